Context: an optimization exercise on an open-source flow, tuned for small area, a short achievable clock period and few clock cycles. The choices shown serve that exercise and are no tape-out recipe. In this exercise RTL edits were held to simulation tests only and were not proved equivalent to the original. Runs are listed by start time; runs that overlapped did not see each other's results, and the first one shown may already differ from the original design. Not every run is shown, and edits may drop behaviour that the tests do not exercise. Power is estimated from default activity; no workload was simulated.

<file path="flow/run.sh">
#!/bin/bash
# synth_recipe.tcl (not shown) runs the flow's synth.tcl, then flattens the netlist and writes it again
# the make line also repeats each setting of config.mk as NAME=value (left out here)
make -C /OpenROAD-flow-scripts/flow DESIGN_CONFIG=/design/flow/config.mk WORK_HOME=/design/flow/orfs CLKGATE_MAP_FILE= SYNTH_SCRIPT=/design/flow/synth_recipe.tcl finish
</file>
<file path="flow/config.mk">
export PLATFORM = sky130hd
export DESIGN_NAME = gfle_core
export DESIGN_NICKNAME = gfle_core
export VERILOG_FILES = /design/flow/design.v
export SDC_FILE = /design/flow/constraint.sdc
export NUM_CORES = 4
export LEC_CHECK = 0
export ABC_CLOCK_PERIOD_IN_PS = 6000
export CAP_MARGIN = 20
export CELL_PAD_IN_SITES_DETAIL_PLACEMENT = 1
export CELL_PAD_IN_SITES_GLOBAL_PLACEMENT = 2
export CORE_MARGIN = 2
export CORE_UTILIZATION = 45
export PLACE_DENSITY = 0.6
export SETUP_SLACK_MARGIN = 3
export SLEW_MARGIN = 20
</file>
<file path="flow/constraint.sdc">
create_clock -name core_clock -period 10.0 [get_ports {clk}]
set_input_delay 2.0000 -clock core_clock [delete_from_list [all_inputs] [get_ports {clk}]]
set_output_delay 2.0000 -clock core_clock [all_outputs]
set_load 0.01 [all_outputs]
</file>
<file path="flow/design.v">
module gfle_core #(
    parameter VLMAX      = 16,
    parameter IMEM_WORDS = 1024,
    parameter DMEM_BYTES = 4096
) (
    input             clk,
    input             rst,             
    input             start,           
    input      [15:0] start_pc,
    input             abort_req,           
    output     [1:0]  state,           
    output     [7:0]  cause,
    output     [15:0] fault_pc,
    output     [31:0] fault_instr,
    output     [15:0] pc,
    output            abort_pending,
    output            imem_re,
    output     [9:0]  imem_addr,
    input      [31:0] imem_rdata,
    output            dmem_re,
    output            dmem_we,
    output     [11:0] dmem_addr,
    output     [7:0]  dmem_wdata,
    input      [7:0]  dmem_rdata
);
    localparam ROW = 128;
    localparam LW  = 5;
    localparam [1:0] ST_IDLE = 2'd0, ST_RUN = 2'd1, ST_DONE = 2'd2, ST_FAULT = 2'd3;
    localparam [7:0] C_ILLEGAL = 8'h01, C_FETCH = 8'h02, C_DMEM = 8'h03, C_INDEX = 8'h04,
                     C_LENGTH  = 8'h05, C_CAP   = 8'h06, C_ZINV = 8'h07, C_DUPX  = 8'h08,
                     C_ABORT   = 8'h09;
    localparam [7:0] OP_HALT = 8'h01, OP_NOP = 8'h02, OP_JMP = 8'h03, OP_BEQ = 8'h04, OP_BNE = 8'h05,
                     OP_GADD = 8'h10, OP_GNEG = 8'h11, OP_GMUL = 8'h12, OP_GINV = 8'h13,
                     OP_PEVAL = 8'h20, OP_PADD = 8'h21, OP_PMUL = 8'h22, OP_PSCALE = 8'h23,
                     OP_LBASIS = 8'h30, OP_LINTERP = 8'h31,
                     OP_ELI = 8'h40, OP_EMOV = 8'h41, OP_EINC = 8'h42, OP_ELD = 8'h43, OP_EST = 8'h44,
                     OP_VLD = 8'h48, OP_VST = 8'h49, OP_VMOV = 8'h4A, OP_VLEN = 8'h4B,
                     OP_VGET = 8'h4C, OP_VSET = 8'h4D, OP_VCLR = 8'h4E;
    localparam [3:0] P0 = 4'd0, P_ELD = 4'd1, P_PMUL = 4'd2, P_BPROD = 4'd3, P_HORN = 4'd4,
                     P_SQ = 4'd5, P_LINV = 4'd6, P_WGT = 4'd7, P_SA = 4'd8, P_SB = 4'd9,
                     P_GLD = 4'd10, P_COMMIT = 4'd11;
    function [7:0] red15(input [14:0] p);
        reg [14:0] t;
        integer n;
        begin
            t = p;
            for (n = 14; n >= 8; n = n - 1)
                if (t[n]) t = t ^ (15'h011B << (n - 8));
            red15 = t[7:0];
        end
    endfunction
    function [7:0] gf_mul(input [7:0] a, input [7:0] b);
        reg [14:0] p;
        integer n;
        begin
            p = 15'h0;
            for (n = 0; n < 8; n = n + 1)
                if (b[n]) p = p ^ ({7'h0, a} << n);
            gf_mul = red15(p);
        end
    endfunction
    function [7:0] gf_sq(input [7:0] a);
        gf_sq = red15({a[7], 1'b0, a[6], 1'b0, a[5], 1'b0, a[4], 1'b0,
                       a[3], 1'b0, a[2], 1'b0, a[1], 1'b0, a[0]});
    endfunction
    function [7:0] gf_sqrt(input [7:0] a);
        gf_sqrt = gf_sq(gf_sq(gf_sq(gf_sq(gf_sq(gf_sq(gf_sq(a)))))));
    endfunction
    function legal(input [31:0] w);
        begin
            case (w[31:24])
                OP_GADD, OP_GMUL:               legal = (w & 32'h00000FFF) == 0;
                OP_GNEG, OP_GINV:               legal = (w & 32'h0000FFFF) == 0;
                OP_PEVAL:                       legal = (w & 32'h00080FFF) == 0;
                OP_PADD, OP_PMUL, OP_LINTERP:   legal = (w & 32'h00888FFF) == 0;
                OP_PSCALE, OP_LBASIS:           legal = (w & 32'h00880FFF) == 0;
                OP_ELI:                         legal = (w & 32'h000FFF00) == 0;
                OP_EMOV, OP_EINC:               legal = (w & 32'h0000FFFF) == 0;
                OP_ELD, OP_EST:                 legal = (w & 32'h000FF000) == 0;
                OP_VLD:                         legal = (w & 32'h00800000) == 0;
                OP_VST:                         legal = (w & 32'h008FF000) == 0;
                OP_VMOV:                        legal = (w & 32'h0088FFFF) == 0;
                OP_VLEN:                        legal = (w & 32'h0008FFFF) == 0;
                OP_VGET:                        legal = (w & 32'h00080FFF) == 0;
                OP_VSET:                        legal = (w & 32'h00800FFF) == 0;
                OP_VCLR:                        legal = (w & 32'h008FFF00) == 0;
                OP_HALT, OP_NOP:                legal = (w & 32'h00FFFFFF) == 0;
                OP_JMP:                         legal = (w & 32'h00FF0000) == 0;
                OP_BEQ, OP_BNE:                 legal = 1'b1;
                default:                        legal = 1'b0;
            endcase
        end
    endfunction
    reg  [1:0]        eng_state;
    reg  [7:0]        cause_r;
    reg  [15:0]       fault_pc_r;
    reg  [31:0]       fault_instr_r;
    reg  [15:0]       pc_r;
    reg               abort_pend;
    reg  [16*8-1:0]   efile;
    reg  [8*ROW-1:0]  vfile;
    reg  [8*LW-1:0]   vlen;
    reg  [9:0]        fpc;
    reg  [32:0]       q0, q1;          
    reg  [1:0]        qcnt;
    reg               inflight, inf_pred;
    reg  [31:0]       ir;
    reg               irv;             
    reg               ir_pred;         
    reg               btb_v;
    reg  [9:0]        btb_pc, btb_tgt;
    reg  [26:0]       dop;             
    reg               d_legal;
    reg  [3:0]        d_eaidx;
    reg  [2:0]        d_vaidx;
    reg  [3:0]        ph;
    reg  [4:0]        cnt;
    reg  [7:0]        bc;              
    reg  [7:0]        r0;              
    reg  [ROW-1:0]    MR, Q, W;
    reg               ae_busy;
    reg  [2:0]        ae_lvl, ae_L;
    reg  [3:0]        ae_dst;
    reg               dv_valid;        
    reg  [2:0]        dv_reg;
    reg  [3:0]        dv_idx;
    reg               me_busy, me_store;
    reg  [2:0]        me_reg;
    reg  [4:0]        me_cnt, me_len;
    reg               me_rdq;          
    reg               mp_v;            
    reg  [2:0]        mp_reg;
    reg  [4:0]        mp_len;
    reg  [11:0]       mp_addr;
    reg  [11:0]       me_addr;
    reg               dm_we_r;
    reg  [11:0]       dm_addr_r;
    reg  [7:0]        dm_wdata_r;
    wire [7:0]  op     = ir[31:24];
    wire [3:0]  fd     = ir[23:20];
    wire [3:0]  fa     = ir[19:16];
    wire [3:0]  fb     = ir[15:12];
    wire [7:0]  imm8   = ir[7:0];
    wire [7:0]  len8   = ir[19:12];
    wire [11:0] addr12 = ir[11:0];
    wire [15:0] off16  = ir[15:0];
    wire        running = (eng_state == ST_RUN);
    wire        ph0     = (ph == P0);
    function [26:0] decode(input [7:0] o);
        begin
            decode = 27'd0;
            case (o)
                OP_HALT:    decode[0]  = 1'b1;
                OP_JMP:     decode[1]  = 1'b1;
                OP_BEQ:     decode[2]  = 1'b1;
                OP_BNE:     decode[3]  = 1'b1;
                OP_GADD:    decode[4]  = 1'b1;
                OP_GNEG:    decode[5]  = 1'b1;
                OP_GMUL:    decode[6]  = 1'b1;
                OP_GINV:    decode[7]  = 1'b1;
                OP_PEVAL:   decode[8]  = 1'b1;
                OP_PADD:    decode[9]  = 1'b1;
                OP_PMUL:    decode[10] = 1'b1;
                OP_PSCALE:  decode[11] = 1'b1;
                OP_LBASIS:  decode[12] = 1'b1;
                OP_LINTERP: decode[13] = 1'b1;
                OP_ELI:     decode[14] = 1'b1;
                OP_EMOV:    decode[15] = 1'b1;
                OP_EINC:    decode[16] = 1'b1;
                OP_ELD:     decode[17] = 1'b1;
                OP_EST:     decode[18] = 1'b1;
                OP_VLD:     decode[19] = 1'b1;
                OP_VST:     decode[20] = 1'b1;
                OP_VMOV:    decode[21] = 1'b1;
                OP_VLEN:    decode[22] = 1'b1;
                OP_VGET:    decode[23] = 1'b1;
                OP_VSET:    decode[24] = 1'b1;
                OP_VCLR:    decode[25] = 1'b1;
                OP_NOP:     decode[26] = 1'b1;
                default:    ;
            endcase
        end
    endfunction
    wire o_halt = dop[0],  o_jmp  = dop[1],  o_beq  = dop[2],  o_bne   = dop[3];
    wire o_gadd = dop[4],  o_gneg = dop[5],  o_gmul = dop[6],  o_ginv  = dop[7];
    wire o_peval = dop[8], o_padd = dop[9],  o_pmul = dop[10], o_pscale = dop[11];
    wire o_lbas = dop[12], o_lint = dop[13], o_eli  = dop[14], o_emov  = dop[15];
    wire o_einc = dop[16], o_eld  = dop[17], o_est  = dop[18], o_vld   = dop[19];
    wire o_vst  = dop[20], o_vmov = dop[21], o_vlen = dop[22], o_vget  = dop[23];
    wire o_vset = dop[24], o_vclr = dop[25], o_nop  = dop[26];
    wire o_br   = o_jmp || o_beq || o_bne;
    wire [7:0]  e_a     = efile[d_eaidx*8 +: 8];
    wire [7:0]  e_b     = efile[fb*8 +: 8];
    wire [ROW-1:0]  VA     = vfile[d_vaidx*ROW +: ROW];
    wire [ROW-1:0]  VB     = vfile[fb[2:0]*ROW +: ROW];
    wire [LW-1:0]   la     = vlen[d_vaidx*LW +: LW];
    wire [LW-1:0]   lb     = vlen[fb[2:0]*LW +: LW];
    reg  [ROW-1:0]  VAm, VBm;
    integer p;
    always @(*) begin
        for (p = 0; p < 16; p = p + 1) begin
            VAm[p*8 +: 8] = (p < la) ? VA[p*8 +: 8] : 8'h00;
            VBm[p*8 +: 8] = (p < lb) ? VB[p*8 +: 8] : 8'h00;
        end
    end
    wire [15:0] pc1 = pc_r + 16'd1;
    wire [15:0] pc2 = pc_r + 16'd2;
    wire [15:0] tgt = pc_r + off16;
    wire        eq_ab    = (e_a == e_b);
    wire        br_taken = o_jmp || (o_beq && eq_ab) || (o_bne && !eq_ab);
    wire [2:0]  pev_l = (la > 8) ? 3'd4 : (la > 4) ? 3'd3 : (la > 2) ? 3'd2 : 3'd1;
    wire [4:0]  lam1    = la - 5'd1;
    wire [4:0]  cm1     = cnt - 5'd1;
    wire [3:0]  ela_idx = o_vget ? e_b[3:0] : (o_pmul && ph0) ? lam1[3:0] :
                          o_pmul ? cm1[3:0] : (cnt[3:0] + 4'd1);
    wire [7:0]  ela     = VA[ela_idx*8 +: 8];
    wire [3:0]  elm_idx = (ph == P_HORN) ? {cm1[2:0], 1'b1} : cm1[3:0];
    wire [7:0]  elm     = MR[elm_idx*8 +: 8];
    wire [7:0]  bce     = (ph0 && !ae_busy) ? e_b : bc;
    wire [12:0] vld_end  = {1'b0, addr12} + {5'b0, len8};
    wire [12:0] vst_end  = {1'b0, addr12} + {8'b0, la};
    wire [5:0]  pm_len   = {1'b0, la} + {1'b0, lb} - 6'd1;
    wire [4:0]  padd_len = (la > lb) ? la : lb;
    reg         flt;
    reg  [7:0]  flt_c;
    always @(*) begin
        flt = 1'b1;
        flt_c = C_ILLEGAL;
        if (abort_pend)                              flt_c = C_ABORT;
        else if (pc_r >= IMEM_WORDS)                 flt_c = C_FETCH;
        else if (!d_legal)                           flt_c = C_ILLEGAL;
        else if (o_ginv && e_a == 8'h00)             flt_c = C_ZINV;
        else if (o_pmul && la != 0 && lb != 0 && pm_len > VLMAX) flt_c = C_CAP;
        else if ((o_lbas || o_vget) && e_b >= {3'b0, la}) flt_c = C_INDEX;
        else if (o_lint && la != lb)                 flt_c = C_LENGTH;
        else if (o_vld && len8 > VLMAX)              flt_c = C_CAP;
        else if (o_vld && vld_end > DMEM_BYTES)      flt_c = C_DMEM;
        else if (o_vst && vst_end > DMEM_BYTES)      flt_c = C_DMEM;
        else if (o_vset && e_a >= {3'b0, la})        flt_c = C_INDEX;
        else if (o_vclr && imm8 > VLMAX)             flt_c = C_CAP;
        else flt = 1'b0;
    end
    wire stop_req = flt || o_halt;
    wire lane_op  = o_peval || o_pscale || o_pmul || o_lbas || o_lint || o_gmul || o_ginv;
    wire mem_op   = o_eld || o_est || o_vld || o_vst;
    wire wr_e0    = o_gadd || o_gneg || o_gmul || o_eli || o_emov || o_einc || o_vlen || o_vget;
    wire wr_v0    = o_padd || o_vmov || o_vclr || o_pscale || o_vset || o_pmul || o_lbas || o_vld;
    wire uses_ea  = o_beq || o_bne || o_gadd || o_gmul || o_gneg || o_emov || o_einc || o_ginv || o_vset;
    wire uses_eb  = o_beq || o_bne || o_gadd || o_gmul || o_peval || o_pscale || o_lbas || o_vget || o_vset;
    wire uses_ed  = o_gadd || o_gmul || o_gneg || o_emov || o_einc || o_ginv || o_peval || o_eli ||
                    o_eld || o_vlen || o_vget || o_est;
    wire uses_va  = o_peval || o_padd || o_pmul || o_pscale || o_lbas || o_lint || o_vmov || o_vlen || o_vget;
    wire uses_vb  = o_padd || o_pmul || o_lint;
    wire uses_vd  = o_padd || o_pmul || o_pscale || o_lbas || o_lint || o_vld || o_vst || o_vmov ||
                    o_vset || o_vclr;
    wire any_busy = ae_busy || me_busy;
    wire ae_last  = ae_busy && (ae_lvl == ae_L - 3'd1);
    wire me_load  = me_busy && !me_store;
    wire e_haz    = ae_busy && ((uses_ea && fa == ae_dst) || (uses_eb && fb == ae_dst) ||
                                (uses_ed && fd == ae_dst));
    wire defer    = o_vset && ae_busy && !ae_last && !dv_valid && !me_busy &&
                    fb == ae_dst && fa != ae_dst && !flt;
    wire vm_dv    = dv_valid && ((uses_va && fa[2:0] == dv_reg) || (uses_vb && fb[2:0] == dv_reg) ||
                                 (uses_vd && fd[2:0] == dv_reg));
    wire vm_me    = me_load && !o_lint &&
                    ((uses_va && fa[2:0] == me_reg) || (uses_vb && fb[2:0] == me_reg) ||
                     (uses_vd && fd[2:0] == me_reg) ||
                     (mp_v && ((uses_va && fa[2:0] == mp_reg) || (uses_vb && fb[2:0] == mp_reg) ||
                               (uses_vd && fd[2:0] == mp_reg))));
    wire lint_h   = o_lint && me_busy && (me_store || la == 0 ||
                    (fa[2:0] == me_reg && me_cnt < 5'd2) || (mp_v && fa[2:0] == mp_reg));
    wire vfwd     = o_vset && ae_last && !dv_valid && !me_load &&
                    fb == ae_dst && fa != ae_dst;
    wire vld_h    = o_vld && (ae_busy || (me_busy && me_store) || (me_busy && (mp_v || me_cnt == me_len)) || (!me_busy && dm_we_r));
    wire hold = (any_busy && stop_req) ||
                (e_haz && !defer && !vfwd) ||
                vm_dv || vm_me ||
                (((me_load) || (ae_last && dv_valid)) && wr_v0 && !o_vld) ||
                (ae_busy && lane_op) ||
                vld_h ||
                ((o_eld || o_est || o_vst) && (any_busy || (o_eld && dm_we_r))) ||
                (me_busy && (o_pmul || o_pscale || o_lbas || o_ginv)) ||
                lint_h;
    wire go0 = running && irv && ph0 && !hold;
    wire s0       = irv && ph0 && !ae_busy;
    wire m_pev0   = s0 && o_peval;
    wire m_pscale = s0 && o_pscale;
    wire m_gmul   = s0 && o_gmul;
    wire m_wload  = s0 && o_vst;
    wire g_pev0   = go0 && o_peval;
    wire g_pscale = go0 && o_pscale;
    wire g_wload  = go0 && o_vst;
    wire m_init   = go0 && (o_lbas || o_lint);
    wire m_pev    = ae_busy;
    wire m_prod   = (ph == P_BPROD) && !bp_wait;
    wire m_pmul   = (ph == P_PMUL);
    wire m_gld    = (ph == P_GLD);
    wire m_horn   = ((ph == P_HORN) && !hn_wait) || (ph == P_SB);
    wire m_copy   = ((ph == P_HORN) && !hn_wait && (cnt == 5'd0)) || m_gld;
    wire m_sq     = (ph == P_SQ);
    wire m_linv   = (ph == P_LINV);
    wire m_wgt    = (ph == P_WGT) && !me_busy;
    wire bp_wait  = me_load && me_reg == fa[2:0] && (cnt + 5'd3 > me_cnt);
    wire hn_wait  = me_load && me_reg == fa[2:0];
    wire m_sa     = (ph == P_SA);
    wire m_wshift = me_busy && me_store;
    wire pm_first = (cnt == lam1);
    wire sx_mr  = m_prod;
    wire sx_va  = m_pscale || m_horn || m_wload;
    wire sx_va2 = m_pev0;
    wire sx_mr2 = m_pev;
    wire sx_q   = m_linv || m_sa;
    wire sx_vb  = m_pmul || (m_wgt && o_lint);
    wire sx_one = m_sq;
    wire sx_bi  = m_wgt && o_lbas;
    wire sy_bc  = m_prod || m_pmul || m_pscale || m_pev0 || m_pev || m_gmul;
    wire sy_q   = m_horn;
    wire sy_w   = m_linv || m_sa || m_wgt || m_sq;
    wire sy_one = m_wload;
    reg  [ROW-1:0] prod, mr_nx, q_nx, w_nx;
    wire [ROW-1:0] MRsh = {MR[ROW-9:0], 8'h00};    
    reg  [7:0]     xt, lx, ly, lp, sbc;
    integer i;
    always @(*) begin
        xt  = 8'h00;
        sbc = gf_sq(bc);
        for (i = 0; i < 16; i = i + 1) begin
            lx = ({8{sx_mr}} & MR[i*8 +: 8]) |
                 ({8{sx_va}} & VAm[i*8 +: 8]) |
                 ({8{sx_q}}  & Q[i*8 +: 8]) |
                 ({8{sx_vb}} & VBm[i*8 +: 8]) |
                 {7'b0, sx_one || (sx_bi && e_b[3:0] == i)};
            if (i < 8)
                lx = lx | ({8{sx_va2}} & VAm[(2*i+1)*8 +: 8]) |
                          ({8{sx_mr2}} & MR[(2*i+1)*8 +: 8]);
            if (i == 0)
                lx = lx | ({8{m_gmul}} & e_a);
            ly = ({8{sy_bc}} & bce) |
                 ({8{sy_q}}  & Q[i*8 +: 8]) |
                 ({8{sy_w}}  & W[i*8 +: 8]) |
                 {7'b0, sy_one};
            lp = gf_mul(lx, ly);
            prod[i*8 +: 8] = lp;
            xt = xt ^ lp;
        end
        for (i = 0; i < 16; i = i + 1) begin
            lp = prod[i*8 +: 8];
            if (m_init)
                mr_nx[i*8 +: 8] = (i == 0) ? 8'h01 : 8'h00;
            else if (m_prod)
                mr_nx[i*8 +: 8] = MRsh[i*8 +: 8] ^ lp;
            else if (m_pmul)
                mr_nx[i*8 +: 8] = (pm_first ? 8'h00 : MRsh[i*8 +: 8]) ^ lp;
            else if (g_pev0)
                mr_nx[i*8 +: 8] = ((i < 8) ? VAm[(2*i)*8 +: 8] : 8'h00) ^ lp;
            else if (m_pev)
                mr_nx[i*8 +: 8] = ((i < 8) ? MR[(2*i)*8 +: 8] : 8'h00) ^ lp;
            else if (g_pscale)
                mr_nx[i*8 +: 8] = lp;
            else if ((ph == P_SB) && cnt[3:0] == i)
                mr_nx[i*8 +: 8] = r0;
            else
                mr_nx[i*8 +: 8] = MR[i*8 +: 8];
            if (m_init)
                q_nx[i*8 +: 8] = 8'h00;
            else if (m_horn || m_gld)
                q_nx[i*8 +: 8] = lp ^ bc;
            else if (m_wgt)
                q_nx[i*8 +: 8] = 8'h01;
            else
                q_nx[i*8 +: 8] = Q[i*8 +: 8];
            if (m_copy)
                w_nx[i*8 +: 8] = gf_sq(lp) ^ sbc;
            else if (m_linv || m_sq)
                w_nx[i*8 +: 8] = gf_sq(lp);
            else if (m_wgt || g_wload)
                w_nx[i*8 +: 8] = lp;
            else if (m_wshift)
                w_nx[i*8 +: 8] = (i < 15) ? W[(i+1)*8 +: 8] : 8'h00;
            else
                w_nx[i*8 +: 8] = W[i*8 +: 8];
        end
    end
    wire [7:0] ae_res  = MR[7:0] ^ gf_mul(MR[15:8], bc);
    wire [7:0] pev_res = VAm[7:0] ^ prod[7:0];
    reg dupx;
    always @(*) begin
        dupx = 1'b0;
        for (i = 0; i < 16; i = i + 1)
            if (Q[i*8 +: 8] == 8'h00 && (o_lbas ? (e_b[3:0] == i) : (i < la))) dupx = 1'b1;
    end
    wire fetch_ok = (qcnt == 2'd0) || (qcnt == 2'd1 && !inflight);
    wire btb_hit  = btb_v && (fpc == btb_pc);
    assign imem_re   = running && fetch_ok;
    assign imem_addr = fpc;
    wire        fg_rd   = irv && ph0 && (o_eld || o_vld) && !dm_we_r && !me_busy;
    assign dmem_re    = running && (fg_rd || me_rdq);
    assign dmem_we    = dm_we_r;
    assign dmem_addr  = dm_we_r ? dm_addr_r : me_busy ? me_addr : addr12;
    assign dmem_wdata = dm_wdata_r;
    assign state         = eng_state;
    assign cause         = cause_r;
    assign fault_pc      = fault_pc_r;
    assign fault_instr   = fault_instr_r;
    assign pc            = pc_r;
    assign abort_pending = abort_pend;
    reg             fin, stop, flush, take;
    reg  [9:0]      ftgt;
    reg  [32:0]     nxt;
    integer         r, k;
    reg             we_e;
    reg  [3:0]      e_widx;
    reg  [7:0]      e_wdata;
    reg             wv_en, wl_en, we_el;
    reg  [ROW-1:0]  wv_row;
    reg  [LW-1:0]   wl_val;
    reg  [2:0]      v_widx;
    reg  [3:0]      el_idx;
    reg  [7:0]      el_data;
    task stop_fault(input [7:0] c, input [31:0] w);
        begin
            eng_state     <= ST_FAULT;
            cause_r       <= c;
            fault_pc_r    <= pc_r;
            fault_instr_r <= w;
            abort_pend    <= 1'b0;
            stop           = 1'b1;
        end
    endtask
    task write_e(input [7:0] val);
        begin
            we_e    = 1'b1;
            e_wdata = val;
        end
    endtask
    task write_v(input [ROW-1:0] row, input [LW-1:0] n);
        begin
            wv_en  = 1'b1;
            wv_row = row;
            wl_en  = 1'b1;
            wl_val = n;
        end
    endtask
    always @(posedge clk) begin
        dm_we_r <= 1'b0;
        fin     = 1'b0;
        stop    = 1'b0;
        we_e    = 1'b0;
        e_widx  = fd;
        e_wdata = 8'h00;
        wv_en   = 1'b0;
        wv_row  = {ROW{1'b0}};
        wl_en   = 1'b0;
        wl_val  = 5'd0;
        v_widx  = fd[2:0];
        we_el   = 1'b0;
        el_idx  = 4'd0;
        el_data = 8'h00;
        if (rst) begin
            eng_state     <= ST_IDLE;
            cause_r       <= 8'h00;
            fault_pc_r    <= 16'h0000;
            fault_instr_r <= 32'h0;
            pc_r          <= 16'h0000;
            abort_pend    <= 1'b0;
            efile         <= {16*8{1'b0}};
            vlen          <= {8*LW{1'b0}};
            irv           <= 1'b0;
            qcnt          <= 2'd0;
            inflight      <= 1'b0;
            btb_v         <= 1'b0;
            ph            <= P0;
            ae_busy       <= 1'b0;
            dv_valid      <= 1'b0;
            me_busy       <= 1'b0;
            me_rdq        <= 1'b0;
            mp_v <= 1'b0;
        end else if (!running) begin
            irv      <= 1'b0;
            qcnt     <= 2'd0;
            inflight <= 1'b0;
            btb_v    <= 1'b0;
            fpc      <= start_pc[9:0];
            ph      <= P0;
            ae_busy <= 1'b0;
            dv_valid <= 1'b0;
            me_busy <= 1'b0;
            me_rdq  <= 1'b0;
            mp_v <= 1'b0;
            if (start) begin
                eng_state     <= ST_RUN;
                cause_r       <= 8'h00;
                fault_pc_r    <= 16'h0000;
                fault_instr_r <= 32'h0;
                abort_pend    <= 1'b0;
                pc_r          <= start_pc;
            end
        end else begin
            if (abort_req) abort_pend <= 1'b1;
            MR <= mr_nx;
            Q  <= q_nx;
            W  <= w_nx;
            if (ae_busy) begin
                bc <= sbc;
                if (ae_last) begin
                    ae_busy  <= 1'b0;
                    dv_valid <= 1'b0;
                end else begin
                    ae_lvl <= ae_lvl + 3'd1;
                end
            end
            if (me_busy) begin
                if (me_store) begin
                    dm_we_r    <= 1'b1;
                    dm_addr_r  <= me_addr;
                    dm_wdata_r <= W[7:0];
                    me_addr    <= me_addr + 12'd1;
                    me_cnt     <= me_cnt + 5'd1;
                    if (me_cnt == me_len - 5'd1) me_busy <= 1'b0;
                end else begin
                    if (me_rdq) me_addr <= me_addr + 12'd1;
                    me_cnt <= me_cnt + 5'd1;
                    me_rdq <= (me_cnt + 5'd1 < me_len);
                    if (me_cnt == me_len) begin
                        if (mp_v) begin
                            mp_v    <= 1'b0;
                            me_reg  <= mp_reg;
                            me_len  <= mp_len;
                            me_cnt  <= 5'd0;
                            me_rdq  <= 1'b1;
                            me_addr <= mp_addr;
                        end else begin
                            me_busy <= 1'b0;
                        end
                    end
                end
            end
            if (irv) begin
                case (ph)
                P0: if (!hold) begin
                    if (flt) begin
                        stop_fault(flt_c, (flt_c == C_ABORT || flt_c == C_FETCH) ? 32'h0 : ir);
                    end else begin
                        case (op)
                        OP_HALT: begin
                            pc_r       <= pc1;
                            eng_state  <= ST_DONE;
                            abort_pend <= 1'b0;
                            stop        = 1'b1;
                        end
                        OP_GADD: write_e(e_a ^ e_b);
                        OP_GNEG, OP_EMOV: write_e(e_a);
                        OP_GMUL: write_e(prod[7:0]);
                        OP_ELI:  write_e(imm8);
                        OP_EINC: write_e(e_a + 8'd1);
                        OP_VLEN: write_e({3'b0, la});
                        OP_VGET: write_e(ela);
                        OP_GINV: begin
                            bc <= e_a;
                            ph <= P_GLD;
                        end
                        OP_PEVAL: begin
                            bc <= gf_sq(e_b);
                            if (pev_l == 3'd1) begin
                                write_e(pev_res);
                            end else begin
                                ae_busy <= 1'b1;
                                ae_lvl  <= 3'd1;
                                ae_L    <= pev_l;
                                ae_dst  <= fd;
                            end
                        end
                        OP_PADD:   write_v(VAm ^ VBm, padd_len);
                        OP_VMOV:   write_v(VAm, la);
                        OP_VCLR:   write_v({ROW{1'b0}}, imm8[LW-1:0]);
                        OP_PSCALE: ph <= P_COMMIT;
                        OP_VSET: begin
                            if (defer) begin
                                dv_valid <= 1'b1;
                                dv_reg   <= fd[2:0];
                                dv_idx   <= e_a[3:0];
                            end else begin
                                we_el   = 1'b1;
                                el_idx  = e_a[3:0];
                                el_data = vfwd ? ae_res : e_b;
                            end
                        end
                        OP_PMUL: begin
                            if (la == 0 || lb == 0) begin
                                write_v({ROW{1'b0}}, 5'd0);
                            end else begin
                                bc     <= ela;
                                cnt    <= lam1;
                                ph     <= P_PMUL;
                            end
                        end
                        OP_LBASIS, OP_LINTERP: begin
                            if (la == 0) begin
                                write_v({ROW{1'b0}}, 5'd0);
                            end else begin
                                bc  <= VA[7:0];
                                cnt <= 5'd0;
                                ph  <= P_BPROD;
                            end
                        end
                        OP_ELD: begin
                            ph     <= P_ELD;
                        end
                        OP_EST: begin
                            dm_we_r    <= 1'b1;
                            dm_addr_r  <= addr12;
                            dm_wdata_r <= e_a;
                        end
                        OP_VLD: begin
                            wl_en  = 1'b1;
                            wl_val = len8[4:0];
                            if (len8 != 8'd0 && me_busy) begin
                                mp_v    <= 1'b1;
                                mp_reg  <= fd[2:0];
                                mp_len  <= len8[4:0];
                                mp_addr <= addr12;
                            end else if (len8 != 8'd0) begin
                                me_busy  <= 1'b1;
                                me_store <= 1'b0;
                                me_reg   <= fd[2:0];
                                me_len   <= len8[4:0];
                                me_cnt   <= 5'd1;
                                me_rdq   <= (len8 > 8'd1);
                                me_addr  <= addr12 + 12'd1;
                            end
                        end
                        OP_VST: begin
                            if (la != 5'd0) begin
                                me_busy  <= 1'b1;
                                me_store <= 1'b1;
                                me_len   <= la;
                                me_cnt   <= 5'd0;
                                me_addr  <= addr12;
                            end
                        end
                        default: ;
                        endcase
                        if (!stop && !(o_pmul && la != 0 && lb != 0) && !((o_lbas || o_lint) && la != 0) &&
                            !o_ginv && !o_eld && !o_pscale)
                            fin = 1'b1;
                    end
                end
                P_ELD: begin
                    write_e(dmem_rdata);
                    fin = 1'b1;
                end
                P_PMUL: begin
                    bc <= ela;
                    if (cnt == 5'd0) begin
                        ph <= P_COMMIT;
                    end else begin
                        cnt    <= cm1;
                    end
                end
                P_BPROD: if (!bp_wait) begin
                    bc <= ela;
                    if (cnt == lam1) begin
                        bc  <= 8'h00;
                        cnt <= {1'b0, lam1[4:1]} + 5'd1;
                        ph  <= P_HORN;
                    end else begin
                        cnt <= cnt + 5'd1;
                    end
                end
                P_HORN: if (!hn_wait) begin
                    bc <= gf_sqrt(elm);
                    if (cnt == 5'd0) begin
                        cnt <= 5'd0;
                        ph  <= P_LINV;
                    end else begin
                        cnt <= cm1;
                    end
                end
                P_LINV: begin
                    if (cnt == 5'd0 && dupx) begin
                        if (!me_busy) stop_fault(o_lint ? C_DUPX : C_ZINV, ir);
                    end else if (cnt == 5'd5) begin
                        cnt <= 5'd0;
                        ph  <= P_SQ;
                    end else begin
                        cnt <= cnt + 5'd1;
                    end
                end
                P_SQ: begin
                    if (o_ginv) begin
                        write_e(W[7:0]);
                        fin = 1'b1;
                    end else begin
                        cnt <= la;
                        ph  <= P_WGT;
                    end
                end
                P_WGT: begin
                    if (!me_busy) begin
                        bc     <= elm;
                        cnt    <= lam1;
                        ph     <= P_SA;
                    end
                end
                P_SA: begin
                    r0 <= xt;
                    if (cnt == 5'd0) begin
                        ph <= P_COMMIT;
                    end else begin
                        ph <= P_SB;
                    end
                end
                P_SB: begin
                    bc     <= elm;
                    cnt    <= cm1;
                    ph     <= P_SA;
                end
                P_COMMIT: begin
                    write_v((o_lint || o_lbas) ? {MR[ROW-1:8], r0} : MR, o_pmul ? pm_len[4:0] : la);
                    fin = 1'b1;
                end
                P_GLD: begin
                    cnt <= 5'd0;
                    ph  <= P_LINV;
                end
                default: ph <= P0;
                endcase
            end
            flush = 1'b0;
            ftgt  = pc1[9:0];
            if (fin && o_br && !stop) begin
                if (br_taken) begin
                    btb_v   <= 1'b1;
                    btb_pc  <= pc_r[9:0];
                    btb_tgt <= tgt[9:0];
                end
                flush = (br_taken != ir_pred);
                ftgt  = br_taken ? tgt[9:0] : pc1[9:0];
            end else if (fin && ir_pred) begin
                flush = 1'b1;
            end
            if (fin && !stop)
                pc_r <= (o_br && br_taken) ? tgt : pc1;
            if (stop || flush) begin
                irv      <= 1'b0;
                qcnt     <= 2'd0;
                inflight <= 1'b0;
                ph       <= P0;
                fpc      <= ftgt;
            end else begin
                if (fin) ph <= P0;
                take = (!irv || fin) && (qcnt != 2'd0 || inflight);
                if (!irv || fin) irv <= take;
                if (take) begin
                    nxt      = (qcnt != 2'd0) ? q0 : {inf_pred, imem_rdata};
                    ir       <= nxt[31:0];
                    ir_pred  <= nxt[32];
                    dop      <= decode(nxt[31:24]);
                    d_legal  <= legal(nxt[31:0]);
                    d_eaidx  <= (nxt[31:24] == OP_EST) ? nxt[23:20] : nxt[19:16];
                    d_vaidx  <= (nxt[31:24] == OP_VST || nxt[31:24] == OP_VSET) ? nxt[22:20] : nxt[18:16];
                end
                case (qcnt)
                    2'd0: if (inflight && !take) begin
                              q0 <= {inf_pred, imem_rdata};
                              qcnt <= 2'd1;
                          end
                    2'd1: if (take) begin
                              if (inflight) q0 <= {inf_pred, imem_rdata};
                              else qcnt <= 2'd0;
                          end else if (inflight) begin
                              q1 <= {inf_pred, imem_rdata};
                              qcnt <= 2'd2;
                          end
                    default: if (take) begin
                              q0 <= q1;
                              qcnt <= 2'd1;
                          end
                endcase
                inflight <= fetch_ok;
                if (fetch_ok) begin
                    inf_pred <= btb_hit;
                    fpc      <= btb_hit ? btb_tgt : fpc + 10'd1;
                end
            end
            if (ae_last) begin
                if (dv_valid) begin
                    we_el   = 1'b1;
                    v_widx  = dv_reg;
                    el_idx  = dv_idx;
                    el_data = ae_res;
                end
            end
            if (me_load && me_cnt != 5'd0) begin
                we_el   = 1'b1;
                v_widx  = me_reg;
                el_idx  = me_cnt[3:0] - 4'd1;
                el_data = dmem_rdata;
            end
            for (r = 0; r < 16; r = r + 1)
                if (ae_last && ae_dst == r)
                    efile[r*8 +: 8] <= ae_res;
                else if (we_e && e_widx == r)
                    efile[r*8 +: 8] <= e_wdata;
            if (wl_en)
                vlen[fd[2:0]*LW +: LW] <= wl_val;
            for (r = 0; r < 8; r = r + 1)
                for (k = 0; k < 16; k = k + 1)
                    if (v_widx == r && (wv_en || (we_el && el_idx == k)))
                        vfile[r*ROW + k*8 +: 8] <= we_el ? el_data : wv_row[k*8 +: 8];
        end
    end
endmodule
</file>
==> results.json, run 1 <==
{
  "outcome": "finished with violations",
  "checkFailReasons": "capacitance limit",
  "max_freq_mhz": 137.7,
  "wl_per_cell_um": 46.69,
  "fin_cells": 19640,
  "grt_antenna_before_repair": 110,
  "period_minus_slack_ns": 7.262,
  "avgSynthCellArea_um2": 9.871,
  "holdPathStages": 2,
  "via_per_inst": 7.591,
  "power_density_mw_per_mm2": 108.7,
  "layout-drive-gt1-share_pct": 19.49,
  "cts_buffers": 223,
  "root_buffer": "clkbuf_16",
  "portBuffers": 163,
  "hold_buffers": 0,
  "clock_latency_ns": 1.05,
  "synth_seq_area_share_pct": 38.01,
  "tightest_slew_ns": 1.442,
  "final_nets": 15200,
  "p_sw_share_pct": 25.58,
  "grt_pass1_wl_um": 1191000,
  "startpoint_type": "register",
  "ff2ff_path_depth": 18,
  "finalCritPeriodShare_pct": 72.62,
  "layout_commonest_cell": "nand2_1",
  "grt_max_degree": 104,
  "fillCellCount": 34530,
  "clock_power_share_pct": 48.1,
  "synthArstFlopShare_pct": 0,
  "drc_errors": 0,
  "dp_cells": 18930,
  "die_w_um": 573.2,
  "dieArea_mm2": 0.3285,
  "final_hold_viol_count": 0,
  "layout_common_cells": "1,710 x nand2_1, 1,676 x edfxtp_1, 1,551 x nor2_1",
  "grt_overflow_total": 0,
  "crit_fanout": 39,
  "clk_path_buf_depth": 4,
  "synth_seq_cells": 1930,
  "crit_required_ns": 10.68,
  "synthFlopType": "edfxtp_1",
  "num_rows": 208,
  "maxCapViolations": 1,
  "largest-register": "vfile",
  "fin_tns_setup_ns": 0,
  "p_int_mw": 13.68,
  "h-tree-depth": 4,
  "initial_core_util_pct": 45.32,
  "seqPwrFrac_pct": 47.4,
  "met2_usage_pct": 68.76,
  "netlist_area_mm2": 0.1458,
  "initialDrtViolationCount": 27590,
  "slew_violations": 0,
  "grt_use_total_pct": 52.18,
  "die_h_um": 573.2,
  "synthCells": 14770,
  "peakVddDrop_mv": 0.2084,
  "gp_congestion": 1.127,
  "top_usage_layer": "met2",
  "largest_reg_flops": 1024,
  "rsz0062_at_grt": "yes",
  "combPwrFrac_pct": 4.5,
  "p_leak_nw": 52.74,
  "tritoncts": "built",
  "core_mm2": 0.3217,
  "synth-edff-count": 1676,
  "arrival_ns": 7.94,
  "slew_headroom_pct": 1.147,
  "clk_pin_slew_ns": 0.07,
  "syn_to_final_growth_pct": 16.02,
  "drt_pass1_iterations": 13,
  "power_switching_mw": 4.701,
  "place_hpwl_um": 643400,
  "clock-sinks": 1930,
  "hold_path_class": "reg2reg",
  "ys_warn_count": 1,
  "wl_um": 917100,
  "clock_skew_ns": 0.1346,
  "yosysUniqueCellTypes": 130,
  "num_io_pins": 168,
  "setup_viol": 0,
  "grtUsageMet3_pct": 27.88,
  "use_met1_pct": 65.84,
  "critPathKind": "reg2reg",
  "hold_slack_ns": 0.4872,
  "grt_pass1_vias": 137100,
  "ant_nets": 0,
  "vias": 149100,
  "fin_util_pct": 52.58,
  "end_kind": "register"
}
==> cell type report <==
type                       count  area (µm²)  area share, %
clock buffer                 274        5833          3.449
inverter                     185       713.2         0.4217
timing repair buffer        1227       11080          6.550
tap                         4305        5386          3.185
sequential                  1930       55420          32.77
antenna                      108       270.3         0.1598
clock inverter               135        1479         0.8745
multi-input combinational  11480       88940          52.59
==> power groups by stage <==
stage,registers [mW],clock network [mW],logic [mW]
after floorplan,8.86,0,0.411
after global placement,8.88,0,0.744
after detailed placement,8.88,0,0.764
after CTS,8.71,8.60,0.780
after global routing,8.70,8.95,0.844
final,8.70,8.84,0.833
==> routing by layer <==
layer	part of all wire, %	wire (µm)	vias to the layer above
met5	0.21	1885	-
met4	8.5	78250	80
met3	18	163500	3903
met2	38	349900	14870
met1	35	323500	74840
li1	-	-	55430
==> logic make-up after synthesis <==
| group | Yosys count | synth area share (%) |
|---|---|---|
| other | 1 | 0.002573 |
| and+or+nand+nor | 4589 | 13.60 |
| muxes | 1118 | 12.84 |
| DFF | 1930 | 38.01 |
| buffers and inverters | 1363 | 4.205 |
| adders and majority gates | 95 | 0.8360 |
| AOI/OAI and AO/OA | 3610 | 16.62 |
| xor gates and xnor gates | 2062 | 13.89 |
==> synth_stat cells (all sizes together) (115+ instances only) <==
library cell / instances / area (µm²)
o21ai: 851 / 4267
clkbuf: 778 / 2932
nor2: 1674 / 6289
mux2i: 401 / 4055
nand2: 1734 / 6514
nand3: 278 / 1396
inv: 181 / 679.4
dfxtp: 254 / 5085
xnor2: 1333 / 12450
a22oi: 316 / 2372
edfxtp: 1676 / 50330
a21oi: 810 / 4065
o211ai: 188 / 1421
a211oi: 430 / 3331
mux2: 138 / 1554
nor3: 239 / 1206
buf: 400 / 2504
xor2: 645 / 5897
mux4: 579 / 13110
a31oi: 115 / 731.9
==> critical path: stages, from the launching register on <==
cell and delay [ns]:
edfxtp_1 0.47, buf_4 0.27, buf_16 0.31, buf_6 0.45
mux4_2 0.42, mux2i_2 0.61, a311oi_1 0.16, a31oi_4 0.64
nand2_2 0.30, nor3_1 0.25, a31oi_1 0.10, xnor2_2 0.34
xnor3_1 0.48, xnor3_2 0.62, buf_4 0.34, xor2_4 0.38
xnor2_1 0.14, xnor2_1 0.39, xnor2_1 0.16
==> metrics by stage <==
| step | setup WS, ns | cell area [µm²] | power [mW] |
|---|---|---|---|
| global placement | 1.160 | 155400 | 9.622 |
| CTS | 2.857 | 165700 | 18.09 |
| finish | 2.738 | 169100 | 18.38 |
| detailed placement | 1.450 | 155600 | 9.644 |
| floorplan | 2.056 | 145900 | 9.275 |
| global route | 2.816 | 168900 | 18.50 |
==> final timing paths <==
check / start / to / slack, ns
setup / recovery: ir[13]$_DFFE_PP_ / r0[4]$_DFFE_PP_ / 2.74
hold / removal: fault_pc_r[0]$_SDFFE_PP0P_ / fault_pc_r[0]$_SDFFE_PP0P_ / 0.49
setup reg to reg: ir[13]$_DFFE_PP_ / r0[4]$_DFFE_PP_ / 2.74
hold reg to reg: fault_pc_r[0]$_SDFFE_PP0P_ / fault_pc_r[0]$_SDFFE_PP0P_ / 0.49
==> timing repair <==
action                                 4_1_cts  5_1_grt
cloned                                       3        7
setup endpoints to repair                 3259     2999
setup buffers                               76      110
gates resized for setup                    490      343
pin swaps                                   39       75
endpoints found under the hold margin        0        0
Testbench counts, summed over its fixed seeds: cycles 22,941.
==> inputs of run 2 (changes only) <==
--- a/flow/design.v
+++ b/flow/design.v
@@ -38,5 +38,5 @@
                      OP_VGET = 8'h4C, OP_VSET = 8'h4D, OP_VCLR = 8'h4E;
-    localparam [3:0] P0 = 4'd0, P_ELD = 4'd1, P_PMUL = 4'd2, P_BPROD = 4'd3, P_HORN = 4'd4,
-                     P_SQ = 4'd5, P_LINV = 4'd6, P_WGT = 4'd7, P_SA = 4'd8, P_SB = 4'd9,
-                     P_GLD = 4'd10, P_COMMIT = 4'd11;
+    localparam integer P0 = 0, P_ELD = 1, P_PMUL = 2, P_BPROD = 3, P_HORN = 4,
+                       P_SQ = 5, P_LINV = 6, P_WGT = 7, P_SA = 8, P_SB = 9,
+                       P_GLD = 10, P_COMMIT = 11;
     function [7:0] red15(input [14:0] p);
@@ -115,3 +115,3 @@
     reg  [2:0]        d_vaidx;
-    reg  [3:0]        ph;
+    reg  [11:0]       ph;
     reg  [4:0]        cnt;
@@ -147,3 +147,3 @@
     wire        running = (eng_state == ST_RUN);
-    wire        ph0     = (ph == P0);
+    wire        ph0     = ph[P0];
     function [26:0] decode(input [7:0] o);
@@ -216,3 +216,3 @@
     wire [7:0]  ela     = VA[ela_idx*8 +: 8];
-    wire [3:0]  elm_idx = (ph == P_HORN) ? {cm1[2:0], 1'b1} : cm1[3:0];
+    wire [3:0]  elm_idx = ph[P_HORN] ? {cm1[2:0], 1'b1} : cm1[3:0];
     wire [7:0]  elm     = MR[elm_idx*8 +: 8];
@@ -260,3 +260,3 @@
                                 (uses_ed && fd == ae_dst));
-    wire defer    = o_vset && ae_busy && !ae_last && !dv_valid && !me_busy &&
+    wire defer    = o_vset && ae_busy && !ae_last && !dv_valid && !me_load &&
                     fb == ae_dst && fa != ae_dst && !flt;
@@ -294,13 +294,13 @@
     wire m_pev    = ae_busy;
-    wire m_prod   = (ph == P_BPROD) && !bp_wait;
-    wire m_pmul   = (ph == P_PMUL);
-    wire m_gld    = (ph == P_GLD);
-    wire m_horn   = ((ph == P_HORN) && !hn_wait) || (ph == P_SB);
-    wire m_copy   = ((ph == P_HORN) && !hn_wait && (cnt == 5'd0)) || m_gld;
-    wire m_sq     = (ph == P_SQ);
-    wire m_linv   = (ph == P_LINV);
-    wire m_wgt    = (ph == P_WGT) && !me_busy;
+    wire m_prod   = ph[P_BPROD] && !bp_wait;
+    wire m_pmul   = ph[P_PMUL];
+    wire m_gld    = ph[P_GLD];
+    wire m_horn   = (ph[P_HORN] && !hn_wait) || ph[P_SB];
+    wire m_copy   = (ph[P_HORN] && !hn_wait && (cnt == 5'd0)) || m_gld;
+    wire m_sq     = ph[P_SQ];
+    wire m_linv   = ph[P_LINV];
+    wire m_wgt    = ph[P_WGT] && !me_busy;
     wire bp_wait  = me_load && me_reg == fa[2:0] && (cnt + 5'd3 > me_cnt);
     wire hn_wait  = me_load && me_reg == fa[2:0];
-    wire m_sa     = (ph == P_SA);
+    wire m_sa     = ph[P_SA];
     wire m_wshift = me_busy && me_store;
@@ -359,3 +359,3 @@
                 mr_nx[i*8 +: 8] = lp;
-            else if ((ph == P_SB) && cnt[3:0] == i)
+            else if (ph[P_SB] && cnt[3:0] == i)
                 mr_nx[i*8 +: 8] = r0;
@@ -471,3 +471,3 @@
             btb_v         <= 1'b0;
-            ph            <= P0;
+            ph            <= 12'd1 << P0;
             ae_busy       <= 1'b0;
@@ -481,5 +481,4 @@
             inflight <= 1'b0;
-            btb_v    <= 1'b0;
             fpc      <= start_pc[9:0];
-            ph      <= P0;
+            ph      <= 12'd1 << P0;
             ae_busy <= 1'b0;
@@ -538,4 +537,4 @@
             if (irv) begin
-                case (ph)
-                P0: if (!hold) begin
+                case (1'b1)
+                ph[P0]: if (!hold) begin
                     if (flt) begin
@@ -559,3 +558,3 @@
                             bc <= e_a;
-                            ph <= P_GLD;
+                            ph <= 12'd1 << P_GLD;
                         end
@@ -575,3 +574,3 @@
                         OP_VCLR:   write_v({ROW{1'b0}}, imm8[LW-1:0]);
-                        OP_PSCALE: ph <= P_COMMIT;
+                        OP_PSCALE: ph <= 12'd1 << P_COMMIT;
                         OP_VSET: begin
@@ -593,3 +592,3 @@
                                 cnt    <= lam1;
-                                ph     <= P_PMUL;
+                                ph     <= 12'd1 << P_PMUL;
                             end
@@ -602,3 +601,3 @@
                                 cnt <= 5'd0;
-                                ph  <= P_BPROD;
+                                ph  <= 12'd1 << P_BPROD;
                             end
@@ -606,3 +605,3 @@
                         OP_ELD: begin
-                            ph     <= P_ELD;
+                            ph     <= 12'd1 << P_ELD;
                         end
@@ -647,3 +646,3 @@
                 end
-                P_ELD: begin
+                ph[P_ELD]: begin
                     write_e(dmem_rdata);
@@ -651,6 +650,6 @@
                 end
-                P_PMUL: begin
+                ph[P_PMUL]: begin
                     bc <= ela;
                     if (cnt == 5'd0) begin
-                        ph <= P_COMMIT;
+                        ph <= 12'd1 << P_COMMIT;
                     end else begin
@@ -659,3 +658,3 @@
                 end
-                P_BPROD: if (!bp_wait) begin
+                ph[P_BPROD]: if (!bp_wait) begin
                     bc <= ela;
@@ -664,3 +663,3 @@
                         cnt <= {1'b0, lam1[4:1]} + 5'd1;
-                        ph  <= P_HORN;
+                        ph  <= 12'd1 << P_HORN;
                     end else begin
@@ -669,3 +668,3 @@
                 end
-                P_HORN: if (!hn_wait) begin
+                ph[P_HORN]: if (!hn_wait) begin
                     bc <= gf_sqrt(elm);
@@ -673,3 +672,3 @@
                         cnt <= 5'd0;
-                        ph  <= P_LINV;
+                        ph  <= 12'd1 << P_LINV;
                     end else begin
@@ -678,3 +677,3 @@
                 end
-                P_LINV: begin
+                ph[P_LINV]: begin
                     if (cnt == 5'd0 && dupx) begin
@@ -683,3 +682,3 @@
                         cnt <= 5'd0;
-                        ph  <= P_SQ;
+                        ph  <= 12'd1 << P_SQ;
                     end else begin
@@ -688,3 +687,3 @@
                 end
-                P_SQ: begin
+                ph[P_SQ]: begin
                     if (o_ginv) begin
@@ -694,6 +693,6 @@
                         cnt <= la;
-                        ph  <= P_WGT;
+                        ph  <= 12'd1 << P_WGT;
                     end
                 end
-                P_WGT: begin
+                ph[P_WGT]: begin
                     if (!me_busy) begin
@@ -701,19 +700,19 @@
                         cnt    <= lam1;
-                        ph     <= P_SA;
+                        ph     <= 12'd1 << P_SA;
                     end
                 end
-                P_SA: begin
+                ph[P_SA]: begin
                     r0 <= xt;
                     if (cnt == 5'd0) begin
-                        ph <= P_COMMIT;
+                        ph <= 12'd1 << P_COMMIT;
                     end else begin
-                        ph <= P_SB;
+                        ph <= 12'd1 << P_SB;
                     end
                 end
-                P_SB: begin
+                ph[P_SB]: begin
                     bc     <= elm;
                     cnt    <= cm1;
-                    ph     <= P_SA;
+                    ph     <= 12'd1 << P_SA;
                 end
-                P_COMMIT: begin
+                ph[P_COMMIT]: begin
                     write_v((o_lint || o_lbas) ? {MR[ROW-1:8], r0} : MR, o_pmul ? pm_len[4:0] : la);
@@ -721,7 +720,7 @@
                 end
-                P_GLD: begin
+                ph[P_GLD]: begin
                     cnt <= 5'd0;
-                    ph  <= P_LINV;
+                    ph  <= 12'd1 << P_LINV;
                 end
-                default: ph <= P0;
+                default: ;
                 endcase
@@ -736,3 +735,3 @@
                 end
-                flush = (br_taken != ir_pred);
+                flush = (br_taken != ir_pred) || (br_taken && tgt[9:0] != btb_tgt);
                 ftgt  = br_taken ? tgt[9:0] : pc1[9:0];
@@ -747,6 +746,6 @@
                 inflight <= 1'b0;
-                ph       <= P0;
+                ph       <= 12'd1 << P0;
                 fpc      <= ftgt;
             end else begin
-                if (fin) ph <= P0;
+                if (fin) ph <= 12'd1 << P0;
                 take = (!irv || fin) && (qcnt != 2'd0 || inflight);
--- a/flow/config.mk
+++ b/flow/config.mk
@@ -7,3 +7,3 @@
 export LEC_CHECK = 0
-export ABC_CLOCK_PERIOD_IN_PS = 6000
+export ABC_CLOCK_PERIOD_IN_PS = 5000
 export CAP_MARGIN = 20
@@ -14,3 +14,3 @@
 export PLACE_DENSITY = 0.6
-export SETUP_SLACK_MARGIN = 3
+export SETUP_SLACK_MARGIN = 4
 export SLEW_MARGIN = 20
==> results.json, run 2 <==
{
  "stop_error": "[ERROR GRT-0232] Routing congestion too high. Check the congestion heatmap in the GUI.",
  "synthTopCellsByArea": "edfxtp_1 34%, mux4_2 9.2%, xnor2_1 7.3%",
  "root_buffer": "clkbuf_16",
  "yosysUniqueCellTypes": 136,
  "synth.top_cell.area_share_pct": 34.26,
  "synthArstFlopShare_pct": 0,
  "hold_buffers": 0,
  "synth-edff-count": 1676,
  "outcome": "did not finish",
  "grt_use_total_pct": 74.33,
  "synth_seq_area_share_pct": 37.84,
  "die_w_um": 575.3,
  "pre_cts_slack_ns": 0.7708,
  "outcome.stop_stage": "global routing",
  "die_h_um": 575.3,
  "num_rows": 209,
  "netlist_area_mm2": 0.1469,
  "synth_most_common_cell": "nand2_1",
  "num_io_pins": 168,
  "clk_path_buf_depth": 4,
  "clock-sinks": 1938,
  "synthFlopType": "edfxtp_1",
  "place_hpwl_um": 674700,
  "portBuffers": 163,
  "synth_seq_cells": 1938,
  "gp_congestion": 1.090,
  "avgSynthCellArea_um2": 9.946,
  "synthCells": 14770,
  "synthTopCellsByCount": "1,679 x nand2_1, 1,676 x edfxtp_1, 1,625 x nor2_1",
  "h-tree-depth": 4,
  "grt_overflow_total": 154,
  "synth_area_leader_cell": "edfxtp_1",
  "grt_max_degree": 138,
  "cts_buffers": 222,
  "initial_core_util_pct": 45.26,
  "ys_warn_count": 1
}
run 2: cell count changes after synthesis, sizes merged, moves of 45 or more:
cell / before / now
nand3: 278 / 324
xor2: 645 / 596
a21oi: 810 / 863
nor2: 1674 / 1629
nand2: 1734 / 1681
mux2: 138 / 191
a221oi: 61 / 117
a211oi: 430 / 366
a22oi: 316 / 153
run 2: logic make-up after synthesis:
group                      synth area share (%)
other                                  0.002553
DFF                                       37.84
AOI/OAI and AO/OA                         16.34
and+or+nand+nor                           13.42
muxes                                     13.45
buffers and inverters                     4.310
adders and majority gates                0.8433
xor gates and xnor gates                  13.80
run 2: repair_timing:
item	4_1_cts
endpoints found under the setup margin	3359
setup buffers	1074
pin swaps	739
endpoints found under the hold margin	0
resized for setup	2657
gates cloned	82
run 2: per-stage QoR:
step	std cells	power (mW)	instance area (µm²)
2_1_floorplan	14770	9.347	147100
3_3_place_gp	18840	9.736	155800
3_5_place_dp	18850	9.764	156000
4_1_cts	20410	18.56	188900
run 2: how the worst max path moves through the flow:
stage                               startpoint               endpoint  slack, ns
after CTS                     cnt[0]$_DFFE_PP_        r0[1]$_DFFE_PP_       3.50
after detailed placement      ir[12]$_DFFE_PP_   vfile[746]$_DFFE_PP_       0.77
after global placement    d_vaidx[1]$_DFFE_PP_  dop[17]$_SDFFCE_PP0P_       0.83
after floorplan               ir[12]$_DFFE_PP_         W[0]$_DFFE_PP_       2.89
run 2: layer usage:
| layer | track usage [%] | GRT overflow |
|---|---|---|
| met5 | 31.36 | 2 |
| met4 | 68.10 | 61 |
| met3 | 59.74 | 20 |
| met2 | 87.85 | 53 |
| met1 | 78.50 | 18 |
run 2: power by group through the flow:
stage | Clock [mW] | Sequential, mW | Combinational (mW)
floorplan | 0 | 8.90 | 0.447
global placement | 0 | 8.91 | 0.827
detailed placement | 0 | 8.91 | 0.853
CTS | 8.88 | 8.73 | 0.949
Testbench counts for the RTL of run 2, summed over its fixed seeds: cycles 22,141.
==> inputs of run 3 (changes only) <==
--- a/flow/design.v
+++ b/flow/design.v
@@ -118,3 +118,3 @@
     reg  [7:0]        bc;              
-    reg  [7:0]        r0;              
+    reg  [7:0]        r0, r1;          
     reg  [ROW-1:0]    MR, Q, W;
@@ -321,3 +321,3 @@
     wire [ROW-1:0] MRsh = {MR[ROW-9:0], 8'h00};    
-    reg  [7:0]     xt, lx, ly, lp, sbc;
+    reg  [7:0]     xt, xt1, lx, ly, lp, sbc;
     integer i;
@@ -325,2 +325,3 @@
         xt  = 8'h00;
+        xt1 = 8'h00;
         sbc = gf_sq(bc);
@@ -343,3 +344,4 @@
             prod[i*8 +: 8] = lp;
-            xt = xt ^ lp;
+            if (i < 8) xt = xt ^ lp;
+            else       xt1 = xt1 ^ lp;
         end
@@ -360,3 +362,3 @@
             else if (ph[P_SB] && cnt[3:0] == i)
-                mr_nx[i*8 +: 8] = r0;
+                mr_nx[i*8 +: 8] = r0 ^ r1;
             else
@@ -705,2 +707,3 @@
                     r0 <= xt;
+                    r1 <= xt1;
                     if (cnt == 5'd0) begin
@@ -717,3 +720,3 @@
                 ph[P_COMMIT]: begin
-                    write_v((o_lint || o_lbas) ? {MR[ROW-1:8], r0} : MR, o_pmul ? pm_len[4:0] : la);
+                    write_v((o_lint || o_lbas) ? {MR[ROW-1:8], r0 ^ r1} : MR, o_pmul ? pm_len[4:0] : la);
                     fin = 1'b1;
--- a/flow/config.mk
+++ b/flow/config.mk
@@ -12,5 +12,5 @@
 export CORE_MARGIN = 2
-export CORE_UTILIZATION = 45
-export PLACE_DENSITY = 0.6
-export SETUP_SLACK_MARGIN = 4
+export CORE_UTILIZATION = 35
+export PLACE_DENSITY = 0.5
+export SETUP_SLACK_MARGIN = 3
 export SLEW_MARGIN = 20
==> results.json, run 3 <==
{
  "final_hold_viol_count": 0,
  "path_common_cell": "buf_4",
  "p_leak_nw": 53.75,
  "dieArea_mm2": 0.4281,
  "synthTopCellsByCount": "2,078 x nand2_1, 1,684 x edfxtp_1, 1,335 x nor2_1",
  "holdPathStages": 2,
  "initialDrtViolationCount": 21890,
  "synth_most_common_cell": "nand2_1",
  "p_sw_share_pct": 25.19,
  "synth_seq_cells": 1946,
  "grt_pass1_vias": 133500,
  "cp_num_buf_inv": 6,
  "layout_common_cells": "2,064 x nand2_1, 1,684 x edfxtp_1, 1,233 x xnor2_1",
  "layout-drive-gt1-share_pct": 20.08,
  "clk_path_buf_depth": 4,
  "wl_um": 932300,
  "period_minus_slack_ns": 7.160,
  "pre_cts_slack_ns": 0.6826,
  "seqPwrFrac_pct": 47.3,
  "largest-register": "vfile",
  "combPwrFrac_pct": 5.3,
  "power_switching_mw": 4.676,
  "tightest_slew_ns": 1.344,
  "layout_commonest_cell": "nand2_1",
  "grt_use_total_pct": 41.90,
  "maxCapViolations": 0,
  "root_buffer": "clkbuf_16",
  "initial_core_util_pct": 35.18,
  "outcome": "no timing/DRC/antenna violations",
  "power_density_mw_per_mm2": 107.9,
  "hold_path_class": "reg2reg",
  "crit_slowest_cell": "a31o_2",
  "num_rows": 238,
  "crit_required_ns": 10.82,
  "multiInputGateArea_mm2": 0.09048,
  "core_mm2": 0.4208,
  "clock_latency_ns": 1.02,
  "rsz0062_at_grt": "yes",
  "via_per_inst": 6.720,
  "cp_top_family": "compound AO/OA/AOI/OAI gates",
  "max_freq_mhz": 139.7,
  "end_kind": "register",
  "fillCellCount": 45830,
  "use_met1_pct": 58.64,
  "largest_reg_flops": 1024,
  "cts_buffers": 232,
  "finalPower_mw": 18.56,
  "final_nets": 15220,
  "arrival_ns": 7.98,
  "met2_usage_pct": 56.45,
  "syn_to_final_growth_pct": 16.27,
  "synthCells": 14890,
  "portBuffers": 163,
  "finalCritPeriodShare_pct": 71.60,
  "clock_skew_ns": 0.08847,
  "ff2ff_setup_slack_ns": 2.84,
  "ff2ff_path_depth": 24,
  "reg2reg_from": "d_vaidx[2]$_DFFE_PP_",
  "clock_power_share_pct": 47.4,
  "worstReg2RegEnd": "efile[30]$_SDFFE_PP0P_",
  "synth-edff-count": 1684,
  "die_w_um": 654.3,
  "path_cells": "buf_4, mux4_2, mux2i_4, buf_4, buf_4, buf_4, ha_1, mux2i_1, mux2i_4, nor2_1, a21oi_4, buf_6, nand2_1, and3_1, a311oi_2, a311oi_1, a31o_2, a221oi_1, o311ai_1, a21oi_2, buf_4, nand2_1, o211ai_1, a21oi_1",
  "ant_nets": 0,
  "synthFlopType": "edfxtp_1",
  "p_int_mw": 13.88,
  "num_io_pins": 168,
  "tritoncts": "built",
  "grt_pass1_wl_um": 1226000,
  "hp-start": "fault_instr_r[6]$_SDFFE_PP0P_",
  "synthArstFlopShare_pct": 0,
  "min_to": "fault_instr_r[6]$_SDFFE_PP0P_",
  "grt_max_degree": 155,
  "critPathKind": "reg2reg",
  "ys_warn_count": 1,
  "wl_per_cell_um": 44.49,
  "drt_pass1_iterations": 6,
  "clk_pin_slew_ns": 0.06,
  "slew_violations": 0,
  "slew_headroom_pct": 9.739,
  "startpoint_type": "register",
  "gp_congestion": 1.039,
  "seqCellArea_mm2": 0.05583,
  "synth_seq_area_share_pct": 37.71,
  "place_hpwl_um": 700800,
  "netlist_area_mm2": 0.1480,
  "synth.top_cell.area_share_pct": 34.16,
  "top_usage_layer": "met1",
  "vias": 140800,
  "synth_area_leader_cell": "edfxtp_1",
  "grtUsageMet3_pct": 15.01,
  "yosysUniqueCellTypes": 143,
  "cpPeakStageDelay_ns": 0.50,
  "die_h_um": 654.3,
  "grt_overflow_total": 0,
  "crit_fanout": 33,
  "layout_setup_ws_ns": 2.840,
  "setup_viol": 0,
  "synthTopCellsByArea": "edfxtp_1 34%, mux4_2 8.6%, xnor2_1 7.6%",
  "h-tree-depth": 4,
  "hold_slack_ns": 0.4531,
  "avgSynthCellArea_um2": 9.938,
  "fin_tns_setup_ns": 0,
  "clock-sinks": 1946,
  "drc_errors": 0,
  "peakVddDrop_mv": 0.1545,
  "grt_antenna_before_repair": 105
}
## run 3: cell count changes after synthesis, sizes merged, moves of 32 or more
cell	change
mux2	-78
nor2	-293
a222oi	-39
a32oi	+35
nand2	+400
a211o	+35
nand3	+32
a22oi	+90
a221oi	-54
o211ai	+85
o21ai	+45
a211oi	-81
a221o	-33
xnor2	+64
## run 3: kinds of logic after synthesis
logic type / Yosys count / share of synthesized area (%)
buffers and inverters: 1364 / 4.638
adder cells (fa/ha/maj): 97 / 0.8368
XOR/XNOR: 2090 / 14.13
multiplexers: 1079 / 12.67
flip-flops: 1946 / 37.71
AND/OR/NAND/NOR: 4647 / 13.52
other: 1 / 0.002533
AO/OA/AOI/OAI: 3670 / 16.49
## run 3: power groups by stage
stage	registers (mW)	logic [mW]	clock network [mW]
after global placement	8.95	0.894	0
after global routing	8.78	1.00	9.11
after detailed placement	8.95	0.921	0
after CTS	8.78	0.938	8.86
final	8.78	0.986	8.80
after floorplan	8.93	0.444	0
## run 3: routing by layer
layer | part of all wire [%] | wire length, µm
met1 | 41 | 386800
met2 | 39 | 366500
met3 | 13 | 123200
met4 | 6.0 | 55490
met5 | 0.028 | 257
## run 3: stage by stage
stage          util [%]  cells  cell area, µm²
4_1_cts           40.08  20780          168600
2_1_floorplan         -  14900          148300
6_report          40.90  20950          172100
5_1_grt           40.87  20900          172000
3_5_place_dp      37.60  20260          158200
3_3_place_gp      37.55  20250          158000
## run 3: worst max-delay path by stage
stage	startpoint	to	slack, ns	cells past startpoint
after CTS	cnt[1]$_DFFE_PP_	W[52]$_DFFE_PP_	2.85	25
final	d_vaidx[2]$_DFFE_PP_	efile[30]$_SDFFE_PP0P_	2.84	24
after detailed placement	d_vaidx[1]$_DFFE_PP_	vfile[101]$_DFFE_PP_	0.68	16
after global placement	ir[12]$_DFFE_PP_	vfile[100]$_DFFE_PP_	0.71	20
after floorplan	d_vaidx[1]$_DFFE_PP_	Q[0]$_SDFFCE_PP0P_	2.32	24
after global routing	cnt[1]$_DFFE_PP_	W[35]$_DFFE_PP_	2.80	25
## run 3: layout make-up
type                       instances  area share, %
multi-input combinational      11600          52.58
sequential                      1946          32.44
timing repair buffer            1130          6.050
tap                             5640          4.100
clock buffer                     274          3.513
clock inverter                   155         0.8702
inverter                         161         0.3730
antenna                           53        0.07706
## run 3: worst min-delay path, stage by stage (launching register included)
cell	delay, ns
dfxtp_1	0.31
nand2_1	0.05
a21oi_1	0.05
## run 3: timing repair
action	in CTS	in global routing
setup endpoints to repair	3315	2838
cloned	6	8
hold buffers	0	0
pin swaps	33	75
gates resized for setup	482	406
setup buffers	80	111
Testbench counts for the RTL of run 3, summed over its fixed seeds: cycles 22,141.
==> inputs of run 4 (changes only) <==
--- a/flow/config.mk
+++ b/flow/config.mk
@@ -14,3 +14,3 @@
 export PLACE_DENSITY = 0.5
-export SETUP_SLACK_MARGIN = 3
+export SETUP_SLACK_MARGIN = 3.5
 export SLEW_MARGIN = 20
==> results.json, run 4 <==
{
  "outcome": "no timing/DRC/antenna violations",
  "crit_fanout": 27,
  "cp_num_buf_inv": 6,
  "die_h_um": 654.3,
  "initialDrtViolationCount": 21640,
  "layout_commonest_cell": "nand2_1",
  "maxCapViolations": 0,
  "ant_nets": 0,
  "placed_cell_area_mm2": 0.1582,
  "synthCells": 14890,
  "slew_headroom_pct": 5.517,
  "root_buffer": "clkbuf_16",
  "synthSimpleGateAreaFrac_pct": 13.52,
  "fin_area_mm2": 0.1789,
  "clk_pin_slew_ns": 0.06,
  "min_to": "fault_instr_r[6]$_SDFFE_PP0P_",
  "synth_seq_cells": 1946,
  "synth_most_common_cell": "nand2_1",
  "layout-drive-gt1-share_pct": 23.33,
  "holdPathStages": 2,
  "crit_required_ns": 10.64,
  "rsz0062_at_grt": "yes",
  "ff2ff_path_depth": 20,
  "fillCellCount": 45520,
  "grt_antenna_before_repair": 94,
  "grt_overflow_total": 0,
  "dieArea_mm2": 0.4281,
  "synthTopCellsByArea": "edfxtp_1 34%, mux4_2 8.6%, xnor2_1 7.6%",
  "final_hold_viol_count": 0,
  "final_nets": 15540,
  "synthXorXnorAreaFrac_pct": 14.13,
  "hp-start": "fault_instr_r[6]$_SDFFE_PP0P_",
  "vias": 143300,
  "synth_comb_area_leader": "compound AO/OA/AOI/OAI gates",
  "period_minus_slack_ns": 6.723,
  "ff2ff_setup_slack_ns": 3.28,
  "layout_common_cells": "2,056 x nand2_1, 1,684 x edfxtp_1, 1,187 x xnor2_1",
  "finalCritPeriodShare_pct": 67.23,
  "max_freq_mhz": 148.7,
  "synth-edff-count": 1684,
  "synth_seq_area_share_pct": 37.71,
  "path_cells": "buf_4, buf_16, mux4_2, nand3b_1, nand2_1, a21oi_4, buf_4, nor2_1, o211a_1, nor4_2, nand4_1, buf_6, nand3b_1, o22ai_2, nand2_1, o21ai_4, nand2b_4, nor3_4, buf_4, buf_12",
  "via_per_inst": 6.744,
  "largest_reg_flops": 1024,
  "num_io_pins": 168,
  "path_common_cell": "buf_4",
  "setup_viol": 0,
  "clk_path_buf_depth": 4,
  "core_mm2": 0.4208,
  "h-tree-depth": 4,
  "grt_max_degree": 155,
  "tritoncts": "built",
  "die_w_um": 654.3,
  "power_density_mw_per_mm2": 104.0,
  "wl_um": 950600,
  "yosysUniqueCellTypes": 143,
  "grt_pass1_wl_um": 1248000,
  "tightest_slew_ns": 1.407,
  "place_hpwl_um": 700800,
  "clock_latency_ns": 1.04,
  "netlist_area_mm2": 0.1480,
  "multiInputGateArea_mm2": 0.09307,
  "p_leak_nw": 56.80,
  "synth_compound_area_share_pct": 16.49,
  "synthTopCellsByCount": "2,078 x nand2_1, 1,684 x edfxtp_1, 1,335 x nor2_1",
  "slew_violations": 0,
  "cpPeakStageDelay_ns": 0.67,
  "num_rows": 238,
  "startpoint_type": "register",
  "syn_to_final_growth_pct": 20.86,
  "hold_path_class": "reg2reg",
  "end_kind": "register",
  "clock_skew_ns": 0.09236,
  "grt_pass1_vias": 135600,
  "hold_buffers": 0,
  "drc_errors": 0,
  "critPathKind": "reg2reg",
  "seqCellArea_mm2": 0.05583,
  "ys_warn_count": 1,
  "synth_adder_area_share_pct": 0.8368,
  "gp_congestion": 1.039,
  "portBuffers": 163,
  "cts_buffers": 232,
  "worstReg2RegEnd": "dop[9]$_SDFFCE_PN0P_",
  "drt_pass1_iterations": 7,
  "synthFlopType": "edfxtp_1",
  "peakVddDrop_mv": 0.1548,
  "avgSynthCellArea_um2": 9.938,
  "finalPower_mw": 18.61,
  "synthMuxAreaShare_pct": 12.67,
  "wl_per_cell_um": 44.73,
  "crit_slowest_cell": "a21oi_4",
  "fin_tns_setup_ns": 0,
  "reg2reg_from": "d_vaidx[0]$_DFFE_PP_",
  "cp_top_family": "simple AND/OR/NAND/NOR gates",
  "grt_use_total_pct": 42.68,
  "synth_area_leader_cell": "edfxtp_1",
  "arrival_ns": 7.36,
  "clock-sinks": 1946,
  "largest-register": "vfile",
  "synthArstFlopShare_pct": 0,
  "initial_core_util_pct": 35.18,
  "synth.top_cell.area_share_pct": 34.16
}
==> run 4: how the worst max path moves through the flow <==
stage	slack, ns	depth (start not counted)	end	startpoint
after floorplan	2.32	24	Q[0]$_SDFFCE_PP0P_	d_vaidx[1]$_DFFE_PP_
after CTS	3.40	25	W[107]$_DFFE_PP_	cnt[1]$_DFFE_PP_
after global routing	3.38	27	W[8]$_DFFE_PP_	cnt[1]$_DFFE_PP_
after detailed placement	0.68	16	vfile[101]$_DFFE_PP_	d_vaidx[1]$_DFFE_PP_
final	3.28	20	dop[9]$_SDFFCE_PN0P_	d_vaidx[0]$_DFFE_PP_
after global placement	0.71	20	vfile[100]$_DFFE_PP_	ir[12]$_DFFE_PP_
==> run 4: cells by family (layout without fill, tap and decap cells) <==
logic type / after synthesis / after routing
adder cells (fa/ha/maj): 97 / 97
AO/OA/AOI/OAI: 3670 / 3677
AND/OR/NAND/NOR: 4647 / 4648
multiplexers: 1079 / 1079
XOR/XNOR: 2090 / 2090
flip-flops: 1946 / 1946
buffers and inverters: 1364 / 2038
other: 1 / 40
==> run 4: cell type report <==
type | instances | area share [%]
flip-flops and latches | 1946 | 31.21
clock inverters | 155 | 0.8372
diodes | 36 | 0.05035
clock buffers | 274 | 3.379
inverters | 161 | 0.3763
multi-input cells | 11600 | 52.02
well taps | 5640 | 3.944
repair buffers | 1448 | 8.181
==> run 4: through the flow <==
step                hold WS, ns  utilization [%]  setup WS, ns  cells
finish                   0.4540            42.52         3.277  21260
global route             0.4771            42.50         3.383  21220
CTS                      0.4582            41.46         3.401  21020
detailed placement       0.4492            37.60        0.6826  20260
global placement         0.4400            37.55        0.7094  20250
floorplan                0.4244                -         2.323  14900
==> run 4: metal layers <==
| layer | wire length [µm] | GRT usage [%] |
|---|---|---|
| met2 | 371800 | 57.68 |
| met5 | 551 | 0 |
| met4 | 62440 | 21.89 |
| met3 | 125900 | 15.46 |
| met1 | 389900 | 59.13 |
==> run 4: worst register-to-register path, cell delays in order (launching register included) <==
cell	delay [ns]
edfxtp_1	0.44
buf_4	0.25
buf_16	0.25
mux4_2	0.59
nand3b_1	0.13
nand2_1	0.31
a21oi_4	0.68
buf_4	0.31
nor2_1	0.08
o211a_1	0.61
nor4_2	0.37
nand4_1	0.35
buf_6	0.27
nand3b_1	0.19
o22ai_2	0.20
nand2_1	0.19
o21ai_4	0.12
nand2b_4	0.23
nor3_4	0.38
buf_4	0.20
buf_12	0.20
==> run 4: power by group <==
| part | internal, mW | total, mW | switching [mW] |
|---|---|---|---|
| Combinational | 0.301 | 1.01 | 0.712 |
| Sequential | 8.73 | 8.78 | 0.0481 |
| Clock | 4.87 | 8.82 | 3.96 |
==> run 4: timing repair <==
item / CTS / global route
setup buffers: 309 / 185
cloned: 18 / 14
gates resized for setup: 1128 / 371
pin swaps: 166 / 134
setup endpoints to repair: 3354 / 3174
==> inputs of run 5 (changes only) <==
--- a/flow/config.mk
+++ b/flow/config.mk
@@ -14,3 +14,3 @@
 export PLACE_DENSITY = 0.5
-export SETUP_SLACK_MARGIN = 3.5
+export SETUP_SLACK_MARGIN = 2.5
 export SLEW_MARGIN = 20
==> results.json, run 5 <==
{
  "outcome": "no timing/DRC/antenna violations",
  "crit_fanout": 84,
  "largest-register": "vfile",
  "gp_congestion": 1.040,
  "synthArstFlopShare_pct": 0,
  "initial_core_util_pct": 35.18,
  "min_to": "fault_instr_r[22]$_SDFFE_PP0P_",
  "synth_area_leader_cell": "edfxtp_1",
  "crit_required_ns": 10.68,
  "clock-sinks": 1946,
  "syn_to_final_growth_pct": 14.05,
  "dieArea_mm2": 0.4281,
  "yosysUniqueCellTypes": 143,
  "place_hpwl_um": 700600,
  "dp_cells": 20300,
  "h-tree-depth": 4,
  "num_io_pins": 168,
  "portBuffers": 163,
  "end_kind": "register",
  "synth_seq_cells": 1946,
  "layout_commonest_cell": "nand2_1",
  "rsz0062_at_grt": "yes",
  "core_mm2": 0.4208,
  "synth.top_cell.area_share_pct": 34.16,
  "grt_pass1_vias": 132800,
  "period_minus_slack_ns": 7.593,
  "cts_buffers": 233,
  "vias": 139800,
  "power_density_mw_per_mm2": 111.7,
  "worstReg2RegEnd": "MR[36]$_SDFFCE_PP0P_",
  "grt_antenna_before_repair": 140,
  "die_h_um": 654.3,
  "drt_pass1_iterations": 7,
  "slew_violations": 0,
  "startpoint_type": "register",
  "clk_pin_slew_ns": 0.07,
  "layout-drive-gt1-share_pct": 18.15,
  "holdPathStages": 2,
  "clk_path_buf_depth": 4,
  "maxCapViolations": 0,
  "critPathKind": "reg2reg",
  "die_w_um": 654.3,
  "via_per_inst": 6.705,
  "clock_skew_ns": 0.08919,
  "tightest_slew_ns": 1.409,
  "largest_reg_flops": 1024,
  "avgSynthCellArea_um2": 9.938,
  "reg2reg_from": "cnt[0]$_DFFE_PP_",
  "tritoncts": "built",
  "hp-start": "fault_instr_r[22]$_SDFFE_PP0P_",
  "ff2ff_setup_slack_ns": 2.41,
  "ant_nets": 0,
  "max_freq_mhz": 131.7,
  "synthFlopType": "edfxtp_1",
  "final_nets": 15120,
  "drc_errors": 0,
  "grt_pass1_wl_um": 1214000,
  "synth_most_common_cell": "nand2_1",
  "ys_warn_count": 1,
  "clock_latency_ns": 1.02,
  "layout_common_cells": "2,068 x nand2_1, 1,684 x edfxtp_1, 1,254 x xnor2_1",
  "netlist_area_mm2": 0.1480,
  "wl_um": 915100,
  "slew_headroom_pct": 5.774,
  "root_buffer": "clkbuf_16",
  "peakVddDrop_mv": 0.1635,
  "final_hold_viol_count": 0,
  "synthTopCellsByCount": "2,078 x nand2_1, 1,684 x edfxtp_1, 1,335 x nor2_1",
  "synth-edff-count": 1684,
  "fin_cells": 20860,
  "grt_max_degree": 150,
  "setup_viol": 0,
  "hold_path_class": "reg2reg",
  "hold_buffers": 0,
  "synthCells": 14890,
  "synthTopCellsByArea": "edfxtp_1 34%, mux4_2 8.6%, xnor2_1 7.6%",
  "finalCritPeriodShare_pct": 75.93,
  "ff2ff_path_depth": 23,
  "initialDrtViolationCount": 21320,
  "arrival_ns": 8.28,
  "p_leak_nw": 52.62,
  "wl_per_cell_um": 43.88,
  "grt_overflow_total": 0,
  "fin_tns_setup_ns": 0,
  "grt_use_total_pct": 41.47,
  "num_rows": 238,
  "synth_seq_area_share_pct": 37.71
}
-- run 5: changes by cell type in the layout (fill, tap and decap cells not counted), moves of 26 or more --
cell	delta
buf_12	-130
buf_6	-62
buf_4	-172
xnor2_4	-41
o21ai_4	-67
o21ai_2	-100
nor2_2	+44
o21ai_0	+122
xnor2_2	-26
xnor2_1	+67
o21ai_1	+45
nor2_4	-64
-- run 5: worst max-delay path by stage --
stage | from | endpoint | slack [ns] | cells after the start
after global placement | ir[13]$_DFFE_PP_ | vfile[92]$_DFFE_PP_ | 0.92 | 19
after detailed placement | ir[13]$_DFFE_PP_ | vfile[94]$_DFFE_PP_ | 0.85 | 19
after global routing | ir[12]$_DFFE_PP_ | vfile[579]$_DFFE_PP_ | 2.39 | 24
after CTS | cnt[0]$_DFFE_PP_ | r1[2]$_DFFE_PP_ | 2.45 | 23
final | cnt[0]$_DFFE_PP_ | MR[36]$_SDFFCE_PP0P_ | 2.41 | 23
after floorplan | d_vaidx[1]$_DFFE_PP_ | Q[0]$_SDFFCE_PP0P_ | 2.32 | 24
-- run 5: timing repair --
action	CTS	global route
setup endpoints to repair	3251	2471
gates resized for setup	207	188
setup buffers	30	32
gates cloned	2	0
pin swaps	7	12
-- run 5: power by group --
part           internal, mW  total (mW)  switching [mW]
Clock                  5.18        9.13            3.95
Sequential             8.73        8.78          0.0476
Combinational         0.274       0.955           0.680
-- run 5: critical path, cell delays in order (launching register included) --
cell and delay [ns]:
edfxtp_1 0.39, clkinv_1 0.10, buf_4 0.29, ha_1 0.30, inv_1 0.06, buf_4 0.35, ha_1 0.33, nor2b_1 0.14
o21ai_1 0.27, a211o_4 0.39, buf_12 0.34, a31oi_1 0.33, o21ai_2 0.34, o21ai_0 0.30, xnor2_1 0.26, xnor2_1 0.12
xnor2_1 0.52, xnor3_1 0.52, xnor3_2 0.61, buf_4 0.26, nand2_1 0.06, a21oi_1 0.14, o21ai_0 0.14, a221oi_1 0.50
-- run 5: layout make-up --
cell class,instances,area (µm²)
inverter,161,628.1
multi-input combinational,11590,88380
tap,5640,7057
sequential,1946,55830
fill,46170,251900
clock buffer,270,6011
clock inverter,161,1894
timing repair buffer,1035,8874
antenna,56,140.1
-- run 5: logic make-up after synthesis --
| group | share of synthesized area (%) |
|---|---|
| AND/OR/NAND/NOR | 13.52 |
| other | 0.002533 |
| buffers and inverters | 4.638 |
| XOR/XNOR | 14.13 |
| flip-flops | 37.71 |
| adder cells (fa/ha/maj) | 0.8368 |
| AO/OA/AOI/OAI | 16.49 |
| multiplexers | 12.67 |
-- run 5: stage by stage --
| step | area (µm²) | hold slack (ns) | setup WS [ns] | total power [mW] | utilization [%] |
|---|---|---|---|---|---|
| after global placement | 158300 | 0.4389 | 0.9155 | 9.836 | 37.62 |
| after detailed placement | 158500 | 0.4487 | 0.8517 | 9.850 | 37.68 |
| after floorplan | 148300 | 0.4244 | 2.323 | 9.379 | - |
| after CTS | 167500 | 0.4569 | 2.453 | 18.86 | 39.80 |
| after global routing | 168700 | 0.4823 | 2.386 | 19.18 | 40.09 |
| final | 168800 | 0.4537 | 2.407 | 18.86 | 40.12 |
-- run 5: layer usage --
layer | vias up | routed length (µm) | GRT usage (%)
met5 | - | 459 | 0
met4 | 66 | 51380 | 19.74
met3 | 1823 | 120400 | 15.33
met2 | 9101 | 360700 | 56.16
met1 | 73440 | 382200 | 57.73
li1 | 55400 | - | -

[re-timing with driven ports]
Ports are ideal in the flow. The routed layouts listed here were re-timed in OpenROAD. Step 1: set_driving_cell puts a clkbuf_16 on clk and a buf_2 on each other input, an assumption about the parent block. Step 2 also shifts input and output timing later by t, the mid clock arrival at the registers, as if the neighbouring blocks saw the same clock. a / b / c = no drivers / after step 1 / after step 2; a / b = the first two.
| run | t (ns) | setup slack, ns | clock arrival spread, ns |
|---|---|---|---|
| run 1 | 1.114 | 2.738 / 2.738 / 2.738 | 0.135 / 0.135 |
| run 3 | 1.090 | 2.840 / 2.840 / 2.840 | 0.091 / 0.092 |
| run 4 | 1.108 | 3.277 / 3.277 / 3.277 | 0.093 / 0.092 |
| run 5 | 1.092 | 2.407 / 2.407 / 2.407 | 0.091 / 0.091 |
